Background: an optimization exercise with open tools, aiming at small area, a short achievable clock period and few clock cycles per item. Do not read the settings as production practice.
In this exercise RTL edits were held to simulation tests only and were not proved equivalent to the original.
Runs are listed by start time; runs that overlapped did not see each other's results, and the first one shown may already differ from the original design.
Some runs may be left out. An edit can pass the tests and still lose a function that they never use.
No activity file was given, so power comes from the tool's default toggle rates.

### flow/run.sh
#!/bin/bash
# synth_recipe.tcl (not shown) runs the flow's synth.tcl, then flattens the netlist and writes it again
# the make line also repeats each setting of config.mk as NAME=value (left out here)
make -C /OpenROAD-flow-scripts/flow DESIGN_CONFIG=/design/flow/config.mk WORK_HOME=/design/flow/orfs CLKGATE_MAP_FILE= SYNTH_SCRIPT=/design/flow/synth_recipe.tcl finish
### flow/config.mk
export PLATFORM = sky130hd
export DESIGN_NAME = tnt2_permutator
export DESIGN_NICKNAME = tnt2_permutator
export VERILOG_FILES = /design/flow/design.v
export SDC_FILE = /design/flow/constraint.sdc
export NUM_CORES = 4
export LEC_CHECK = 0
export CAP_MARGIN = 20
export CORE_MARGIN = 2
export CORE_UTILIZATION = 25
export PLACE_DENSITY = 0.35
export SLEW_MARGIN = 20
### flow/constraint.sdc
create_clock -name core_clock -period 12.0 [get_ports {clk}]
set_input_delay 2.4000 -clock core_clock [delete_from_list [all_inputs] [get_ports {clk}]]
set_output_delay 2.4000 -clock core_clock [all_outputs]
set_load 0.01 [all_outputs]
### flow/design.v
module tnt2_permutator (
    input  wire         clk,
    input  wire         rst,           
    input  wire         cmd_valid,
    input  wire [1:0]   cmd,           
    input  wire [5:0]   len,           
    input  wire [255:0] din,           
    input  wire [63:0]  idx,           
    input  wire [2:0]   ncyc,          
    input  wire [35:0]  cyc_lens,      
    input  wire         tbl_we,        
    input  wire [7:0]   tbl_addr,
    input  wire [7:0]   tbl_data,
    output wire         ready,
    output reg          resp_valid,
    output reg  [3:0]   status,
    output reg  [255:0] dout
);
    localparam [1:0] CMD_NEW = 2'd0, CMD_APPLYF = 2'd1, CMD_APPLYI = 2'd2, CMD_SEEK = 2'd3;
    localparam [3:0] ST_OK = 4'd0, ST_CONFIG = 4'd2, ST_ILLEGAL = 4'd4;
    localparam [2:0] S_IDLE    = 3'd0,
                     S_CHECK   = 3'd1,    
                     S_SCATTER = 3'd2,    
                     S_DIVIDE  = 3'd3,    
                     S_REBUILD = 3'd4,    
                     S_SETCUR  = 3'd5,    
                     S_RESP    = 3'd6;
    reg [2:0] state;
    assign ready = (state == S_IDLE);
    reg [7:0]  table_source [0:255];
    reg [7:0]  bit_table    [0:255];
    reg [8:0]  clen  [0:3];              
    reg [8:0]  cstart[0:3];              
    reg [7:0]  ccur  [0:3];              
    reg        loaded;
    reg [1:0]   op;
    reg [8:0]   i;                       
    reg [255:0] blk;
    reg [255:0] seen;
    reg [63:0]  quot;
    reg [8:0]   rem  [0:3];
    reg [6:0]   dcnt;
    reg [8:0]   new_len [0:3];
    integer k;
    wire [8:0] in_len0 = cyc_lens[8:0];
    wire [8:0] in_len1 = cyc_lens[17:9];
    wire [8:0] in_len2 = cyc_lens[26:18];
    wire [8:0] in_len3 = cyc_lens[35:27];
    wire [8:0] use_len0 = in_len0;
    wire [8:0] use_len1 = (ncyc >= 3'd2) ? in_len1 : 9'd0;
    wire [8:0] use_len2 = (ncyc >= 3'd3) ? in_len2 : 9'd0;
    wire [8:0] use_len3 = (ncyc >= 3'd4) ? in_len3 : 9'd0;
    wire [10:0] len_sum = {2'b0, use_len0} + {2'b0, use_len1} + {2'b0, use_len2} + {2'b0, use_len3};
    wire lens_ok = (ncyc >= 3'd1) && (ncyc <= 3'd4) &&
                   (in_len0 != 9'd0) &&
                   (ncyc < 3'd2 || in_len1 != 9'd0) &&
                   (ncyc < 3'd3 || in_len2 != 9'd0) &&
                   (ncyc < 3'd4 || in_len3 != 9'd0) &&
                   (len_sum == 11'd256);
    reg [8:0] rb_start, rb_len;
    reg [7:0] rb_cur;
    reg [9:0] rb_off;
    reg [7:0] rb_src;
    always @(*) begin
        rb_start = cstart[0];
        rb_len   = clen[0];
        rb_cur   = ccur[0];
        for (k = 1; k < 4; k = k + 1) begin
            if (clen[k] != 9'd0 && i >= cstart[k]) begin
                rb_start = cstart[k];
                rb_len   = clen[k];
                rb_cur   = ccur[k];
            end
        end
        rb_off = {1'b0, i} - {1'b0, rb_start} + {2'b0, rb_cur};
        if (rb_off >= {1'b0, rb_len})
            rb_off = rb_off - {1'b0, rb_len};
        rb_src = rb_start[7:0] + rb_off[7:0];
    end
    wire [7:0] lane    = i[7:0];
    wire [7:0] bt_lane = bit_table[lane];
    reg [9:0] trial [0:3];
    always @(*) begin
        for (k = 0; k < 4; k = k + 1)
            trial[k] = {rem[k], quot[63]};
    end
    wire apply_len_ok = (len != 6'd0) && (len <= 6'd32);
    always @(posedge clk) begin
        resp_valid <= 1'b0;
        if (rst) begin
            state  <= S_IDLE;
            loaded <= 1'b0;
        end else begin
            case (state)
            S_IDLE: begin
                if (tbl_we) begin
                    table_source[tbl_addr] <= tbl_data;
                    loaded <= 1'b0;
                end
                if (cmd_valid) begin
                    op <= cmd;
                    i  <= 9'd0;
                    case (cmd)
                    CMD_NEW: begin
                        if (lens_ok) begin
                            new_len[0] <= use_len0;
                            new_len[1] <= use_len1;
                            new_len[2] <= use_len2;
                            new_len[3] <= use_len3;
                            seen       <= 256'd0;
                            state      <= S_CHECK;
                        end else begin
                            loaded <= 1'b0;
                            status <= ST_CONFIG;
                            state  <= S_RESP;
                        end
                    end
                    CMD_APPLYF, CMD_APPLYI: begin
                        if (!apply_len_ok || !loaded) begin
                            status <= ST_ILLEGAL;
                            state  <= S_RESP;
                        end else if (len != 6'd32) begin
                            dout   <= din;
                            status <= ST_OK;
                            for (k = 0; k < 4; k = k + 1)
                                if (clen[k] != 9'd0)
                                    ccur[k] <= ({1'b0, ccur[k]} + 9'd1 == clen[k]) ? 8'd0 : ccur[k] + 8'd1;
                            state  <= S_REBUILD;
                        end else begin
                            blk    <= din;
                            status <= ST_OK;
                            state  <= S_SCATTER;
                        end
                    end
                    CMD_SEEK: begin
                        if (!loaded) begin
                            status <= ST_ILLEGAL;
                            state  <= S_RESP;
                        end else begin
                            quot   <= idx;
                            for (k = 0; k < 4; k = k + 1)
                                rem[k] <= 9'd0;
                            dcnt   <= 7'd0;
                            status <= ST_OK;
                            state  <= S_DIVIDE;
                        end
                    end
                    endcase
                end
            end
            S_CHECK: begin
                seen[table_source[i[7:0]]] <= 1'b1;
                i <= i + 9'd1;
                if (i == 9'd256) begin
                    if (&seen) begin
                        clen[0]   <= new_len[0];
                        clen[1]   <= new_len[1];
                        clen[2]   <= new_len[2];
                        clen[3]   <= new_len[3];
                        cstart[0] <= 9'd0;
                        cstart[1] <= new_len[0];
                        cstart[2] <= new_len[0] + new_len[1];
                        cstart[3] <= new_len[0] + new_len[1] + new_len[2];
                        for (k = 0; k < 4; k = k + 1)
                            ccur[k] <= 8'd0;
                        status <= ST_OK;
                        i      <= 9'd0;
                        state  <= S_REBUILD;
                    end else begin
                        loaded <= 1'b0;
                        status <= ST_CONFIG;
                        state  <= S_RESP;
                    end
                end
            end
            S_SCATTER: begin
                if (op == CMD_APPLYF)
                    dout[bt_lane] <= blk[lane];
                else
                    dout[lane] <= blk[bt_lane];
                i <= i + 9'd1;
                if (i == 9'd255) begin
                    for (k = 0; k < 4; k = k + 1)
                        if (clen[k] != 9'd0)
                            ccur[k] <= ({1'b0, ccur[k]} + 9'd1 == clen[k]) ? 8'd0 : ccur[k] + 8'd1;
                    i     <= 9'd0;
                    state <= S_REBUILD;
                end
            end
            S_DIVIDE: begin
                quot <= {quot[62:0], 1'b0};
                for (k = 0; k < 4; k = k + 1) begin
                    if (clen[k] != 9'd0 && trial[k] >= {1'b0, clen[k]})
                        rem[k] <= trial[k][8:0] - clen[k];
                    else
                        rem[k] <= trial[k][8:0];
                end
                dcnt <= dcnt + 7'd1;
                if (dcnt == 7'd63)
                    state <= S_SETCUR;
            end
            S_SETCUR: begin
                for (k = 0; k < 4; k = k + 1)
                    ccur[k] <= (clen[k] != 9'd0) ? rem[k][7:0] : 8'd0;
                i     <= 9'd0;
                state <= S_REBUILD;
            end
            S_REBUILD: begin
                bit_table[i[7:0]] <= table_source[rb_src];
                i <= i + 9'd1;
                if (i == 9'd255) begin
                    loaded <= 1'b1;
                    state  <= S_RESP;
                end
            end
            S_RESP: begin
                resp_valid <= 1'b1;
                state      <= S_IDLE;
            end
            default: state <= S_IDLE;
            endcase
        end
    end
endmodule
==> notes.md, run 1 <==
status complete, no violations; DR pass1 iterations 6; num ports 649; 1st-iter DRT viols 16.62k; via count 147.8k; Post-Route Setup TNS 0 ns; final hold vios 0; Worst setup EP type register; CP Launch Type register; worst hold path class reg -> reg; Critical Path RT 12.62 ns; Slew headroom 18.79%; max-slew violation total from the final report 0; Data arrival, critical path 12.01 ns; worst-path maximum fanout 120; Rows 357; share of layout cells above drive strength 1 24.46%; # H-tree levels 6; final worst-path cycle share 94.93%; nets@finish 15.83k; CTS tree done; Routability Congestion 0.8689; Worst Skew 0.09234 ns; Yosys cell types 99; RSZ-0062 raised after global routing false; Max-cap violations 0; cell taking the most area after synthesis edfxtp_1; ys flop type edfxtp_1; clock period minus worst slack 11.39 ns; Clock Tree Buf Depth 5; WL per Instance 36.08 um; Worst Tran Pin Value 1.184 ns; Detailed Place HPWL 702300 um; Syn Inst Count 14.27k; core box area 944700 um2; worst setup path class reg -> reg; final wirelength 1021000 um; Final setup viols 0; worst-skew pair later-pin latency 1.10 ns; commonest non-fill, non-tap cell in the layout edfxtp_1; Syn Std Cell Area 236800 um2; initial antenna violation count 88; Filler cells 93.27k; GRT Overall Usage 20.74%; hold_ws 0.5226 ns; GR Overflow Total 0; largest net degree at the start of global routing 188; DP Cell Count 27.17k; sequential-to-total area share from yosys stat 64.85%; asr flop ratio synth 0%; initial core utilization 25.07%; most frequent cells in the layout 5106 x edfxtp_1, 1825 x mux4_2, 1214 x nor2_1, 820 x a21oi_1, 762 x nand2_1; top-area cell type share of the netlist area 64.74%; #FFs+latches synth 5119; Cell Count, Final, Fillers Out 28.31k; TritonCTS buffer count 648; synth warn 7; CTS Root Cell clkbuf_16; Die X 977.3 um; area of the die 955100 um2; Post-Syn Area per Cell 16.60 um2; port bufs 646; first-pass GRT wire length 1369000 um; slowest CP cell ha_4; CP peak stage delay 0.77 ns; vias in the first global route 147.6k; clock sinks 5119; leading post-synthesis cells by cell area edfxtp_1 65%, mux4_2 17%, nor2_1 2.1%, a21oi_1 1.8%, mux2i_1 1.8%; Chip Height 977.3 um; Reg clk slew, reported paths 0.06 ns; Post-synth EDFFs 5106; ANT nets after route 0; fmax 87.78 MHz; Synth-to-Final Area Change 19.04%; # DRC 0; Vias per Instance 5.221
sequential cells by signal (all words and copies together) (netlist names), named ones only:
register / count
cstart: 18
dcnt: 7
resp_valid: 1
loaded: 1
state: 3
i: 9
op: 2
table_source: 2048
blk: 256
status: 2
clen: 36
dout: 256
ccur: 32
rem: 36
quot: 64
bit_table: 2048
seen: 256
new_len: 36
cell type report:
class                      instances  area (um2)  area share (%)
clock buffer                     791       16920           6.003
tap                            12570       15720           5.576
antenna                           22       55.05         0.01953
timing repair buffer            1359       12990           4.607
sequential                      5119      153600           54.49
clock inverter                   305        2584          0.9165
inverter                         134       509.2          0.1806
multi-input combinational       8012       79530           28.21
cell families (layout without fill, tap and decap cells):
group                    Yosys count  count (layout)  share of synthesized area [%]
flip-flops                      5119            5119                          64.85
multiplexers                    2386            2386                          19.80
AND/OR/NAND/NOR                 3234            3236                          6.043
other                              1              24                       0.001583
AO/OA/AOI/OAI                   2059            2059                          5.573
adder cells (fa/ha/maj)          166             166                         0.9711
XOR/XNOR                         163             163                         0.6028
buffers and inverters           1138            2589                          2.152
critical path, delay by kind of cell (launching register included):
kind	cells	cell delay [ns]
AO/OA/AOI/OAI	15	3.62
adder cells (fa/ha/maj)	5	2.06
buffers and inverters	7	1.77
multiplexers	5	1.66
AND/OR/NAND/NOR	5	0.76
flip-flops	1	0.49
XOR/XNOR	1	0.18
worst paths after layout:
check	from	endpoint	slack [ns]	cells past startpoint
worst max-delay path	clen[0][5]	bit_table[70][1]	0.61	38
worst min-delay path	quot[41]	quot[42]	0.52	1
worst max register to register	clen[0][5]	bit_table[70][1]	0.61	38
worst min register to register	quot[41]	quot[42]	0.52	1
repair_timing:
action	CTS	global route
resized for setup	0	18
pin swaps	1	6
setup buffers	3	8
gates cloned	0	2
hold buffers	0	0
setup endpoints to repair	93	1686
stage by stage:
stage	setup slack (ns)	cell area, um2	util (%)
6_report	0.6084	281900	29.84
5_1_grt	0.0008056	281900	29.84
4_1_cts	0.004980	281600	29.81
3_5_place_dp	-0.06324	262100	27.74
3_3_place_gp	-0.1876	261800	27.71
2_1_floorplan	-2.874	237500	-
metal layers:
layer	GRT usage (%)	up-vias	share of wire (%)
li1	-	60300	-
met1	29.51	80710	45
met2	32.60	5539	46
met3	3.381	1219	6.1
met4	6.216	24	3.3
met5	0	-	0.019
Yosys cell counts (all sizes together) (14+ instances only):
cell type,n
edfxtp,5106
mux4,1825
nor2,1357
a21oi,832
nand2,786
clkbuf,588
buf,416
mux2i,416
nand3,380
o21ai,258
nor3,206
nand4,172
mux2,145
ha,135
inv,131
a211o,114
a31oi,105
xnor2,104
a22oi,100
nor2b,90
o22ai,78
a221oi,71
a211oi,60
a21o,59
and2,59
xor2,59
o221ai,52
o211ai,50
nor4,43
and3,42
nand2b,38
a22o,37
o31ai,36
fa,30
a32oi,20
a221o,14
a2bb2oi,14
a311oi,14
o2111ai,14
Testbench counts, summed over its fixed seeds: cycles 250,944, items 448.
Power of run 1 is not shown: default switching activity piles up to over one toggle a cycle in this logic, so the estimate is an artifact.
==> inputs of run 2 (changes only) <==
==> flow/design.v (replaced) <==
module tnt2_permutator (
    input  wire         clk,
    input  wire         rst,           
    input  wire         cmd_valid,
    input  wire [1:0]   cmd,           
    input  wire [5:0]   len,           
    input  wire [255:0] din,           
    input  wire [63:0]  idx,           
    input  wire [2:0]   ncyc,          
    input  wire [35:0]  cyc_lens,      
    input  wire         tbl_we,        
    input  wire [7:0]   tbl_addr,
    input  wire [7:0]   tbl_data,
    output wire         ready,
    output reg          resp_valid,
    output reg  [3:0]   status,
    output reg  [255:0] dout
);
    localparam integer P  = 32;            
    localparam integer LP = 5;             
    localparam integer W  = 256 / P;       
    localparam integer SB = 4;             
    localparam [1:0] CMD_NEW = 2'd0, CMD_APPLYF = 2'd1, CMD_APPLYI = 2'd2, CMD_SEEK = 2'd3;
    localparam [3:0] ST_OK = 4'd0, ST_CONFIG = 4'd2, ST_ILLEGAL = 4'd4;
    localparam [2:0] S_IDLE = 3'd0,
                     S_RUN  = 3'd1,        
                     S_CHK  = 3'd2,        
                     S_DIV  = 3'd3,        
                     S_TW   = 3'd4;        
    reg [2:0] state;
    assign ready = (state == S_IDLE);
    reg [2047:0] ring;                     
    reg [7:0]    base;                     
    wire [7:0]   base_n = base + P;
    reg [8:0]  clen  [0:3];                
    reg [8:0]  cstart[0:3];                
    reg [7:0]  ccur  [0:3];                
    reg        loaded;
    reg         op_inv;                    
    reg         op_new;                    
    reg [2:0]   cnt;
    reg [255:0] blk;
    reg [8*P-1:0] A;                       
    reg [63:0]  quot;
    reg [8:0]   rem [0:3];
    reg [5:0]   dcnt;
    reg [7:0]   wa, wd;
    integer k, c, b;
    wire [8:0] in_len0 = cyc_lens[8:0];
    wire [8:0] in_len1 = cyc_lens[17:9];
    wire [8:0] in_len2 = cyc_lens[26:18];
    wire [8:0] in_len3 = cyc_lens[35:27];
    wire [8:0] use_len0 = in_len0;
    wire [8:0] use_len1 = (ncyc >= 3'd2) ? in_len1 : 9'd0;
    wire [8:0] use_len2 = (ncyc >= 3'd3) ? in_len2 : 9'd0;
    wire [8:0] use_len3 = (ncyc >= 3'd4) ? in_len3 : 9'd0;
    wire [10:0] len_sum = {2'b0, use_len0} + {2'b0, use_len1} + {2'b0, use_len2} + {2'b0, use_len3};
    wire lens_ok = (ncyc >= 3'd1) && (ncyc <= 3'd4) &&
                   (in_len0 != 9'd0) &&
                   (ncyc < 3'd2 || in_len1 != 9'd0) &&
                   (ncyc < 3'd3 || in_len2 != 9'd0) &&
                   (ncyc < 3'd4 || in_len3 != 9'd0) &&
                   (len_sum == 11'd256);
    wire [8:0] st1 = use_len0;
    wire [8:0] st2 = use_len0 + use_len1;
    wire [8:0] st3 = use_len0 + use_len1 + use_len2;
    reg [8:0] thr [0:3];                   
    reg [7:0] dwr [0:3];                   
    reg [7:0] dnw [0:3];                   
    always @(*) begin
        for (c = 0; c < 4; c = c + 1) begin
            thr[c] = cstart[c] + {1'b0, ccur[c]};
            dwr[c] = clen[c][7:0] - ccur[c];
            dnw[c] = 8'd0 - ccur[c];
        end
    end
    reg [8*P-1:0] A_n;
    reg [7:0] jn, dsel;
    reg [8:0] tsel;
    reg [7:0] wsel, nsel;
    always @(*) begin
        for (k = 0; k < P; k = k + 1) begin
            jn = {base_n[7:LP], k[LP-1:0]};
            if ({1'b0, jn} >= cstart[3]) begin
                tsel = thr[3]; wsel = dwr[3]; nsel = dnw[3];
            end else if ({1'b0, jn} >= cstart[2]) begin
                tsel = thr[2]; wsel = dwr[2]; nsel = dnw[2];
            end else if ({1'b0, jn} >= cstart[1]) begin
                tsel = thr[1]; wsel = dwr[1]; nsel = dnw[1];
            end else begin
                tsel = thr[0]; wsel = dwr[0]; nsel = dnw[0];
            end
            dsel = ({1'b0, jn} < tsel) ? wsel : nsel;
            A_n[8*k +: 8] = jn + dsel;
        end
    end
    reg [255:0] hits;
    reg [7:0]   ra, wadr;
    reg         v;
    reg [15:0]  dhi, dlo;
    always @(*) begin
        hits = 256'd0;
        for (k = 0; k < P; k = k + 1) begin
            ra   = op_inv ? ring[8*k +: 8] : A[8*k +: 8];
            wadr = op_inv ? A[8*k +: 8]    : ring[8*k +: 8];
            v    = op_new | blk[ra];
            for (b = 0; b < 16; b = b + 1) begin
                dhi[b] = (wadr[7:4] == b[3:0]);
                dlo[b] = (wadr[3:0] == b[3:0]) & v;
            end
            for (b = 0; b < 256; b = b + 1)
                hits[b] = hits[b] | (dhi[b/16] & dlo[b%16]);
        end
    end
    reg [8:0] rem_n [0:3];
    reg [9:0] t;
    always @(*) begin
        for (c = 0; c < 4; c = c + 1) begin
            rem_n[c] = rem[c];
            for (b = 0; b < SB; b = b + 1) begin
                t = {rem_n[c], quot[63 - b]};
                if (t >= {1'b0, clen[c]})
                    t = t - {1'b0, clen[c]};
                rem_n[c] = t[8:0];
            end
        end
    end
    wire ins = (state == S_TW) && (wa[7:LP] == base_n[7:LP]);
    reg [2047:0] ring_n;
    always @(*) begin
        ring_n = {ring[8*P-1:0], ring[2047:8*P]};
        if (ins)
            ring_n[8*wa[LP-1:0] +: 8] = wd;
    end
    always @(posedge clk) begin
        ring <= ring_n;
        A    <= A_n;
    end
    wire apply_len_ok = (len != 6'd0) && (len <= 6'd32);
    always @(posedge clk) begin
        resp_valid <= 1'b0;
        if (rst) begin
            state  <= S_IDLE;
            loaded <= 1'b0;
            base   <= 8'd0;
        end else begin
            base <= base_n;
            case (state)
            S_IDLE: begin
                if (tbl_we) begin
                    wa     <= tbl_addr;
                    wd     <= tbl_data;
                    loaded <= 1'b0;
                    state  <= S_TW;
                end
                if (cmd_valid) begin
                    cnt    <= 3'd0;
                    op_inv <= 1'b0;
                    op_new <= 1'b0;
                    case (cmd)
                    CMD_NEW: begin
                        loaded <= 1'b0;
                        if (lens_ok) begin
                            clen[0]   <= use_len0;
                            clen[1]   <= use_len1;
                            clen[2]   <= use_len2;
                            clen[3]   <= use_len3;
                            cstart[0] <= 9'd0;
                            cstart[1] <= (use_len1 != 9'd0) ? st1 : 9'd256;
                            cstart[2] <= (use_len2 != 9'd0) ? st2 : 9'd256;
                            cstart[3] <= (use_len3 != 9'd0) ? st3 : 9'd256;
                            for (c = 0; c < 4; c = c + 1)
                                ccur[c] <= 8'd0;
                            dout      <= 256'd0;
                            op_new    <= 1'b1;
                            state     <= S_RUN;
                        end else begin
                            status     <= ST_CONFIG;
                            resp_valid <= 1'b1;
                        end
                    end
                    CMD_APPLYF, CMD_APPLYI: begin
                        if (!apply_len_ok || !loaded) begin
                            status     <= ST_ILLEGAL;
                            resp_valid <= 1'b1;
                        end else if (len != 6'd32) begin
                            dout       <= din;
                            status     <= ST_OK;
                            resp_valid <= 1'b1;
                            for (c = 0; c < 4; c = c + 1)
                                if (clen[c] != 9'd0)
                                    ccur[c] <= ({1'b0, ccur[c]} + 9'd1 == clen[c]) ? 8'd0 : ccur[c] + 8'd1;
                        end else begin
                            blk    <= din;
                            dout   <= 256'd0;
                            op_inv <= cmd[1];
                            status <= ST_OK;
                            state  <= S_RUN;
                        end
                    end
                    CMD_SEEK: begin
                        if (!loaded) begin
                            status     <= ST_ILLEGAL;
                            resp_valid <= 1'b1;
                        end else begin
                            quot   <= idx;
                            for (c = 0; c < 4; c = c + 1)
                                rem[c] <= 9'd0;
                            dcnt   <= 6'd0;
                            status <= ST_OK;
                            state  <= S_DIV;
                        end
                    end
                    endcase
                end
            end
            S_RUN: begin
                dout <= dout | hits;
                cnt  <= cnt + 3'd1;
                if (cnt == W - 1) begin
                    if (op_new) begin
                        state <= S_CHK;
                    end else begin
                        for (c = 0; c < 4; c = c + 1)
                            if (clen[c] != 9'd0)
                                ccur[c] <= ({1'b0, ccur[c]} + 9'd1 == clen[c]) ? 8'd0 : ccur[c] + 8'd1;
                        resp_valid <= 1'b1;
                        state      <= S_IDLE;
                    end
                end
            end
            S_CHK: begin
                if (&dout) begin
                    loaded <= 1'b1;
                    status <= ST_OK;
                end else begin
                    status <= ST_CONFIG;
                end
                resp_valid <= 1'b1;
                state      <= S_IDLE;
            end
            S_DIV: begin
                quot <= quot << SB;
                for (c = 0; c < 4; c = c + 1)
                    rem[c] <= rem_n[c];
                dcnt <= dcnt + 6'd1;
                if (dcnt == 64 / SB - 1) begin
                    for (c = 0; c < 4; c = c + 1)
                        ccur[c] <= (clen[c] != 9'd0) ? rem_n[c][7:0] : 8'd0;
                    resp_valid <= 1'b1;
                    state      <= S_IDLE;
                end
            end
            S_TW: begin
                if (ins)
                    state <= S_IDLE;
            end
            default: state <= S_IDLE;
            endcase
        end
    end
endmodule
==> run 2 against run 1 <==
- the run now fails in 5_1_grt
- synthesized cell count rose to 3.4 times the previous value
- area after synthesis up 43%
==> notes.md, run 2 <==
Detailed Place HPWL 3729000 um (was 702300 um); #FFs+latches synth 3048 (was 5119); most numerous cell in the Yosys netlist nand2b_1 (was edfxtp_1); post-cts hold buffer count 0 (unchanged); Syn Inst Count 48.45k (was 14.27k); GR Overflow Total 4375; leading post-synthesis cells by cell area dfxtp_1 14%, nand2b_1 13%, a22oi_1 11%, edfxtp_1 6.5%, clkbuf_1 6.4% (was edfxtp_1 65%, mux4_2 17%, nor2_1 2.1%, a21oi_1 1.8%, mux2i_1 1.8%); largest net degree at the start of global routing 133; status stopped before the end (was complete, no violations); Post-Syn Area per Cell 6.968 um2 (was 16.60 um2); port bufs 646 (unchanged); initial core utilization 25.08% (was 25.07%); num ports 649 (unchanged); pre-CTS setup slack 1.040 ns (was -0.06324 ns); Routability Congestion 1.381 (was 0.8689); Post-synth EDFFs 736 (was 5106); Yosys cell types 120 (was 99); vias in the first global route 499.0k; CTS Root Cell clkbuf_16 (unchanged); PostCTS Resize Cnt 0 (unchanged); Setup Fix Bufs, Post-CTS 0 (was 3); TritonCTS buffer count 401 (was 648); synth warn 9 (was 7); ys flop type dfxtp_1 (was edfxtp_1); Die X 1166 um (was 977.3 um); sequential-to-total area share from yosys stat 20.26% (was 64.85%); cell taking the most area after synthesis dfxtp_1 (was edfxtp_1); # H-tree levels 5 (was 6); Commonest cells post-synth 7217 x nand2b_1, 5758 x clkbuf_1, 5069 x a22oi_1 (was 5106 x edfxtp_1, 1825 x mux4_2, 1342 x nor2_1); first-pass GRT wire length 6594000 um; Syn Std Cell Area 337600 um2 (was 236800 um2); Rows 426 (was 357); Err [ERROR GRT-0116] Global routing finished with congestion. Check the congestion regions in the DRC Viewer.; top-area cell type share of the netlist area 13.71% (was 64.74%); GRT Overall Usage 74.47%; Fail Step 5_1_grt; DP Area 383800 um2 (was 262100 um2); Chip Height 1166 um (was 977.3 um); clock sinks 3048 (was 5119); asr flop ratio synth 0% (unchanged); Clock Tree Buf Depth 5 (unchanged)
==> run 2: cells by family after synthesis <==
kind of cell | after synthesis | synth area share [%]
AOI/OAI and AO/OA | 18010 | 36.73
and+or+nand+nor | 17700 | 27.59
buffers and inverters | 7915 | 9.562
DFF | 3048 | 20.26
muxes | 829 | 2.765
adders and majority gates | 485 | 1.898
xor gates and xnor gates | 462 | 1.199
other | 1 | 0.001111
==> run 2: how the worst max path moves through the flow <==
stage                  to  depth (start not counted)  slack (ns)  startpoint
4_1_cts        ccur[2][3]                         48        1.02    quot[63]
3_5_place_dp   ccur[2][3]                         48        1.04    quot[63]
3_3_place_gp   ccur[2][3]                         49       -0.38    quot[63]
2_1_floorplan     dout[0]                         17       -0.29     ncyc[0]
==> run 2: per-layer routing <==
layer	GRT overflow	GRT usage (%)
met5	15	45.80
met4	1342	71.33
met3	231	63.20
met2	2634	84.56
met1	153	76.80
==> run 2: per-stage QoR <==
step	setup TNS, ns	std cells
after CTS	0	65190
after detailed placement	0	64450
after global placement	-1.731	64400
after floorplan	-74.48	48450
Testbench counts for the RTL of run 2, summed over its fixed seeds: cycles 5,120, items 448.
==> inputs of run 3 (changes only) <==
==> flow/design.v (replaced) <==
module tnt2_permutator (
    input  wire         clk,
    input  wire         rst,           
    input  wire         cmd_valid,
    input  wire [1:0]   cmd,           
    input  wire [5:0]   len,           
    input  wire [255:0] din,           
    input  wire [63:0]  idx,           
    input  wire [2:0]   ncyc,          
    input  wire [35:0]  cyc_lens,      
    input  wire         tbl_we,        
    input  wire [7:0]   tbl_addr,
    input  wire [7:0]   tbl_data,
    output wire         ready,
    output reg          resp_valid,
    output reg  [3:0]   status,
    output reg  [255:0] dout
);
    localparam integer P  = 16;            
    localparam integer LP = 4;             
    localparam integer W  = 256 / P;       
    localparam integer LW = 8 - LP;        
    localparam integer SB = 3;             
    localparam integer QW = 66;            
    localparam [1:0] CMD_NEW = 2'd0, CMD_APPLYF = 2'd1, CMD_APPLYI = 2'd2, CMD_SEEK = 2'd3;
    localparam [3:0] ST_OK = 4'd0, ST_CONFIG = 4'd2, ST_ILLEGAL = 4'd4;
    localparam [6:0] S_IDLE = 7'b0000001,
                     S_LENS = 7'b0000010,   
                     S_RUN  = 7'b0000100,   
                     S_CHK  = 7'b0001000,   
                     S_DIV  = 7'b0010000,   
                     S_TW   = 7'b0100000,   
                     S_DRN  = 7'b1000000;   
    reg [6:0] state;
    assign ready = state[0];
    reg [2047:0] ring;                     
    reg [7:0]    base;                     
    reg [7:0]    bnx;                      
    reg [8:0]  clen  [0:3];                
    reg [8:0]  cstart[0:3];                
    reg [7:0]  ccur  [0:3];                
    reg [8:0]  thr   [0:3];                
    reg [7:0]  dwr   [0:3];                
    reg [7:0]  dnw   [0:3];                
    reg        loaded;
    reg         op_inv;                    
    reg         op_new;                    
    reg [LW-1:0] cnt;
    reg [255:0] blk;
    reg [8*P-1:0] A;                       
    reg [8*P-1:0] WAr;                     
    reg [P-1:0]   Vr;                      
    reg           wen;                     
    reg [QW-1:0]  quot;
    reg [8:0]   rem [0:3];
    reg [4:0]   dcnt;
    reg [7:0]   wa, wd;
    reg [2:0]   n_ncyc;
    reg [35:0]  n_lens;
    integer k, c, b;
    function automatic ge9(input [8:0] a, input [8:0] bb);
        reg [8:0] gt, eq;
        reg g, e;
        integer q;
        begin
            g = 1'b0; e = 1'b1;
            for (q = 8; q >= 0; q = q - 1) begin
                g = g | (e & a[q] & ~bb[q]);
                e = e & ~(a[q] ^ bb[q]);
            end
            ge9 = g | e;
        end
    endfunction
    function automatic [7:0] add8(input [7:0] a, input [7:0] bb);
        reg [7:0] g, p, G, Pp, Gn, Pn;
        integer q, d;
        begin
            g = a & bb; p = a ^ bb;
            G = g; Pp = p;
            for (d = 1; d < 8; d = d * 2) begin
                Gn = G; Pn = Pp;
                for (q = d; q < 8; q = q + 1) begin
                    Gn[q] = G[q] | (Pp[q] & G[q-d]);
                    Pn[q] = Pp[q] & Pp[q-d];
                end
                G = Gn; Pp = Pn;
            end
            add8 = p ^ {G[6:0], 1'b0};
        end
    endfunction
    function automatic [10:0] sub10(input [9:0] a, input [8:0] bb);
        reg [9:0] y, g, p, G, Pp, Gn, Pn;
        integer q, d;
        begin
            y = ~{1'b0, bb};
            g = a & y; p = a ^ y;
            G = g; Pp = p;
            G[0] = g[0] | p[0];
            for (d = 1; d < 10; d = d * 2) begin
                Gn = G; Pn = Pp;
                for (q = d; q < 10; q = q + 1) begin
                    Gn[q] = G[q] | (Pp[q] & G[q-d]);
                    Pn[q] = Pp[q] & Pp[q-d];
                end
                G = Gn; Pp = Pn;
            end
            sub10 = {G[9], p ^ {G[8:0], 1'b1}};
        end
    endfunction
    reg [8*P-1:0] A_n;
    reg [7:0] jn, dsel;
    reg [8:0] tsel;
    reg [7:0] wsel, nsel;
    always @(*) begin
        for (k = 0; k < P; k = k + 1) begin
            jn = {bnx[7:LP], k[LP-1:0]};
            if (ge9({1'b0, jn}, cstart[3])) begin
                tsel = thr[3]; wsel = dwr[3]; nsel = dnw[3];
            end else if (ge9({1'b0, jn}, cstart[2])) begin
                tsel = thr[2]; wsel = dwr[2]; nsel = dnw[2];
            end else if (ge9({1'b0, jn}, cstart[1])) begin
                tsel = thr[1]; wsel = dwr[1]; nsel = dnw[1];
            end else begin
                tsel = thr[0]; wsel = dwr[0]; nsel = dnw[0];
            end
            dsel = ge9({1'b0, jn}, tsel) ? nsel : wsel;
            A_n[8*k +: 8] = add8(jn, dsel);
        end
    end
    reg [P-1:0]   V_n;
    reg [8*P-1:0] WA_n;
    reg [7:0]     ra;
    always @(*) begin
        for (k = 0; k < P; k = k + 1) begin
            ra = op_inv ? ring[8*k +: 8] : A[8*k +: 8];
            WA_n[8*k +: 8] = op_inv ? A[8*k +: 8] : ring[8*k +: 8];
            V_n[k] = op_new | blk[ra];
        end
    end
    reg [255:0] hits;
    reg [7:0]   wadr;
    reg [15:0]  dhi, dlo;
    always @(*) begin
        hits = 256'd0;
        for (k = 0; k < P; k = k + 1) begin
            wadr = WAr[8*k +: 8];
            for (b = 0; b < 16; b = b + 1) begin
                dhi[b] = (wadr[7:4] == b[3:0]);
                dlo[b] = (wadr[3:0] == b[3:0]) & Vr[k];
            end
            for (b = 0; b < 256; b = b + 1)
                hits[b] = hits[b] | (dhi[b/16] & dlo[b%16]);
        end
    end
    reg [8:0]  rem_n [0:3];
    reg [10:0] dd;
    reg [9:0]  t;
    always @(*) begin
        for (c = 0; c < 4; c = c + 1) begin
            rem_n[c] = rem[c];
            for (b = 0; b < SB; b = b + 1) begin
                t  = {rem_n[c], quot[QW - 1 - b]};
                dd = sub10(t, clen[c]);
                rem_n[c] = dd[10] ? dd[8:0] : t[8:0];
            end
        end
    end
    wire ins = state[5] && (wa[7:LP] == bnx[7:LP]);
    reg [2047:0] ring_n;
    always @(*) begin
        ring_n = {ring[8*P-1:0], ring[2047:8*P]};
        if (ins)
            ring_n[8*wa[LP-1:0] +: 8] = wd;
    end
    always @(posedge clk) begin
        ring <= ring_n;
        A    <= A_n;
        WAr  <= WA_n;
        Vr   <= V_n;
    end
    wire [8:0] in_len0 = n_lens[8:0];
    wire [8:0] in_len1 = n_lens[17:9];
    wire [8:0] in_len2 = n_lens[26:18];
    wire [8:0] in_len3 = n_lens[35:27];
    wire [8:0] use_len0 = in_len0;
    wire [8:0] use_len1 = (n_ncyc >= 3'd2) ? in_len1 : 9'd0;
    wire [8:0] use_len2 = (n_ncyc >= 3'd3) ? in_len2 : 9'd0;
    wire [8:0] use_len3 = (n_ncyc >= 3'd4) ? in_len3 : 9'd0;
    wire [10:0] len_sum = {2'b0, use_len0} + {2'b0, use_len1} + {2'b0, use_len2} + {2'b0, use_len3};
    wire lens_ok = (n_ncyc >= 3'd1) && (n_ncyc <= 3'd4) &&
                   (in_len0 != 9'd0) &&
                   (n_ncyc < 3'd2 || in_len1 != 9'd0) &&
                   (n_ncyc < 3'd3 || in_len2 != 9'd0) &&
                   (n_ncyc < 3'd4 || in_len3 != 9'd0) &&
                   (len_sum == 11'd256);
    wire [8:0] st1 = use_len0;
    wire [8:0] st2 = use_len0 + use_len1;
    wire [8:0] st3 = use_len0 + use_len1 + use_len2;
    reg [7:0] cur_adv [0:3];
    reg [7:0] cur_n   [0:3];
    reg       cur_set_adv, cur_set_zero, cur_set_div;
    always @(*) begin
        for (c = 0; c < 4; c = c + 1) begin
            cur_adv[c] = ({1'b0, ccur[c]} + 9'd1 == clen[c]) ? 8'd0 : ccur[c] + 8'd1;
            if (cur_set_zero)
                cur_n[c] = 8'd0;
            else if (cur_set_div)
                cur_n[c] = (clen[c] != 9'd0) ? rem_n[c][7:0] : 8'd0;
            else if (cur_set_adv && clen[c] != 9'd0)
                cur_n[c] = cur_adv[c];
            else
                cur_n[c] = ccur[c];
        end
    end
    wire apply_len_ok = (len != 6'd0) && (len <= 6'd32);
    always @(*) begin
        cur_set_adv  = 1'b0;
        cur_set_zero = 1'b0;
        cur_set_div  = 1'b0;
        if (!rst) begin
            if (state[0] && cmd_valid && cmd[1] != cmd[0] && apply_len_ok && loaded && len != 6'd32)
                cur_set_adv = 1'b1;
            if (state[6] && !op_new)
                cur_set_adv = 1'b1;
            if (state[1])
                cur_set_zero = 1'b1;
            if (state[4] && dcnt == 5'd1)
                cur_set_div = 1'b1;
        end
    end
    always @(posedge clk) begin
        for (c = 0; c < 4; c = c + 1) begin
            ccur[c] <= cur_n[c];
            thr[c]  <= cstart[c] + {1'b0, cur_n[c]};
            dwr[c]  <= clen[c][7:0] - cur_n[c];
            dnw[c]  <= 8'd0 - cur_n[c];
        end
    end
    always @(posedge clk) begin
        resp_valid <= 1'b0;
        if (rst) begin
            state  <= S_IDLE;
            loaded <= 1'b0;
            base   <= 8'd0;
            bnx    <= P;
        end else begin
            base <= bnx;
            bnx  <= bnx + P;
            case (state)
            S_IDLE: begin
                if (tbl_we) begin
                    wa     <= tbl_addr;
                    wd     <= tbl_data;
                    loaded <= 1'b0;
                    state  <= S_TW;
                end
                if (cmd_valid) begin
                    cnt    <= {LW{1'b0}};
                    op_inv <= 1'b0;
                    op_new <= 1'b0;
                    case (cmd)
                    CMD_NEW: begin
                        loaded <= 1'b0;
                        n_ncyc <= ncyc;
                        n_lens <= cyc_lens;
                        state  <= S_LENS;
                    end
                    CMD_APPLYF, CMD_APPLYI: begin
                        if (!apply_len_ok || !loaded) begin
                            status     <= ST_ILLEGAL;
                            resp_valid <= 1'b1;
                        end else if (len != 6'd32) begin
                            dout       <= din;
                            status     <= ST_OK;
                            resp_valid <= 1'b1;
                        end else begin
                            blk    <= din;
                            dout   <= 256'd0;
                            op_inv <= cmd[1];
                            status <= ST_OK;
                            state  <= S_RUN;
                        end
                    end
                    CMD_SEEK: begin
                        if (!loaded) begin
                            status     <= ST_ILLEGAL;
                            resp_valid <= 1'b1;
                        end else begin
                            if (idx[63:16] == 48'd0) begin
                                quot <= {2'b0, idx[15:0], 48'd0};
                                dcnt <= 5'd6;
                            end else if (idx[63:32] == 32'd0) begin
                                quot <= {1'b0, idx[31:0], 33'd0};
                                dcnt <= 5'd11;
                            end else if (idx[63:48] == 16'd0) begin
                                quot <= {idx[47:0], 18'd0};
                                dcnt <= 5'd16;
                            end else begin
                                quot <= {2'b0, idx};
                                dcnt <= 5'd22;
                            end
                            for (c = 0; c < 4; c = c + 1)
                                rem[c] <= 9'd0;
                            status <= ST_OK;
                            state  <= S_DIV;
                        end
                    end
                    endcase
                end
            end
            S_LENS: begin
                if (lens_ok) begin
                    clen[0]   <= use_len0;
                    clen[1]   <= use_len1;
                    clen[2]   <= use_len2;
                    clen[3]   <= use_len3;
                    cstart[0] <= 9'd0;
                    cstart[1] <= (use_len1 != 9'd0) ? st1 : 9'd256;
                    cstart[2] <= (use_len2 != 9'd0) ? st2 : 9'd256;
                    cstart[3] <= (use_len3 != 9'd0) ? st3 : 9'd256;
                    dout      <= 256'd0;
                    op_new    <= 1'b1;
                    state     <= S_RUN;
                end else begin
                    status     <= ST_CONFIG;
                    resp_valid <= 1'b1;
                    state      <= S_IDLE;
                end
            end
            S_RUN: begin
                if (wen)
                    dout <= dout | hits;
                cnt  <= cnt + 1'b1;
                if (cnt == W - 1)
                    state <= S_DRN;
            end
            S_DRN: begin
                dout <= dout | hits;
                if (op_new) begin
                    state <= S_CHK;
                end else begin
                    resp_valid <= 1'b1;
                    state      <= S_IDLE;
                end
            end
            S_CHK: begin
                if (&dout) begin
                    loaded <= 1'b1;
                    status <= ST_OK;
                end else begin
                    status <= ST_CONFIG;
                end
                resp_valid <= 1'b1;
                state      <= S_IDLE;
            end
            S_DIV: begin
                quot <= quot << SB;
                for (c = 0; c < 4; c = c + 1)
                    rem[c] <= rem_n[c];
                dcnt <= dcnt - 5'd1;
                if (dcnt == 5'd1) begin
                    resp_valid <= 1'b1;
                    state      <= S_IDLE;
                end
            end
            S_TW: begin
                if (ins)
                    state <= S_IDLE;
            end
            default: state <= S_IDLE;
            endcase
        end
    end
    always @(posedge clk) begin
        if (rst)
            wen <= 1'b0;
        else
            wen <= state[2];
    end
endmodule
--- a/flow/config.mk
+++ b/flow/config.mk
@@ -9,4 +9,4 @@
 export CORE_MARGIN = 2
-export CORE_UTILIZATION = 25
-export PLACE_DENSITY = 0.35
+export CORE_UTILIZATION = 22
+export PLACE_DENSITY = 0.3
 export SLEW_MARGIN = 20
==> run 3 against run 2 <==
- now fails the layout checks on antenna violations, max-capacitance violations, max-slew violations
- synthesized cell count decreased by 62%
- area after synthesis decreased by 47%
==> notes.md, run 3 <==
met2 Resource Use GR 58.11%; Vias per Instance 6.756; Detailed Place HPWL 1374000 um (was 3729000 um); GR peak layer met2; Reg clk slew, reported paths 0.06 ns; initial core utilization 22.04% (was 25.08%); RSZ-0062 raised after global routing false; hold_ws 0.2587 ns; Post-Route Setup TNS 0 ns; ys flop type dfxtp_1 (unchanged); first-pass GRT wire length 2285000 um; max-slew violation total from the final report 3; clock period minus worst slack 10.76 ns; Filler cells 84.79k; R2R depth 48; CTS Root Cell clkbuf_16 (unchanged); Worst setup EP type register; Clock Tree Buf Depth 4 (was 5); WHS Endpoint ring[1790]; Post-Route Utilization 26.75%; PostCTS Resize Cnt 0 (unchanged); synth warn 11 (was 9); Data arrival, critical path 11.81 ns; CTS tree done; cell taking the most area after synthesis dfxtp_1 (unchanged); sequential-to-total area share from yosys stat 40.22% (was 20.26%); start of the worst register-to-register path clen[0][2]; Max VDD drop 0.0001324 V; commonest non-fill, non-tap cell in the layout dfxtp_1; final hold vios 0; # H-tree levels 5 (unchanged); status failed layout checks (was stopped before the end); Chip Height 902.7 um (was 1166 um); max reg flops 2048; Post-Syn Area per Cell 9.575 um2 (was 6.968 um2); Die X 902.7 um (was 1166 um); final worst-path cycle share 89.70%; worst-skew pair later-pin latency 1.22 ns; worst reg2reg path endpoint dwr[0][7]; Max-cap violations 1; GRT Overall Usage 44.54%; Synth-to-Final Area Change 21.39%; top-area cell type share of the netlist area 27.63% (was 13.71%); Routability Congestion 1.127 (was 1.381); Rows 330 (was 426); 1st-iter DRT viols 35.44k; worst hold path class reg -> reg; register bank with the most flops ring; final wirelength 1888000 um; area of the die 814900 um2; CP Launch Type register; Syn Std Cell Area 177700 um2 (was 337600 um2); DP Area 199300 um2 (was 383800 um2); # DRC 0; PwrDens 190.3 nW/um2; min-delay src ring[1918]; most frequent cells in the layout 2363 x dfxtp_1, 1463 x o22ai_1, 1385 x buf_4, 1262 x nand2_1, 1041 x mux4_2; met3 Use GR 25.04%; GR Util met1 53.98%; slowest CP cell a2111o_1; Hold Crit Depth 0; Slew headroom -0.5250%; worst-path maximum fanout 5; share of layout cells above drive strength 1 24.15%; final instance area 215700 um2; worst setup path class reg -> reg; core box area 806400 um2; Worst Skew 0.1888 ns; fmax 92.90 MHz; asr flop ratio synth 0% (unchanged); Commonest cells post-synth 3281 x clkbuf_1, 2453 x dfxtp_1, 1476 x nand2_1 (was 7217 x nand2b_1, 5758 x clkbuf_1, 5069 x a22oi_1); nets@finish 18.19k; Failing Checks antenna violations, max-capacitance violations, max-slew violations; GR Overflow Total 0; Yosys cell types 114 (was 120); leading post-synthesis cells by cell area dfxtp_1 28%, mux4_2 13%, edfxtp_1 13%, clkbuf_1 6.9%, o22ai_1 5.2% (was dfxtp_1 14%, nand2b_1 13%, a22oi_1 11%, edfxtp_1 6.5%, clkbuf_1 6.4%); port bufs 646 (unchanged); Worst Tran Pin Value 1.503 ns; post-cts hold buffer count 0 (unchanged); initial antenna violation count 661; DR pass1 iterations 11; largest net degree at the start of global routing 149; clock sinks 3198 (was 3048); TritonCTS buffer count 387 (was 401); num ports 649 (unchanged); WL per Instance 63.90 um; worst reg-to-reg setup slack 1.24 ns; via count 199.6k; Syn Inst Count 18.56k (was 48.45k); overall power 41.04 mW; Setup Fix Bufs, Post-CTS 0 (unchanged); Final setup viols 0; CP startpoint clen[0][2]; Post-synth EDFFs 745 (was 736); #FFs+latches synth 3198 (was 3048); LEAKAGE 75.03 nW; vias in the first global route 166.5k; Critical Path RT 13.04 ns; most numerous cell in the Yosys netlist clkbuf_1 (was nand2b_1); ANT nets after route 16; CP peak stage delay 0.53 ns
run 3: critical path: cells and delay by family (launching register included):
| kind | cells | cell delay [ns] |
|---|---|---|
| XOR/XNOR | 2 | 0.29 |
| AO/OA/AOI/OAI | 28 | 6.73 |
| multiplexers | 1 | 0.37 |
| buffers and inverters | 5 | 0.71 |
| AND/OR/NAND/NOR | 8 | 0.95 |
| flip-flops | 1 | 0.48 |
| adder cells (fa/ha/maj) | 4 | 1.11 |
run 3: cells by family (layout without fill, tap and decap cells):
| logic type | count (synthesis) | count (layout) | synth area share [%] |
|---|---|---|---|
| fa+ha+maj | 350 | 350 | 2.578 |
| flops | 3198 | 3198 | 40.22 |
| simple gates | 4304 | 4304 | 11.35 |
| buf+inv | 3782 | 3051 | 8.061 |
| mux | 1894 | 1894 | 18.24 |
| other cells | 1 | 934 | 0.002110 |
| compound gates | 4721 | 4721 | 18.03 |
| xor+xnor | 309 | 309 | 1.523 |
run 3: cell type report:
class | count | area [um2] | area share [%]
clock inverters | 168 | 2298 | 1.066
well taps | 10790 | 13500 | 6.259
inverters | 257 | 964.7 | 0.4472
clock buffers | 549 | 11350 | 5.262
diodes | 932 | 2332 | 1.081
repair buffers | 2077 | 17680 | 8.194
multi-input cells | 11580 | 95980 | 44.50
flip-flops and latches | 3198 | 71600 | 33.19
run 3: where the power goes:
group          switching, mW  internal [mW]  leakage, nW
logic                   12.3           3.71         41.8
clock network           5.41           7.32         6.67
registers              0.943           11.4         26.6
total                   18.6           22.4         75.0
run 3: through the flow:
step	setup slack (ns)	std cells
after floorplan	2.166	18560
after global placement	1.116	27880
after detailed placement	1.207	27880
after CTS	1.146	28600
after global routing	0.2881	28870
final	1.236	29550
run 3: layer usage:
layer / wire length, um / vias up
met5: 5756 / -
met4: 161200 / 118
met3: 241000 / 6666
met2: 724600 / 21360
met1: 755700 / 104100
li1: - / 67430
run 3: how the worst max path moves through the flow:
stage | cells past startpoint | slack [ns] | endpoint
5_1_grt | 49 | 0.29 | dwr[0][7]
4_1_cts | 48 | 1.15 | dwr[0][7]
2_1_floorplan | 5 | 2.17 | blk[0]
3_5_place_dp | 48 | 1.21 | dwr[0][7]
3_3_place_gp | 48 | 1.12 | dwr[0][7]
6_report | 48 | 1.24 | dwr[0][7]
Testbench counts for the RTL of run 3, summed over its fixed seeds: cycles 9,168, items 448.
==> inputs of run 4 (changes only) <==
--- a/flow/design.v
+++ b/flow/design.v
@@ -18,18 +18,22 @@
 );
-    localparam integer P  = 16;            
-    localparam integer LP = 4;             
+    localparam integer P  = 8;             
+    localparam integer LP = 3;             
     localparam integer W  = 256 / P;       
     localparam integer LW = 8 - LP;        
-    localparam integer SB = 3;             
-    localparam integer QW = 66;            
+    localparam integer SB = 2;             
+    localparam integer QW = 64;            
     localparam [1:0] CMD_NEW = 2'd0, CMD_APPLYF = 2'd1, CMD_APPLYI = 2'd2, CMD_SEEK = 2'd3;
     localparam [3:0] ST_OK = 4'd0, ST_CONFIG = 4'd2, ST_ILLEGAL = 4'd4;
-    localparam [6:0] S_IDLE = 7'b0000001,
-                     S_LENS = 7'b0000010,   
-                     S_RUN  = 7'b0000100,   
-                     S_CHK  = 7'b0001000,   
-                     S_DIV  = 7'b0010000,   
-                     S_TW   = 7'b0100000,   
-                     S_DRN  = 7'b1000000;   
-    reg [6:0] state;
+    localparam [10:0] S_IDLE = 11'b00000000001,
+                     S_LENS = 11'b00000000010,   
+                     S_RUN  = 11'b00000000100,   
+                     S_CHK  = 11'b00000001000,   
+                     S_DIV  = 11'b00000010000,   
+                     S_TW   = 11'b00000100000,   
+                     S_DRN  = 11'b00001000000,   
+                     S_LEN2 = 11'b00010000000,   
+                     S_SET  = 11'b00100000000,   
+                     S_RSP  = 11'b01000000000,   
+                     S_WT   = 11'b10000000000;   
+    reg [10:0] state;
     assign ready = state[0];
@@ -38,3 +42,5 @@
     reg [7:0]    bnx;                      
+    reg [7:0]    bn2;                      
     reg [8:0]  clen  [0:3];                
+    reg [10:0] m3    [0:3];                
     reg [8:0]  cstart[0:3];                
@@ -49,3 +55,5 @@
     reg [255:0] blk;
-    reg [8*P-1:0] A;                       
+    reg [8*P-1:0] RA;                      
+    reg [8*P-1:0] WA;                      
+    reg [8*P-1:0] D;                       
     reg [8*P-1:0] WAr;                     
@@ -55,3 +63,4 @@
     reg [8:0]   rem [0:3];
-    reg [4:0]   dcnt;
+    reg [5:0]   dcnt;
+    reg         lens_ok_r;
     reg [7:0]   wa, wd;
@@ -90,25 +99,28 @@
     endfunction
-    function automatic [10:0] sub10(input [9:0] a, input [8:0] bb);
-        reg [9:0] y, g, p, G, Pp, Gn, Pn;
-        integer q, d;
-        begin
-            y = ~{1'b0, bb};
-            g = a & y; p = a ^ y;
-            G = g; Pp = p;
-            G[0] = g[0] | p[0];
-            for (d = 1; d < 10; d = d * 2) begin
-                Gn = G; Pn = Pp;
-                for (q = d; q < 10; q = q + 1) begin
-                    Gn[q] = G[q] | (Pp[q] & G[q-d]);
-                    Pn[q] = Pp[q] & Pp[q-d];
-                end
-                G = Gn; Pp = Pn;
-            end
-            sub10 = {G[9], p ^ {G[8:0], 1'b1}};
+    reg [8*P-1:0] D_n;
+    reg [7:0] jn, dsel;
+    reg [8:0] jj;
+    reg       gs1, gs2, gs3, gt0, gt1, gt2, gt3, wrap;
+    reg [1:0] cs;
+    always @(*) begin
+        for (k = 0; k < P; k = k + 1) begin
+            jj  = {1'b0, bn2[7:LP], k[LP-1:0]};
+            gs1 = ge9(jj, cstart[1]);
+            gs2 = ge9(jj, cstart[2]);
+            gs3 = ge9(jj, cstart[3]);
+            gt0 = ge9(jj, thr[0]);
+            gt1 = ge9(jj, thr[1]);
+            gt2 = ge9(jj, thr[2]);
+            gt3 = ge9(jj, thr[3]);
+            cs  = gs3 ? 2'd3 : gs2 ? 2'd2 : gs1 ? 2'd1 : 2'd0;
+            case (cs)
+            2'd0: dsel = gt0 ? dnw[0] : dwr[0];
+            2'd1: dsel = gt1 ? dnw[1] : dwr[1];
+            2'd2: dsel = gt2 ? dnw[2] : dwr[2];
+            default: dsel = gt3 ? dnw[3] : dwr[3];
+            endcase
+            D_n[8*k +: 8] = dsel;
         end
-    endfunction
+    end
     reg [8*P-1:0] A_n;
-    reg [7:0] jn, dsel;
-    reg [8:0] tsel;
-    reg [7:0] wsel, nsel;
     always @(*) begin
@@ -116,25 +128,18 @@
             jn = {bnx[7:LP], k[LP-1:0]};
-            if (ge9({1'b0, jn}, cstart[3])) begin
-                tsel = thr[3]; wsel = dwr[3]; nsel = dnw[3];
-            end else if (ge9({1'b0, jn}, cstart[2])) begin
-                tsel = thr[2]; wsel = dwr[2]; nsel = dnw[2];
-            end else if (ge9({1'b0, jn}, cstart[1])) begin
-                tsel = thr[1]; wsel = dwr[1]; nsel = dnw[1];
-            end else begin
-                tsel = thr[0]; wsel = dwr[0]; nsel = dnw[0];
-            end
-            dsel = ge9({1'b0, jn}, tsel) ? nsel : wsel;
-            A_n[8*k +: 8] = add8(jn, dsel);
+            A_n[8*k +: 8] = add8(jn, D[8*k +: 8]);
         end
     end
-    reg [P-1:0]   V_n;
-    reg [8*P-1:0] WA_n;
-    reg [7:0]     ra;
+    wire          inv_n = state[0] ? cmd[1] : op_inv;
+    reg [8*P-1:0] RA_n, WA_n;
     always @(*) begin
         for (k = 0; k < P; k = k + 1) begin
-            ra = op_inv ? ring[8*k +: 8] : A[8*k +: 8];
-            WA_n[8*k +: 8] = op_inv ? A[8*k +: 8] : ring[8*k +: 8];
-            V_n[k] = op_new | blk[ra];
+            RA_n[8*k +: 8] = inv_n ? ring[8*(P+k) +: 8] : A_n[8*k +: 8];
+            WA_n[8*k +: 8] = inv_n ? A_n[8*k +: 8]       : ring[8*(P+k) +: 8];
         end
     end
+    reg [P-1:0]   V_n;
+    always @(*) begin
+        for (k = 0; k < P; k = k + 1)
+            V_n[k] = op_new | blk[RA[8*k +: 8]];
+    end
     reg [255:0] hits;
@@ -155,12 +160,17 @@
     reg [8:0]  rem_n [0:3];
-    reg [10:0] dd;
-    reg [9:0]  t;
+    reg [10:0] t4, d1, d2, d3;
     always @(*) begin
         for (c = 0; c < 4; c = c + 1) begin
-            rem_n[c] = rem[c];
-            for (b = 0; b < SB; b = b + 1) begin
-                t  = {rem_n[c], quot[QW - 1 - b]};
-                dd = sub10(t, clen[c]);
-                rem_n[c] = dd[10] ? dd[8:0] : t[8:0];
-            end
+            t4 = {1'b0, rem[c][7:0], quot[QW-1 -: 2]};
+            d1 = t4 - {2'b0, clen[c]};
+            d2 = t4 - {1'b0, clen[c], 1'b0};
+            d3 = t4 - m3[c];
+            if (!d3[10])
+                rem_n[c] = d3[8:0];
+            else if (!d2[10])
+                rem_n[c] = d2[8:0];
+            else if (!d1[10])
+                rem_n[c] = d1[8:0];
+            else
+                rem_n[c] = t4[8:0];
         end
@@ -176,4 +186,6 @@
         ring <= ring_n;
-        A    <= A_n;
-        WAr  <= WA_n;
+        D    <= D_n;
+        RA   <= RA_n;
+        WA   <= WA_n;
+        WAr  <= WA;
         Vr   <= V_n;
@@ -199,32 +211,10 @@
     reg [7:0] cur_adv [0:3];
-    reg [7:0] cur_n   [0:3];
-    reg       cur_set_adv, cur_set_zero, cur_set_div;
     always @(*) begin
-        for (c = 0; c < 4; c = c + 1) begin
-            cur_adv[c] = ({1'b0, ccur[c]} + 9'd1 == clen[c]) ? 8'd0 : ccur[c] + 8'd1;
-            if (cur_set_zero)
-                cur_n[c] = 8'd0;
-            else if (cur_set_div)
-                cur_n[c] = (clen[c] != 9'd0) ? rem_n[c][7:0] : 8'd0;
-            else if (cur_set_adv && clen[c] != 9'd0)
-                cur_n[c] = cur_adv[c];
-            else
-                cur_n[c] = ccur[c];
-        end
+        for (c = 0; c < 4; c = c + 1)
+            cur_adv[c] = (clen[c] == 9'd0 || {1'b0, ccur[c]} + 9'd1 == clen[c]) ? 8'd0 : ccur[c] + 8'd1;
     end
-    wire apply_len_ok = (len != 6'd0) && (len <= 6'd32);
+    reg [7:0] tcur [0:3];
     always @(*) begin
-        cur_set_adv  = 1'b0;
-        cur_set_zero = 1'b0;
-        cur_set_div  = 1'b0;
-        if (!rst) begin
-            if (state[0] && cmd_valid && cmd[1] != cmd[0] && apply_len_ok && loaded && len != 6'd32)
-                cur_set_adv = 1'b1;
-            if (state[6] && !op_new)
-                cur_set_adv = 1'b1;
-            if (state[1])
-                cur_set_zero = 1'b1;
-            if (state[4] && dcnt == 5'd1)
-                cur_set_div = 1'b1;
-        end
+        for (c = 0; c < 4; c = c + 1)
+            tcur[c] = state[8] ? ((clen[c] != 9'd0) ? rem[c][7:0] : 8'd0) : ccur[c];
     end
@@ -232,8 +222,8 @@
         for (c = 0; c < 4; c = c + 1) begin
-            ccur[c] <= cur_n[c];
-            thr[c]  <= cstart[c] + {1'b0, cur_n[c]};
-            dwr[c]  <= clen[c][7:0] - cur_n[c];
-            dnw[c]  <= 8'd0 - cur_n[c];
+            thr[c]  <= cstart[c] + {1'b0, tcur[c]};
+            dwr[c]  <= clen[c][7:0] - tcur[c];
+            dnw[c]  <= 8'd0 - tcur[c];
         end
     end
+    wire apply_len_ok = (len != 6'd0) && (len <= 6'd32);
     always @(posedge clk) begin
@@ -245,7 +235,11 @@
             bnx    <= P;
+            bn2    <= 2 * P;
         end else begin
             base <= bnx;
-            bnx  <= bnx + P;
+            bnx  <= bn2;
+            bn2  <= bn2 + P;
             case (state)
             S_IDLE: begin
+                blk  <= din;
+                dout <= din;
                 if (tbl_we) begin
@@ -272,8 +266,7 @@
                         end else if (len != 6'd32) begin
-                            dout       <= din;
-                            status     <= ST_OK;
-                            resp_valid <= 1'b1;
+                            status <= ST_OK;
+                            for (c = 0; c < 4; c = c + 1)
+                                ccur[c] <= cur_adv[c];
+                            state  <= S_WT;
                         end else begin
-                            blk    <= din;
-                            dout   <= 256'd0;
                             op_inv <= cmd[1];
@@ -289,13 +282,13 @@
                             if (idx[63:16] == 48'd0) begin
-                                quot <= {2'b0, idx[15:0], 48'd0};
-                                dcnt <= 5'd6;
+                                quot <= {idx[15:0], 48'd0};
+                                dcnt <= 6'd8;
                             end else if (idx[63:32] == 32'd0) begin
-                                quot <= {1'b0, idx[31:0], 33'd0};
-                                dcnt <= 5'd11;
+                                quot <= {idx[31:0], 32'd0};
+                                dcnt <= 6'd16;
                             end else if (idx[63:48] == 16'd0) begin
-                                quot <= {idx[47:0], 18'd0};
-                                dcnt <= 5'd16;
+                                quot <= {idx[47:0], 16'd0};
+                                dcnt <= 6'd24;
                             end else begin
-                                quot <= {2'b0, idx};
-                                dcnt <= 5'd22;
+                                quot <= idx;
+                                dcnt <= 6'd32;
                             end
@@ -311,14 +304,23 @@
             S_LENS: begin
-                if (lens_ok) begin
-                    clen[0]   <= use_len0;
-                    clen[1]   <= use_len1;
-                    clen[2]   <= use_len2;
-                    clen[3]   <= use_len3;
-                    cstart[0] <= 9'd0;
-                    cstart[1] <= (use_len1 != 9'd0) ? st1 : 9'd256;
-                    cstart[2] <= (use_len2 != 9'd0) ? st2 : 9'd256;
-                    cstart[3] <= (use_len3 != 9'd0) ? st3 : 9'd256;
-                    dout      <= 256'd0;
-                    op_new    <= 1'b1;
-                    state     <= S_RUN;
+                lens_ok_r <= lens_ok;
+                clen[0]   <= use_len0;
+                clen[1]   <= use_len1;
+                clen[2]   <= use_len2;
+                clen[3]   <= use_len3;
+                m3[0]     <= {2'b0, use_len0} + {1'b0, use_len0, 1'b0};
+                m3[1]     <= {2'b0, use_len1} + {1'b0, use_len1, 1'b0};
+                m3[2]     <= {2'b0, use_len2} + {1'b0, use_len2, 1'b0};
+                m3[3]     <= {2'b0, use_len3} + {1'b0, use_len3, 1'b0};
+                cstart[0] <= 9'd0;
+                cstart[1] <= (use_len1 != 9'd0) ? st1 : 9'd256;
+                cstart[2] <= (use_len2 != 9'd0) ? st2 : 9'd256;
+                cstart[3] <= (use_len3 != 9'd0) ? st3 : 9'd256;
+                for (c = 0; c < 4; c = c + 1)
+                    ccur[c] <= 8'd0;
+                state     <= S_LEN2;
+            end
+            S_LEN2: begin
+                if (lens_ok_r) begin
+                    op_new <= 1'b1;
+                    state  <= S_RUN;
                 end else begin
@@ -330,5 +332,10 @@
             S_RUN: begin
-                if (wen)
+                if (cnt == 1)
+                    dout <= hits;
+                else if (wen)
                     dout <= dout | hits;
                 cnt  <= cnt + 1'b1;
+                if (cnt == W - 2 && !op_new)
+                    for (c = 0; c < 4; c = c + 1)
+                        ccur[c] <= cur_adv[c];
                 if (cnt == W - 1)
@@ -359,7 +366,17 @@
                     rem[c] <= rem_n[c];
-                dcnt <= dcnt - 5'd1;
-                if (dcnt == 5'd1) begin
-                    resp_valid <= 1'b1;
-                    state      <= S_IDLE;
-                end
+                dcnt <= dcnt - 6'd1;
+                if (dcnt == 6'd1)
+                    state <= S_SET;
+            end
+            S_SET: begin
+                for (c = 0; c < 4; c = c + 1)
+                    ccur[c] <= (clen[c] != 9'd0) ? rem[c][7:0] : 8'd0;
+                state <= S_RSP;
+            end
+            S_WT: begin
+                state <= S_RSP;
+            end
+            S_RSP: begin
+                resp_valid <= 1'b1;
+                state      <= S_IDLE;
             end
--- a/flow/config.mk
+++ b/flow/config.mk
@@ -9,4 +9,4 @@
 export CORE_MARGIN = 2
-export CORE_UTILIZATION = 22
-export PLACE_DENSITY = 0.3
+export CORE_UTILIZATION = 30
+export PLACE_DENSITY = 0.4
 export SLEW_MARGIN = 20
==> run 4 against run 3 <==
- the run now finishes clean
- highest routed layer unchanged
- synthesized cell count down 26%
- hold slack worse by 0.0034 ns
- area after synthesis down 22%
- global-route usage fell by 15 points
- critical path depth down 38
- sequential power increased by 12%
- power is 16% lower
==> notes.md, run 4 <==
status complete, no violations (was failed layout checks); # DRC 0 (unchanged); TritonCTS buffer count 348 (was 387); Max VDD drop 0.0001190 V (was 0.0001324 V); leading post-synthesis cells by cell area dfxtp_1 35%, edfxtp_1 18%, clkbuf_1 6.6%, mux4_2 5.5%, o22ai_1 5.0% (was dfxtp_1 28%, mux4_2 13%, edfxtp_1 13%, clkbuf_1 6.9%, o22ai_1 5.2%); Max-cap violations 0 (was 1); Synth-to-Final Area Change 13.59% (was 21.39%); worst-skew pair later-pin latency 1.02 ns (was 1.22 ns); Hold Crit Depth 0 (unchanged); share of layout cells above drive strength 1 12.11% (was 24.15%); min-delay src ring[1932] (was ring[1918]); Sw Ratio 38.09% (was 45.41%); Data arrival, critical path 6.02 ns (was 11.81 ns); GRT Overall Usage 29.14% (was 44.54%); clock period minus worst slack 5.196 ns (was 10.76 ns); num ports 649 (unchanged); asr flop ratio synth 0% (unchanged); Worst setup EP type register (unchanged); CTS tree done (unchanged); area of the die 469400 um2 (was 814900 um2); final worst-path cycle share 43.30% (was 89.70%); CTS Root Cell clkbuf_16 (unchanged); most numerous cell in the Yosys netlist clkbuf_1 (unchanged); CP Launch Type register (unchanged); Yosys cell types 113 (was 114); Routability Congestion 1.009 (was 1.127); Die X 685.1 um (was 902.7 um); via count 107.2k (was 199.6k); final hold vios 0 (unchanged); worst reg2reg path endpoint dout[5] (was dwr[0][7]); top-area cell type share of the netlist area 35.01% (was 27.63%); ANT nets after route 0 (was 16); core box area 462600 um2 (was 806400 um2); most frequent cells in the layout 2407 x dfxtp_1, 1470 x nand2_1, 1116 x o22ai_1, 814 x edfxtp_1, 645 x clkdlybuf4s50_1 (was 2363 x dfxtp_1, 1463 x o22ai_1, 1385 x buf_4, 1262 x nand2_1, 1041 x mux4_2); worst-path maximum fanout 72 (was 5); Worst Tran Pin Value 1.377 ns (was 1.503 ns); Internal Power 21.27 mW (was 22.41 mW); post-cts hold buffer count 0 (unchanged); Filler cells 45.90k (was 84.79k); DR pass1 iterations 10 (was 11); ys flop type dfxtp_1 (unchanged); GR Overflow Total 0 (unchanged); first-pass GRT wire length 939200 um (was 2285000 um); Final setup viols 0 (unchanged); vias in the first global route 103.2k (was 166.5k); Clock Tree Buf Depth 4 (unchanged); R2R depth 10 (was 48); WL per Instance 37.45 um (was 63.90 um); Seq pwr share 40.1% (was 30.0%); worst reg-to-reg setup slack 6.80 ns (was 1.24 ns); clock sinks 3248 (was 3198); Critical Path RT 12.82 ns (was 13.04 ns); worst setup path class reg -> reg (unchanged); LEAKAGE 56.36 nW (was 75.03 nW); Setup Fix Bufs, Post-CTS 0 (unchanged); Post-Syn Area per Cell 10.08 um2 (was 9.575 um2); max reg flops 2048 (unchanged); Clock Power Share 31.5% (was 31.0%); # H-tree levels 5 (unchanged); overall power 34.36 mW (was 41.04 mW); PostCTS Resize Cnt 0 (unchanged); Slew headroom 7.207% (was -0.5250%); Commonest cells post-synth 2452 x clkbuf_1, 2434 x dfxtp_1, 1480 x nand2_1 (was 3281 x clkbuf_1, 2453 x dfxtp_1, 1476 x nand2_1); Syn Inst Count 13.81k (was 18.56k); Worst Skew 0.08014 ns (was 0.1888 ns); Vias per Instance 5.653 (was 6.756); Comb power frac 28.4% (was 39.0%); Chip Height 685.1 um (was 902.7 um); fmax 192.5 MHz (was 92.90 MHz); worst hold path class reg -> reg (unchanged); Psw 13.09 mW (was 18.64 mW); sequential-to-total area share from yosys stat 52.58% (was 40.22%); WHS Endpoint ring[1868] (was ring[1790]); commonest non-fill, non-tap cell in the layout dfxtp_1 (unchanged); Rows 250 (was 330); start of the worst register-to-register path state[0] (was clen[0][2]); PwrDens 217.3 nW/um2 (was 190.3 nW/um2); register bank with the most flops ring (unchanged); #FFs+latches synth 3248 (was 3198); largest net degree at the start of global routing 221 (was 149); initial antenna violation count 107 (was 661); Post-Route Setup TNS 0 ns (unchanged); cell taking the most area after synthesis dfxtp_1 (unchanged); max-slew violation total from the final report 0 (was 3); Detailed Place HPWL 528200 um (was 1374000 um); RSZ-0062 raised after global routing false (unchanged); port bufs 646 (unchanged); final wirelength 710300 um (was 1888000 um); Post-synth EDFFs 814 (was 745); 1st-iter DRT viols 13.20k (was 35.44k); initial core utilization 30.08% (was 22.04%); Reg clk slew, reported paths 0.06 ns (about the same); nets@finish 13.17k (was 18.19k); Syn Std Cell Area 139200 um2 (was 177700 um2); synth warn 12 (was 11)
## run 4: final cells by class
type	count	area, um2	area share, %
antenna	63	157.7	0.09973
clock buffer	510	10340	6.544
clock inverter	118	1276	0.8073
inverter	299	1122	0.7100
multi-input combinational	7585	55270	34.96
sequential	3248	73250	46.33
tap	6174	7725	4.887
timing repair buffer	969	8945	5.658
## run 4: power groups by stage
stage	clock network [mW]	logic, mW	registers (mW)
4_1_cts	11.2	9.35	13.7
6_report	10.8	9.77	13.8
3_5_place_dp	0	9.31	13.9
2_1_floorplan	0	4.76	12.9
3_3_place_gp	0	9.31	13.9
5_1_grt	11.6	9.76	13.8
## run 4: worst max-delay path: stages (launching register included)
cell and delay (ns):
dfxtp_1 0.48, nor3_2 0.40, nand2_1 0.11, or3_1 0.43, or3_1 0.61, o21ai_4 0.51
buf_4 0.54, buf_4 0.64, buf_4 0.81, nand2_1 0.13, nand2_1 0.10
## run 4: how the worst max path moves through the flow
stage | from | end | slack (ns) | cells after the start
3_3_place_gp | idx[51] | quot[24] | 5.88 | 7
2_1_floorplan | rst | op_inv | 2.04 | 3
6_report | state[0] | dout[5] | 6.80 | 10
4_1_cts | state[0] | dout[5] | 6.89 | 10
5_1_grt | state[0] | dout[14] | 6.58 | 10
3_5_place_dp | idx[59] | quot[17] | 5.87 | 8
## run 4: stage by stage
stage | worst slack [ns] | cells | hold WS, ns | utilization, % | cell area [um2]
floorplan | 2.037 | 13810 | 0.3096 | - | 139200
global placement | 5.877 | 18260 | 0.3095 | 31.55 | 146000
detailed placement | 5.869 | 18270 | 0.3121 | 31.61 | 146300
CTS | 6.893 | 18900 | 0.2243 | 34.13 | 157900
global route | 6.578 | 18920 | 0.2337 | 34.14 | 158000
finish | 6.804 | 18970 | 0.2553 | 34.17 | 158100
## run 4: cells by family (layout without fill, tap and decap cells)
group / count (synthesis) / count (layout) / share of synthesized area, %
AOI/OAI and AO/OA: 2827 / 2827 / 13.03
adders and majority gates: 348 / 348 / 3.300
and+or+nand+nor: 3113 / 3113 / 10.64
other: 1 / 65 / 0.002695
xor gates and xnor gates: 326 / 326 / 2.052
DFF: 3248 / 3248 / 52.58
buffers and inverters: 2979 / 1896 / 8.255
muxes: 969 / 969 / 10.15
## run 4: per-layer routing
| metal | vias up | global-route usage, % | share of wire [%] |
|---|---|---|---|
| met5 | - | 0.4898 | 0.036 |
| met4 | 24 | 19.75 | 8.0 |
| met3 | 1750 | 7.852 | 8.7 |
| met2 | 6450 | 46.32 | 45 |
| met1 | 53610 | 34.38 | 38 |
| li1 | 45380 | - | - |
Testbench counts for the RTL of run 4, summed over its fixed seeds: cycles 16,928, items 448.
==> inputs of run 5 (changes only) <==
--- a/flow/design.v
+++ b/flow/design.v
@@ -26,14 +26,15 @@
     localparam [3:0] ST_OK = 4'd0, ST_CONFIG = 4'd2, ST_ILLEGAL = 4'd4;
-    localparam [10:0] S_IDLE = 11'b00000000001,
-                     S_LENS = 11'b00000000010,   
-                     S_RUN  = 11'b00000000100,   
-                     S_CHK  = 11'b00000001000,   
-                     S_DIV  = 11'b00000010000,   
-                     S_TW   = 11'b00000100000,   
-                     S_DRN  = 11'b00001000000,   
-                     S_LEN2 = 11'b00010000000,   
-                     S_SET  = 11'b00100000000,   
-                     S_RSP  = 11'b01000000000,   
-                     S_WT   = 11'b10000000000;   
-    reg [10:0] state;
+    localparam [11:0] S_IDLE = 12'b000000000001,
+                     S_LENS = 12'b000000000010,   
+                     S_RUN  = 12'b000000000100,   
+                     S_CHK  = 12'b000000001000,   
+                     S_DIV  = 12'b000000010000,   
+                     S_TW   = 12'b000000100000,   
+                     S_DRN  = 12'b000001000000,   
+                     S_LEN2 = 12'b000010000000,   
+                     S_SET  = 12'b000100000000,   
+                     S_RSP  = 12'b001000000000,   
+                     S_WT   = 12'b010000000000,   
+                     S_NRM  = 12'b100000000000;   
+    reg [11:0] state;
     assign ready = state[0];
@@ -242,4 +243,2 @@
             S_IDLE: begin
-                blk  <= din;
-                dout <= din;
                 if (tbl_we) begin
@@ -281,15 +280,3 @@
                         end else begin
-                            if (idx[63:16] == 48'd0) begin
-                                quot <= {idx[15:0], 48'd0};
-                                dcnt <= 6'd8;
-                            end else if (idx[63:32] == 32'd0) begin
-                                quot <= {idx[31:0], 32'd0};
-                                dcnt <= 6'd16;
-                            end else if (idx[63:48] == 16'd0) begin
-                                quot <= {idx[47:0], 16'd0};
-                                dcnt <= 6'd24;
-                            end else begin
-                                quot <= idx;
-                                dcnt <= 6'd32;
-                            end
+                            quot <= idx;
                             for (c = 0; c < 4; c = c + 1)
@@ -297,3 +284,3 @@
                             status <= ST_OK;
-                            state  <= S_DIV;
+                            state  <= S_NRM;
                         end
@@ -332,6 +319,2 @@
             S_RUN: begin
-                if (cnt == 1)
-                    dout <= hits;
-                else if (wen)
-                    dout <= dout | hits;
                 cnt  <= cnt + 1'b1;
@@ -344,3 +327,2 @@
             S_DRN: begin
-                dout <= dout | hits;
                 if (op_new) begin
@@ -362,2 +344,17 @@
             end
+            S_NRM: begin
+                if (quot[63:16] == 48'd0) begin
+                    quot <= {quot[15:0], 48'd0};
+                    dcnt <= 6'd8;
+                end else if (quot[63:32] == 32'd0) begin
+                    quot <= {quot[31:0], 32'd0};
+                    dcnt <= 6'd16;
+                end else if (quot[63:48] == 16'd0) begin
+                    quot <= {quot[47:0], 16'd0};
+                    dcnt <= 6'd24;
+                end else begin
+                    dcnt <= 6'd32;
+                end
+                state <= S_DIV;
+            end
             S_DIV: begin
@@ -390,2 +387,15 @@
     end
+    reg c_first, c_acc;
+    always @(posedge clk) begin
+        c_first <= state[2] && cnt == 0;
+        c_acc   <= state[2] && cnt != 0;
+        if (state[0])
+            blk <= din;
+        if (state[0])
+            dout <= din;
+        else if (c_first)
+            dout <= hits;
+        else if (c_acc)
+            dout <= dout | hits;
+    end
     always @(posedge clk) begin
==> run 5 against run 4 <==
- still clean
- first-iteration DRC count grew 17%
- non-clock buffer count grew 12
- clock skew grew 0.022 ns
- fmax grew 4.6%
- area after synthesis is essentially flat
- sequential power grew 7%
- setup slack gained 0.23 ns
- clock power grew 6%
- register-to-register slack gained 0.52 ns
- count of clock-buffer cells in the layout shrank 45
- critical path depth shrank 9
- hold slack lost 0.0088 ns
- critical path type is now reg -> out
- largest cell class unchanged
- largest power group unchanged
==> notes.md, run 5 <==
commonest non-fill, non-tap cell in the layout dfxtp_1 (unchanged); max-slew violation total from the final report 0 (unchanged); Internal Power 21.98 mW (was 21.27 mW); GR Overflow Total 0 (unchanged); final hold vios 0 (unchanged); met2 Resource Use GR 51.66% (was 46.32%); Psw 14.46 mW (was 13.09 mW); GR Util met1 41.83% (was 34.38%); GRT Overall Usage 35.20% (was 29.14%); area fraction in and, or, nand and nor cells after synthesis 9.117% (was 10.64%); Comb power frac 28.4% (about the same); first-pass GRT wire length 1098000 um (was 939200 um); synth warn 12 (unchanged); Syn Std Cell Area 139300 um2 (was 139200 um2); clock sinks 3250 (was 3248); area occupied by multi-input gates 56320 um2 (was 55270 um2); fmax 201.2 MHz (was 192.5 MHz); # DRC 0 (unchanged); top-area cell type share of the netlist area 35.01% (about the same); Final setup viols 0 (unchanged); share of layout cells above drive strength 1 13.70% (was 12.11%); initial core utilization 30.09% (was 30.08%); Setup Fix Bufs, Post-CTS 0 (unchanged); most frequent cells in the layout 2413 x dfxtp_1, 814 x edfxtp_1, 675 x nand2_1, 673 x o22ai_1, 660 x a21oi_1 (was 2407 x dfxtp_1, 1470 x nand2_1, 1116 x o22ai_1, 814 x edfxtp_1, 645 x clkdlybuf4s50_1); sequential-to-total area share from yosys stat 52.55% (was 52.58%); GR peak layer met2 (unchanged); status complete, no violations (unchanged); vias in the first global route 106.8k (was 103.2k); core box area 462900 um2 (was 462600 um2); Detailed Place HPWL 627400 um (was 528200 um); Syn Inst Count 13.57k (was 13.81k); TritonCTS buffer count 352 (was 348); post-cts hold buffer count 0 (unchanged); Clock Tree Buf Depth 4 (unchanged); ANT nets after route 0 (unchanged); Worst Skew 0.1026 ns (was 0.08014 ns); PwrDens 227.4 nW/um2 (was 217.3 nW/um2); multiplexer share of the synthesized area 10.32% (was 10.15%); #FFs+latches synth 3250 (was 3248); max reg flops 2048 (unchanged); leading post-synthesis cells by cell area dfxtp_1 35%, edfxtp_1 18%, clkbuf_1 6.5%, mux4_2 5.5%, mux2i_1 3.6% (was dfxtp_1 35%, edfxtp_1 18%, clkbuf_1 6.6%, mux4_2 5.5%, o22ai_1 5.0%); Rows 250 (unchanged); Max-cap violations 0 (unchanged); Critical Path, Cell by Cell clkdlybuf4s50_1 (was nor3_2 > nand2_1 > or3_1 > or3_1 > o21ai_4 > buf_4 > buf_4 > buf_4 > nand2_1 > nand2_1); CTS tree done (unchanged); Post-synth EDFFs 814 (unchanged); worst hold path class reg -> reg (unchanged); Die X 685.4 um (was 685.1 um); Worst setup EP type output pin (was register); final wirelength 857400 um (was 710300 um); Crit path max-delay family buffers and inverters (unchanged); Commonest cells post-synth 2436 x dfxtp_1, 2408 x clkbuf_1, 814 x edfxtp_1 (was 2452 x clkbuf_1, 2434 x dfxtp_1, 1480 x nand2_1); Clock Power Share 31.3% (was 31.5%); final worst-path cycle share 41.41% (was 43.30%); Worst Tran Pin Value 1.435 ns (was 1.377 ns); slowest CP cell clkdlybuf4s50_1 (was buf_4); Reg clk slew, reported paths 0.06 ns (about the same); Max VDD drop 0.0001374 V (was 0.0001190 V); Post-Route Setup TNS 0 ns (unchanged); Synth-to-Final Area Change 15.01% (was 13.59%); register bank with the most flops ring (unchanged); Routability Congestion 1.037 (was 1.009); min-delay src ring[868] (was ring[1932]); RSZ-0062 raised after global routing false (unchanged); area of the die 469800 um2 (was 469400 um2); main combinational cell family by area after synthesis compound AO/OA/AOI/OAI gates (unchanged); # H-tree levels 5 (unchanged); CP peak stage delay 1.11 ns (was 0.81 ns); initial antenna violation count 137 (was 107); 1st-iter DRT viols 15.51k (was 13.20k); area share of fa/ha/maj cells after synthesis 3.420% (was 3.300%); Critical Path RT 9.60 ns (was 12.82 ns); Vias per Instance 6.008 (was 5.653); PostCTS Resize Cnt 0 (unchanged); num ports 649 (unchanged); Chip Height 685.4 um (was 685.1 um); start of the worst register-to-register path n_ncyc[2] (was state[0]); Slew headroom 4.342% (was 7.207%); Seq. cell area 73280 um2 (was 73250 um2); Post-Syn Area per Cell 10.27 um2 (was 10.08 um2); Data arrival, critical path 2.57 ns (was 6.02 ns); most numerous cell in the Yosys netlist dfxtp_1 (was clkbuf_1); CTS Root Cell clkbuf_16 (unchanged); CP startpoint dout[154] (was state[0]); XOR/XNOR share of the synthesized area 2.037% (was 2.052%); nets@finish 13.05k (was 13.17k); WP buf/inv 1 (was 3); worst reg-to-reg setup slack 7.32 ns (was 6.80 ns); port bufs 646 (unchanged); Seq pwr share 40.3% (was 40.1%); LEAKAGE 57.56 nW (was 56.36 nW); compound-cell area share of the yosys netlist 14.78% (was 13.03%); worst-skew pair later-pin latency 1.02 ns (about the same); WL per Instance 45.13 um (was 37.45 um); clock period minus worst slack 4.970 ns (was 5.196 ns); ys flop type dfxtp_1 (unchanged); DR pass1 iterations 10 (unchanged); Filler cells 45.89k (was 45.90k); met3 Use GR 10.73% (was 7.852%); largest net degree at the start of global routing 138 (was 221); via count 114.1k (was 107.2k); cell taking the most area after synthesis dfxtp_1 (unchanged); worst setup path class reg -> out (was reg -> reg); worst-path maximum fanout 3 (was 72); asr flop ratio synth 0% (unchanged); Sw Ratio 39.68% (was 38.09%); Post-Route Utilization 34.61% (was 34.17%); CP Launch Type register (unchanged); Yosys cell types 101 (was 113)
[run 5: through the flow]
stage          hold slack (ns)  cells  power, mW  setup WS (ns)  instance area, um2
6_report                0.2465  19000      36.43          7.030              160200
5_1_grt                 0.2649  18900      36.96          6.950              160000
4_1_cts                 0.2668  18790      35.97          7.082              159500
3_5_place_dp            0.3121  18140      24.49          6.652              147300
3_3_place_gp            0.3095  18130      24.52          6.395              147100
2_1_floorplan           0.3096  13570      18.04          1.593              139300
[run 5: final timing paths]
path | endpoint | cells past startpoint
hold / removal | ring[804] | 0
setup reg to reg | lens_ok_r | 14
hold reg to reg | ring[804] | 0
setup / recovery | dout[154] | 1
[run 5: final cells by class]
cell class              count  share of cell area (%)
flip-flops and latches   3250                   45.74
multi-input cells        7453                   35.15
clock buffers             465                   6.199
repair buffers            981                   5.690
well taps                6174                   4.822
clock inverters           186                   1.400
inverters                 286                  0.6779
diodes                    202                  0.3155
[run 5: power groups by stage]
stage               combinational (mW)  sequential (mW)  clock, mW
floorplan                         4.78             13.3          0
global placement                  9.75             14.8          0
detailed placement                9.73             14.8          0
CTS                               9.76             14.5       11.7
global route                      10.3             14.6       12.1
finish                            10.3             14.7       11.4
[run 5: per-layer routing]
layer / vias to the layer above / wire (um)
li1: 45360 / -
met1: 57910 / 325400
met2: 8396 / 360900
met3: 2434 / 81650
met4: 37 / 88990
met5: - / 485
[run 5: cells by family after synthesis]
family | Yosys count
compound gates | 3167
xor+xnor | 324
fa+ha+maj | 360
buf+inv | 2863
flops | 3250
mux | 992
other cells | 1
simple gates | 2608
Testbench counts for the RTL of run 5, summed over its fixed seeds: cycles 16,992, items 448.
==> inputs of run 6 (changes only) <==
--- a/flow/design.v
+++ b/flow/design.v
@@ -65,3 +65,2 @@
     reg [5:0]   dcnt;
-    reg         lens_ok_r;
     reg [7:0]   wa, wd;
@@ -202,3 +201,3 @@
     wire [10:0] len_sum = {2'b0, use_len0} + {2'b0, use_len1} + {2'b0, use_len2} + {2'b0, use_len3};
-    wire lens_ok = (n_ncyc >= 3'd1) && (n_ncyc <= 3'd4) &&
+    wire lens_nz = (n_ncyc >= 3'd1) && (n_ncyc <= 3'd4) &&
                    (in_len0 != 9'd0) &&
@@ -206,4 +205,5 @@
                    (n_ncyc < 3'd3 || in_len2 != 9'd0) &&
-                   (n_ncyc < 3'd4 || in_len3 != 9'd0) &&
-                   (len_sum == 11'd256);
+                   (n_ncyc < 3'd4 || in_len3 != 9'd0);
+    reg        lens_nz_r;
+    reg [10:0] len_sum_r;
     wire [8:0] st1 = use_len0;
@@ -291,3 +291,4 @@
             S_LENS: begin
-                lens_ok_r <= lens_ok;
+                lens_nz_r <= lens_nz;
+                len_sum_r <= len_sum;
                 clen[0]   <= use_len0;
@@ -309,3 +310,3 @@
             S_LEN2: begin
-                if (lens_ok_r) begin
+                if (lens_nz_r && len_sum_r == 11'd256) begin
                     op_new <= 1'b1;
--- a/flow/config.mk
+++ b/flow/config.mk
@@ -10,2 +10,3 @@
 export CORE_UTILIZATION = 30
+export CTS_CLUSTER_SIZE = 40
 export PLACE_DENSITY = 0.4
==> run 6 against run 5 <==
- still clean
- sequential power is essentially flat
- power grew 2.4%
- cell count grew 0.21%
- clock power is essentially flat
- sequential share of layout area grew 0.23 points
- combinational power grew 11%
- setup slack gained 0.11 ns
- critical endpoint is now dout[16]
- highest routed layer unchanged
==> notes.md, run 6 <==
Post-Route Setup TNS 0 ns (unchanged); PostCTS Resize Cnt 0 (unchanged); metal2 WL 362500 um (was 360900 um); DR pass1 iterations 8 (was 10); leading post-synthesis cells by cell area dfxtp_1 35%, edfxtp_1 18%, clkbuf_1 6.6%, mux4_2 5.5%, mux2i_1 3.8% (was dfxtp_1 35%, edfxtp_1 18%, clkbuf_1 6.5%, mux4_2 5.5%, mux2i_1 3.6%); worst hold path class reg -> reg (unchanged); start of the worst register-to-register path n_ncyc[2] (unchanged); Crit path max-delay family flip-flops (was buffers and inverters); CTS Root Cell clkbuf_16 (unchanged); max reg flops 2048 (unchanged); max-slew violation total from the final report 0 (unchanged); Worst Tran Pin Value 1.390 ns (was 1.435 ns); Die X 686.2 um (was 685.4 um); Cell Count, Final, Fillers Out 19.04k (was 19.00k); most numerous cell in the Yosys netlist clkbuf_1 (was dfxtp_1); ANT nets after route 0 (unchanged); Hold Crit Depth 0 (unchanged); CTS tree done (unchanged); core box area 463600 um2 (was 462900 um2); num ports 649 (unchanged); commonest non-fill, non-tap cell in the layout dfxtp_1 (unchanged); PwrDens 233.0 nW/um2 (was 227.4 nW/um2); Syn Std Cell Area 139600 um2 (was 139300 um2); worst-path maximum fanout 3 (unchanged); share of layout cells above drive strength 1 12.97% (was 13.70%); Synth-to-Final Area Change 14.69% (was 15.01%); fmax 205.9 MHz (was 201.2 MHz); ys flop type dfxtp_1 (unchanged); Setup Fix Bufs, Post-CTS 0 (unchanged); 1st-iter DRT viols 16.73k (was 15.51k); cell taking the most area after synthesis dfxtp_1 (unchanged); #FFs+latches synth 3261 (was 3250); Worst setup EP type output pin (unchanged); pre-CTS setup slack 6.540 ns (was 6.652 ns); WHS Endpoint ring[1980] (was ring[804]); overall power 37.32 mW (was 36.43 mW); Syn Inst Count 13.67k (was 13.57k); worst setup path class reg -> out (unchanged); final hold vios 0 (unchanged); LEAKAGE 57.48 nW (was 57.56 nW); initial core utilization 30.12% (was 30.09%); slowest CP cell edfxtp_1 (was clkdlybuf4s50_1); Post-synth EDFFs 825 (was 814); CP Launch Type register (unchanged); fin worst setup slack 7.142 ns (was 7.030 ns); most frequent cells in the layout 2410 x dfxtp_1, 825 x edfxtp_1, 747 x o22ai_1, 716 x nand2_1, 704 x a21oi_1 (was 2413 x dfxtp_1, 814 x edfxtp_1, 675 x nand2_1, 673 x o22ai_1, 660 x a21oi_1); GR Overflow Total 0 (unchanged); Routability Congestion 1.088 (was 1.037); # H-tree levels 5 (unchanged); TritonCTS buffer count 354 (was 352); Slew headroom 7.106% (was 4.342%); Critical Path RT 9.60 ns (about the same); port bufs 646 (unchanged); RSZ-0062 raised after global routing false (unchanged); Max VDD drop 0.0001530 V (was 0.0001374 V); vias in the first global route 106.2k (was 106.8k); top-area cell type share of the netlist area 34.93% (was 35.01%); first-pass GRT wire length 1097000 um (was 1098000 um); GRT Overall Usage 35.22% (was 35.20%); CP peak stage delay 0.77 ns (was 1.11 ns); largest net degree at the start of global routing 123 (was 138); worst reg-to-reg setup slack 7.46 ns (was 7.32 ns); Reg clk slew, reported paths 0.06 ns (about the same); Commonest cells post-synth 2451 x clkbuf_1, 2436 x dfxtp_1, 825 x edfxtp_1 (was 2436 x dfxtp_1, 2408 x clkbuf_1, 814 x edfxtp_1); Detailed Place HPWL 636500 um (was 627400 um); synth warn 12 (unchanged); clock sinks 3261 (was 3250); status complete, no violations (unchanged); Yosys cell types 102 (was 101); nets@finish 13.14k (was 13.05k); clock period minus worst slack 4.858 ns (was 4.970 ns); initial antenna violation count 192 (was 137); M1 WL 334100 um (was 325400 um); R2R depth 15 (was 14); Worst Skew 0.1238 ns (was 0.1026 ns); worst-skew pair later-pin latency 1.03 ns (was 1.02 ns); register bank with the most flops ring (unchanged); Post-Syn Area per Cell 10.22 um2 (was 10.27 um2); Final setup viols 0 (unchanged); final wirelength 860500 um (was 857400 um); # DRC 0 (unchanged); CP startpoint dout[16] (was dout[154]); Max-cap violations 0 (unchanged); Critical Path, Cell by Cell clkdlybuf4s50_1 (unchanged); post-cts hold buffer count 0 (unchanged); via count 114.6k (was 114.1k); final worst-path cycle share 40.48% (was 41.41%); Chip Height 686.2 um (was 685.4 um); worst reg2reg path endpoint cstart[3][8] (was lens_ok_r); top routing layer in use met5 (unchanged); WL per Instance 45.20 um (was 45.13 um); area of the die 470900 um2 (was 469800 um2); WL met3 87750 um (was 81650 um); Data arrival, critical path 2.46 ns (was 2.57 ns); Clock Tree Buf Depth 4 (unchanged); min-delay src ring[2044] (was ring[868]); hold_ws 0.2617 ns (was 0.2465 ns); Vias per Instance 6.018 (was 6.008); asr flop ratio synth 0% (unchanged); sequential-to-total area share from yosys stat 52.67% (was 52.55%); DP Cell Count 18.22k (was 18.14k); Rows 250 (unchanged); WP buf/inv 1 (unchanged)
[run 6: cell count changes after synthesis, sizes merged, moves of 34 or more]
cell / change
mux2: -43
clkbuf: +40
nand2: +34
inv: +34
a21oi: +44
and2: -53
o22ai: +75
[run 6: per-layer routing]
| metal | vias to the layer above | GRT usage [%] |
|---|---|---|
| met4 | 52 | 25.70 |
| li1 | 45490 | - |
| met1 | 58120 | 43.34 |
| met2 | 8503 | 51.62 |
| met3 | 2391 | 11.30 |
| met5 | - | 0.4490 |
[run 6: layout make-up]
class	count	area, um2
Antenna cell	168	420.4
Multi-Input combinational cell	7467	55870
Inverter	317	1200
Sequential cell	3261	73620
Tap cell	6174	7725
Clock buffer	515	10350
Timing Repair Buffer	1010	9306
Fill cell	46110	303400
Clock inverter	124	1652
[run 6: logic make-up after synthesis]
logic type	count (synthesis)	synth area share, %
DFF	3261	52.67
AOI/OAI and AO/OA	3202	14.74
buffers and inverters	2938	7.932
and+or+nand+nor	2619	9.162
muxes	973	10.12
adders and majority gates	353	3.375
xor gates and xnor gates	318	1.995
other	1	0.002686
[run 6: metrics by stage]
stage / util (%) / instance area, um2
after global placement: 31.80 / 147400
after floorplan: - / 139600
after CTS: 34.42 / 159600
final: 34.54 / 160100
after detailed placement: 31.84 / 147600
after global routing: 34.49 / 159900
[run 6: worst max-delay path by stage]
stage,end,slack (ns),depth (start not counted)
final,dout[16],7.14,1
after global routing,cstart[3][8],7.04,15
after CTS,dout[12],7.16,1
after detailed placement,ccur[1][4],6.54,8
after global placement,ccur[1][2],6.55,8
after floorplan,clen[0][1],0.83,3
[run 6: power breakdown]
group          total, mW  switching, mW  leakage [nW]  internal, mW
Sequential          14.7           2.41          27.8          12.3
Clock               11.2           4.77          5.85          6.43
Combinational       11.4           7.92          23.8          3.44
Total               37.3           15.1          57.5          22.2
Testbench counts for the RTL of run 6, summed over its fixed seeds: cycles 16,992, items 448.

## separate check: timing with driven ports
The results above use ideal ports. As a check the final layouts listed here were re-extracted and re-timed, cells and wires unchanged.
Step 1 sets driving cells, clkbuf_16 on the clock port and buf_2 on the other inputs (assumed; they add their load-dependent delay and slew).
Step 2 adds t to the input delays and takes it off the output delays; t is the mean of the earliest and latest rising clock arrival at the registers after step 1. Input paths then give back, and output paths get back, about the clock's delay inside the block.
Three values: ideal, step 1, step 2; two values: the first two.
run | t, ns | setup slack, ns | latest minus earliest clock arrival (ns) | worst slew at a driven data input, ns
run 1 | 1.216 | 0.608 / 0.608 / 0.608 | 0.095 / 0.095 | 0.22
run 3 | 1.315 | 1.236 / 1.236 / 1.236 | 0.191 / 0.191 | 0.45
run 4 | 1.081 | 6.804 / 6.804 / 5.998 | 0.083 / 0.082 | 0.18
run 5 | 1.100 | 7.030 / 6.902 / 6.675 | 0.119 / 0.119 | 0.10
run 6 | 1.101 | 7.142 / 7.011 / 6.546 | 0.124 / 0.125 | 0.25
For run 4, which loses most, drivers alone change the setup slack by 0.000 ns; drivers and shift together by -0.806 ns.
